This design comes from an exercise in tuning for small area on the open sky130 flow, not from production work.
RTL that was checked went through simulation tests only; none was proved equivalent to the original.
Runs are listed by start time; runs that overlapped did not see each other's results, and the first one shown may already differ from the original design.
Some runs may be left out. An edit can pass the tests and still lose a function that they never use.
Function not checked in runs 1 and 4 to 7: the RTL went through the layout flow alone.
Power is estimated from default activity; no workload was simulated.

--- run.sh ---
#!/bin/bash
# synth_recipe.tcl (not shown) runs the flow's synth.tcl, then flattens the netlist and writes it again
# the make line also repeats each setting of config.mk as NAME=value (left out here)
make -C /OpenROAD-flow-scripts/flow DESIGN_CONFIG=/design/flow/config.mk WORK_HOME=/design/flow/orfs CLKGATE_MAP_FILE= SYNTH_SCRIPT=/design/flow/synth_recipe.tcl finish
--- config.mk ---
export PLATFORM = sky130hd
export DESIGN_NAME = ost_ddmd
export DESIGN_NICKNAME = ost_ddmd
export VERILOG_FILES = /design/flow/design.v
export SDC_FILE = /design/flow/constraint.sdc
export NUM_CORES = 4
export LEC_CHECK = 0
export CAP_MARGIN = 20
export CORE_AREA = 10 10 310 310
export DIE_AREA = 0 0 320 320
export SLEW_MARGIN = 40
--- constraint.sdc ---
create_clock -name core_clock -period 10.0 [get_ports {clk}]
set_input_delay 2.0000 -clock core_clock [delete_from_list [all_inputs] [get_ports {clk}]]
set_output_delay 2.0000 -clock core_clock [all_outputs]
set_load 0.01 [all_outputs]
--- design.v ---
module ost_desc_decode (
    input  wire [63:0] raw_lo,
    input  wire [63:0] raw_hi,
    input  wire        wide,
    output wire [63:0] base,
    output wire [19:0] limit,
    output wire [3:0]  dtype,
    output wire        s,
    output wire [1:0]  dpl,
    output wire        p,
    output wire        avl,
    output wire        l,
    output wire        db,
    output wire        g
);
    assign limit = {raw_lo[51:48], raw_lo[15:0]};
    assign base  = {(wide ? raw_hi[31:0] : 32'h0), raw_lo[63:56], raw_lo[39:32], raw_lo[31:16]};
    assign dtype = raw_lo[43:40];
    assign s     = raw_lo[44];
    assign dpl   = raw_lo[46:45];
    assign p     = raw_lo[47];
    assign avl   = raw_lo[52];
    assign l     = raw_lo[53];
    assign db    = raw_lo[54];
    assign g     = raw_lo[55];
endmodule
module ost_sel_decode (
    input  wire [15:0] sel,
    output wire [1:0]  rpl,
    output wire        ti,
    output wire [12:0] index
);
    assign rpl   = sel[1:0];
    assign ti    = sel[2];
    assign index = sel[15:3];
endmodule
module ost_ddmd (
    input  wire         clk,
    input  wire         rst,
    input  wire         req_valid,
    output wire         req_ready,
    input  wire [31:0]  req_op,
    input  wire [31:0]  req_in_len,
    input  wire [31:0]  req_out_cap,
    input  wire [95:0]  req_in,         
    output wire         resp_valid,
    input  wire         resp_ready,
    output wire [1:0]   resp_status,
    output wire [31:0]  resp_bytes,
    output wire [319:0] resp_out,       
    output wire         prim_valid,
    output wire [2:0]   prim_cmd,
    output wire [63:0]  prim_addr,
    output wire [63:0]  prim_wdata,
    input  wire         prim_ack,
    input  wire [63:0]  prim_rdata,
    input  wire [15:0]  prim_rlimit,
    input  wire         prim_fault,
    output wire         faulted
);
    localparam [31:0] OPC_READ_MSR      = 32'h0000_0001;
    localparam [31:0] OPC_WRITE_MSR     = 32'h0000_0002;
    localparam [31:0] OPC_QUERY_SEGMENT = 32'h0000_0003;
    localparam [1:0] ST_SUCCESS     = 2'd0;
    localparam [1:0] ST_BUF_SMALL   = 2'd1;
    localparam [1:0] ST_INV_OPERAND = 2'd2;
    localparam [1:0] ST_UNSUPPORTED = 2'd3;
    localparam [2:0] P_RDMSR  = 3'd0;
    localparam [2:0] P_WRMSR  = 3'd1;
    localparam [2:0] P_RDSREG = 3'd2;
    localparam [2:0] P_SGDT   = 3'd3;
    localparam [2:0] P_MEMRD  = 3'd4;
    localparam [1:0] H_NONE  = 2'd0;
    localparam [1:0] H_RDMSR = 2'd1;
    localparam [1:0] H_WRMSR = 2'd2;
    localparam [1:0] H_QSEG  = 2'd3;
    localparam [3:0] S_IDLE      = 4'd0;
    localparam [3:0] S_RECEIVED  = 4'd1;
    localparam [3:0] S_VALIDATED = 4'd2;
    localparam [3:0] S_RDMSR     = 4'd3;
    localparam [3:0] S_WRMSR     = 4'd4;
    localparam [3:0] S_RDSREG    = 4'd5;
    localparam [3:0] S_SGDT      = 4'd6;
    localparam [3:0] S_BOUNDS    = 4'd7;
    localparam [3:0] S_MEM_LO    = 4'd8;
    localparam [3:0] S_MEM_HI    = 4'd9;
    localparam [3:0] S_DECODE    = 4'd10;
    localparam [3:0] S_EXECUTED  = 4'd11;
    localparam [3:0] S_COMPLETED = 4'd12;
    localparam [3:0] S_FAULTED   = 4'd13;
    reg [3:0] state;
    reg [31:0] req_op_q;
    reg [31:0] req_in_len_q;
    reg [31:0] req_out_cap_q;
    reg [95:0] in_buf;
    reg [1:0]  handler;
    reg [31:0] op_msr_addr;
    reg [31:0] op_lo;
    reg [31:0] op_hi;
    reg [15:0] op_seg_idx;
    reg [63:0] res_msr;
    reg [15:0] res_sel;
    reg [15:0] gdt_limit;
    reg [63:0] gdt_base;
    reg [63:0] rd_lo;
    reg [63:0] rd_hi;
    reg        rd_wide;
    reg        res_resolved;
    reg [63:0] res_raw_lo;
    reg [63:0] res_raw_hi;
    reg [63:0] res_base;
    reg [19:0] res_limit;
    reg [3:0]  res_type;
    reg        res_s;
    reg [1:0]  res_dpl;
    reg        res_p;
    reg        res_avl;
    reg        res_l;
    reg        res_db;
    reg        res_g;
    reg        res_wide;
    reg [1:0]   status_q;
    reg [31:0]  bytes_q;
    reg [319:0] out_buf;
    reg [1:0]  lookup_h;
    reg [31:0] in_min;
    reg [31:0] out_size;
    always @(*) begin
        case (req_op_q)
            OPC_READ_MSR:      begin lookup_h = H_RDMSR; in_min = 32'd4;  out_size = 32'd8;  end
            OPC_WRITE_MSR:     begin lookup_h = H_WRMSR; in_min = 32'd12; out_size = 32'd0;  end
            OPC_QUERY_SEGMENT: begin lookup_h = H_QSEG;  in_min = 32'd2;  out_size = 32'd40; end
            default:           begin lookup_h = H_NONE;  in_min = 32'd0;  out_size = 32'd0;  end
        endcase
    end
    wire size_short = (req_in_len_q < in_min) || (req_out_cap_q < out_size);
    wire [1:0]  sel_rpl;
    wire        sel_ti;
    wire [12:0] sel_index;
    ost_sel_decode u_sel (
        .sel   (res_sel),
        .rpl   (sel_rpl),
        .ti    (sel_ti),
        .index (sel_index)
    );
    wire [16:0] gdt_off   = {1'b0, sel_index, 3'b000};
    wire [16:0] off_end7  = gdt_off + 17'd7;
    wire [16:0] off_end15 = gdt_off + 17'd15;
    wire        lo_in_table = off_end7  <= {1'b0, gdt_limit};
    wire        hi_in_table = off_end15 <= {1'b0, gdt_limit};
    wire [63:0] entry_addr  = gdt_base + {47'd0, gdt_off};
    wire [63:0] entry_addr8 = entry_addr + 64'd8;
    wire [63:0] dec_base;
    wire [19:0] dec_limit;
    wire [3:0]  dec_type;
    wire        dec_s, dec_p, dec_avl, dec_l, dec_db, dec_g;
    wire [1:0]  dec_dpl;
    ost_desc_decode u_dec (
        .raw_lo (rd_lo),
        .raw_hi (rd_hi),
        .wide   (rd_wide),
        .base   (dec_base),
        .limit  (dec_limit),
        .dtype  (dec_type),
        .s      (dec_s),
        .dpl    (dec_dpl),
        .p      (dec_p),
        .avl    (dec_avl),
        .l      (dec_l),
        .db     (dec_db),
        .g      (dec_g)
    );
    reg [2:0]  pcmd;
    reg [63:0] paddr;
    always @(*) begin
        case (state)
            S_RDMSR:  begin pcmd = P_RDMSR;  paddr = {32'd0, op_msr_addr}; end
            S_WRMSR:  begin pcmd = P_WRMSR;  paddr = {32'd0, op_msr_addr}; end
            S_RDSREG: begin pcmd = P_RDSREG; paddr = {48'd0, op_seg_idx}; end
            S_SGDT:   begin pcmd = P_SGDT;   paddr = 64'd0; end
            S_MEM_LO: begin pcmd = P_MEMRD;  paddr = entry_addr; end
            S_MEM_HI: begin pcmd = P_MEMRD;  paddr = entry_addr8; end
            default:  begin pcmd = P_RDMSR;  paddr = 64'd0; end
        endcase
    end
    assign prim_valid = (state == S_RDMSR) || (state == S_WRMSR) || (state == S_RDSREG) ||
                        (state == S_SGDT)  || (state == S_MEM_LO) || (state == S_MEM_HI);
    assign prim_cmd   = pcmd;
    assign prim_addr  = paddr;
    assign prim_wdata = {op_hi, op_lo};
    assign req_ready   = (state == S_IDLE);
    assign resp_valid  = (state == S_COMPLETED);
    assign resp_status = status_q;
    assign resp_bytes  = bytes_q;
    assign resp_out    = out_buf;
    assign faulted     = (state == S_FAULTED);
    task clear_view;
        begin
            res_resolved <= 1'b0;
            res_raw_lo   <= 64'd0;
            res_raw_hi   <= 64'd0;
            res_base     <= 64'd0;
            res_limit    <= 20'd0;
            res_type     <= 4'd0;
            res_s        <= 1'b0;
            res_dpl      <= 2'd0;
            res_p        <= 1'b0;
            res_avl      <= 1'b0;
            res_l        <= 1'b0;
            res_db       <= 1'b0;
            res_g        <= 1'b0;
            res_wide     <= 1'b0;
        end
    endtask
    always @(posedge clk) begin
        if (rst) begin
            state <= S_IDLE;
        end else begin
            case (state)
                S_IDLE: begin
                    if (req_valid) begin
                        req_op_q      <= req_op;
                        req_in_len_q  <= req_in_len;
                        req_out_cap_q <= req_out_cap;
                        in_buf        <= req_in;
                        state         <= S_RECEIVED;
                    end
                end
                S_RECEIVED: begin
                    handler <= lookup_h;
                    if (lookup_h == H_NONE) begin
                        status_q <= ST_UNSUPPORTED;
                        bytes_q  <= 32'd0;
                        state    <= S_COMPLETED;
                    end else if (size_short) begin
                        status_q <= ST_BUF_SMALL;
                        bytes_q  <= 32'd0;
                        state    <= S_COMPLETED;
                    end else begin
                        op_msr_addr <= in_buf[31:0];
                        op_lo       <= in_buf[63:32];
                        op_hi       <= in_buf[95:64];
                        op_seg_idx  <= in_buf[15:0];
                        state       <= S_VALIDATED;
                    end
                end
                S_VALIDATED: begin
                    case (handler)
                        H_RDMSR: state <= S_RDMSR;
                        H_WRMSR: state <= S_WRMSR;
                        default: begin
                            if (op_seg_idx > 16'd5) begin
                                status_q <= ST_INV_OPERAND;
                                bytes_q  <= 32'd0;
                                state    <= S_COMPLETED;
                            end else begin
                                state <= S_RDSREG;
                            end
                        end
                    endcase
                end
                S_RDMSR: begin
                    if (prim_ack) begin
                        if (prim_fault) begin
                            state <= S_FAULTED;
                        end else begin
                            res_msr <= prim_rdata;
                            state   <= S_EXECUTED;
                        end
                    end
                end
                S_WRMSR: begin
                    if (prim_ack) begin
                        if (prim_fault) state <= S_FAULTED;
                        else            state <= S_EXECUTED;
                    end
                end
                S_RDSREG: begin
                    if (prim_ack) begin
                        res_sel <= prim_rdata[15:0];
                        state   <= S_SGDT;
                        if (prim_rdata[2] || (prim_rdata[15:3] == 13'd0)) begin
                            clear_view;
                            state <= S_EXECUTED;
                        end
                    end
                end
                S_SGDT: begin
                    if (prim_ack) begin
                        gdt_limit <= prim_rlimit;
                        gdt_base  <= prim_rdata;
                        state     <= S_BOUNDS;
                    end
                end
                S_BOUNDS: begin
                    if (lo_in_table) begin
                        state <= S_MEM_LO;
                    end else begin
                        clear_view;
                        state <= S_EXECUTED;
                    end
                end
                S_MEM_LO: begin
                    if (prim_ack) begin
                        if (prim_fault) begin
                            state <= S_FAULTED;
                        end else begin
                            rd_lo   <= prim_rdata;
                            rd_hi   <= 64'd0;
                            rd_wide <= ~prim_rdata[44];
                            if (~prim_rdata[44]) begin
                                if (hi_in_table) begin
                                    state <= S_MEM_HI;
                                end else begin
                                    clear_view;
                                    state <= S_EXECUTED;
                                end
                            end else begin
                                state <= S_DECODE;
                            end
                        end
                    end
                end
                S_MEM_HI: begin
                    if (prim_ack) begin
                        if (prim_fault) begin
                            state <= S_FAULTED;
                        end else begin
                            rd_hi <= prim_rdata;
                            state <= S_DECODE;
                        end
                    end
                end
                S_DECODE: begin
                    res_resolved <= 1'b1;
                    res_raw_lo   <= rd_lo;
                    res_raw_hi   <= rd_hi;
                    res_base     <= dec_base;
                    res_limit    <= dec_limit;
                    res_type     <= dec_type;
                    res_s        <= dec_s;
                    res_dpl      <= dec_dpl;
                    res_p        <= dec_p;
                    res_avl      <= dec_avl;
                    res_l        <= dec_l;
                    res_db       <= dec_db;
                    res_g        <= dec_g;
                    res_wide     <= rd_wide;
                    state        <= S_EXECUTED;
                end
                S_EXECUTED: begin
                    status_q <= ST_SUCCESS;
                    case (handler)
                        H_RDMSR: begin
                            out_buf[63:0] <= res_msr;
                            bytes_q       <= 32'd8;
                        end
                        H_WRMSR: begin
                            bytes_q <= 32'd0;
                        end
                        default: begin
                            out_buf[15:0]    <= res_sel;
                            out_buf[23:16]   <= {7'd0, res_resolved};
                            out_buf[31:24]   <= {7'd0, res_wide};
                            out_buf[63:32]   <= {12'd0, res_limit};
                            out_buf[127:64]  <= res_base;
                            out_buf[135:128] <= {4'd0, res_type};
                            out_buf[143:136] <= {7'd0, res_s};
                            out_buf[151:144] <= {6'd0, res_dpl};
                            out_buf[159:152] <= {7'd0, res_p};
                            out_buf[167:160] <= {7'd0, res_avl};
                            out_buf[175:168] <= {7'd0, res_l};
                            out_buf[183:176] <= {7'd0, res_db};
                            out_buf[191:184] <= {7'd0, res_g};
                            out_buf[255:192] <= res_raw_lo;
                            out_buf[319:256] <= res_raw_hi;
                            bytes_q          <= 32'd40;
                        end
                    endcase
                    state <= S_COMPLETED;
                end
                S_COMPLETED: begin
                    if (resp_ready) state <= S_IDLE;
                end
                S_FAULTED: begin
                    state <= S_FAULTED;
                end
                default: state <= S_IDLE;
            endcase
        end
    end
endmodule
==> flow_metrics.py, run 1 <==
metrics = {
    "layout": {
        "num_antenna_cells": 0,
        "final_net_count": 3387,
        "instances_no_fill": 4305,
        "final-seq-area_sq_um": 29060,
        "syn2layout_area_growth_pct": 29.34,
        "drive_gt1_frac": 0.08917,
        "postLayoutCellArea_sq_um": 49500,
        "multiInputGateArea_sq_um": 8197,
        "n_fill_cell": 7071,
    },
    "flow_run": {
        "drv_cap": 0,
    },
    "die": {
        "num_io_pins": 767,
        "start_util": 0.4311,
        "die_height_microns": 320,
        "die_area_sq_um": 102400,
        "fp.dieW_microns": 320,
        "rows": 109,
        "core_sq_um": 88780,
    },
    "route": {
        "vias": 22133,
        "wl_per_cell_microns": 25.99,
        "postRouteAntennaNets": 0,
        "via_per_inst": 5.141,
        "initialDrtViolationCount": 1764,
        "drc_errors": 0,
        "dr.pass1.iters": 6,
        "drt_wl_total_microns": 111900,
    },
    "global_routing": {
        "grtUsageTotal": 0.2118,
        "grt_start_max_net_pins": 106,
        "grt_overflow_total": 0,
        "grt_pass1_vias": 22641,
        "grt_util_met2": 0.3725,
        "gr-usage-met3": 0.07022,
        "grt_pass1_wl_microns": 160000,
        "grt.busiest_layer": "met2",
        "grt_use_met1": 0.2511,
        "antenna_found_initial": 7,
    },
    "setup_path": {
        "worstPathRequired_ns": 8.00,
        "r2r_end": "res_raw_hi[41]",
        "start_kind": "flop",
        "cp-end-kind": "primary output",
        "crit_fanout": 11,
        "critPathLaunch": "res_sel[9]",
        "crit_type": "flop to primary output",
        "reg2reg_from": "res_sel[5]",
        "crit_end": "prim_addr[63]",
        "r2r_slack_ns": 5.11,
        "r2r_cells": 19,
        "arrival_ns": 6.28,
    },
    "synthesis": {
        "yosysMostFrequentCell": "edfxtp_1",
        "yosysSeqAreaShare": 0.7593,
        "synth_cell_types": 87,
        "synth.avg_cell_area_sq_um": 16.16,
        "yosysTopAreaCell": "edfxtp_1",
        "synthTopCellsByArea": "edfxtp_1 76%, and2_1 2.7%, buf_4 2.6%",
        "synth_edf_count": 965,
        "synth_ff_type": "edfxtp_1",
        "synth_common_cells": "965 x edfxtp_1, 167 x and2_1, 132 x buf_4",
        "ys.warnings.count": 1,
        "synth_area_sq_um": 38270,
        "synth_seq_cells": 969,
        "synth_top_area_frac": 0.7572,
        "async_flop_share": 0,
        "syn_inst": 2368,
    },
    "sta": {
        "worst_slew_pin_slew_ns": 0.8493,
        "rsz0062_at_grt": "false",
        "hold_slack_ns": 0.3881,
        "fin_ws_ns": 1.723,
        "slew_violations": 0,
        "finalCriticalPeriod_ns": 8.277,
        "clock_skew_ns": 0.04318,
        "max_freq_ghz": 0.1208,
        "max_slew_margin": 0.4338,
        "hold_viol_final": 0,
        "setup_viol": 0,
        "fin_crit_sh": 0.8277,
    },
    "cts": {
        "clock_latency_ns": 0.67,
        "cts.path.max_buffers": 3,
        "clock_sinks": 969,
        "htreeDepth": 3,
        "cts_tree": "built",
        "ctsResizeCount": 0,
        "path_clk_slew_ns": 0.06,
        "cts_buffers": 98,
        "postCtsSetupRepairBufs": 0,
        "holdBufCountCts": 0,
        "ctsRootBufferMaster": "clkbuf_16",
    },
    "pwr": {
        "pwr_density_cell_nw_per_um2": 199.6,
        "power_frac_comb": 0.122,
        "intPower_mw": 7.468,
        "p_leak_nw": 16.87,
        "power.total_mw": 9.882,
        "power_frac_seq": 0.491,
        "swShare": 0.2443,
        "clkPwrFrac": 0.387,
        "switching_power_mw": 2.414,
        "peakVddDrop_uv": 146.4,
    },
    "placed_design": {
        "placed_cell_area_sq_um": 46010,
        "dp.cells": 4121,
        "hpwl_microns": 82040,
        "io_buffers": 680,
        "dp_slack_ns": 2.436,
        "globalplace.congestion": 0.8713,
    },
    "hold_path": {
        "min_path_type": "flop to flop",
    },
    "status": {
        "status": "finished clean",
    },
}
layout make-up:
class | count | area share
flip-flops and latches | 969 | 0.5872
multi-input cells | 1232 | 0.1656
repair buffers | 714 | 0.1453
clock buffers | 113 | 0.05068
well taps | 1165 | 0.02945
clock inverters | 67 | 0.01843
inverters | 45 | 0.003413
cells in the final DEF (no fill, tap or decap), types with 9 or more instances in the layout:
cell type          n
edfxtp_1         965
clkdlybuf4s50_1  680
and2_1           167
and3_1           109
nand2_1          107
nor2_1            99
clkbuf_16         98
conb_1            82
xnor2_1           81
nand3_1           53
o21ai_0           48
ha_1              47
inv_1             44
nand4_1           42
a21oi_1           41
xor2_1            40
nor4_1            37
mux2_2            36
nor3_1            34
clkinv_1          20
buf_4             20
bufinv_16         18
clkbuf_1          15
clkinv_2          15
nand2b_1          12
a21o_1            12
o211ai_1          11
a211oi_1           9
cell families after synthesis:
kind of cell | synth area share
AO/OA/AOI/OAI | 0.03927
XOR/XNOR | 0.02812
adder cells (fa/ha/maj) | 0.01622
buffers and inverters | 0.03809
flip-flops | 0.7593
multiplexers | 0.01112
other | 0.00009799
AND/OR/NAND/NOR | 0.1078
power groups by stage:
stage	sequential [mW]	combinational, mW	clock (mW)
after global placement	4.93	1.20	0
after CTS	4.85	1.22	3.92
final	4.85	1.20	3.83
after floorplan	4.94	0.582	0
after detailed placement	4.94	1.22	0
after global routing	4.87	1.30	4.07
layer usage:
metal	routed length [microns]	share of wire
met5	80	0.00072
met4	2004	0.018
met3	9968	0.089
met2	56570	0.51
met1	43260	0.39
state kept, by name, indices dropped and copies added (netlist names), 29 cells and up:
name and count:
out_buf 224, in_buf 96, gdt_base 64, rd_hi 64
rd_lo 64, res_msr 64, res_raw_hi 64, res_base 63
op_hi 32, op_lo 32, op_msr_addr 32, req_op_q 32
req_in_len_q 31, req_out_cap_q 29
stage by stage:
step | TNS, ns | utilization
global placement | 0 | 0.5167
global route | 0 | 0.5575
CTS | 0 | 0.5567
detailed placement | 0 | 0.5182
floorplan | -13.59 | -
finish | 0 | 0.5575
critical path, cell delays in order, from the launching register on:
cell and delay (ns):
edfxtp_1 0.54, ha_1 0.43, a21oi_1 0.36, o21ai_1 0.20, a211oi_4 0.73, nand2_1 0.29
xnor2_1 0.29, a211oi_2 0.35, nand4_1 0.44, nor4_4 0.81, nand4_1 0.21, xnor2_1 0.18
nor2_1 0.18, clkdlybuf4s50_1 0.58
how the worst min path moves through the flow:
stage	start	to	cells after the start
final	in_buf[6]	op_msr_addr[6]	0
after global routing	in_buf[6]	op_msr_addr[6]	0
after CTS	in_buf[23]	op_msr_addr[23]	0
after detailed placement	in_buf[86]	op_hi[22]	0
after global placement	in_buf[34]	op_lo[2]	0
after floorplan	in_buf[64]	op_hi[0]	0
==> inputs of run 2 (changes only) <==
==> design.v (replaced) <==
module ost_desc_decode (
    input  wire [63:0] raw_lo,
    input  wire [63:0] raw_hi,
    input  wire        wide,
    output wire [63:0] base,
    output wire [19:0] limit,
    output wire [3:0]  dtype,
    output wire        s,
    output wire [1:0]  dpl,
    output wire        p,
    output wire        avl,
    output wire        l,
    output wire        db,
    output wire        g
);
    assign limit = {raw_lo[51:48], raw_lo[15:0]};
    assign base  = {(wide ? raw_hi[31:0] : 32'h0), raw_lo[63:56], raw_lo[39:32], raw_lo[31:16]};
    assign dtype = raw_lo[43:40];
    assign s     = raw_lo[44];
    assign dpl   = raw_lo[46:45];
    assign p     = raw_lo[47];
    assign avl   = raw_lo[52];
    assign l     = raw_lo[53];
    assign db    = raw_lo[54];
    assign g     = raw_lo[55];
endmodule
module ost_sel_decode (
    input  wire [15:0] sel,
    output wire [1:0]  rpl,
    output wire        ti,
    output wire [12:0] index
);
    assign rpl   = sel[1:0];
    assign ti    = sel[2];
    assign index = sel[15:3];
endmodule
module ost_ddmd (
    input  wire         clk,
    input  wire         rst,
    input  wire         req_valid,
    output wire         req_ready,
    input  wire [31:0]  req_op,
    input  wire [31:0]  req_in_len,
    input  wire [31:0]  req_out_cap,
    input  wire [95:0]  req_in,         
    output wire         resp_valid,
    input  wire         resp_ready,
    output wire [1:0]   resp_status,
    output wire [31:0]  resp_bytes,
    output wire [319:0] resp_out,       
    output wire         prim_valid,
    output wire [2:0]   prim_cmd,
    output wire [63:0]  prim_addr,
    output wire [63:0]  prim_wdata,
    input  wire         prim_ack,
    input  wire [63:0]  prim_rdata,
    input  wire [15:0]  prim_rlimit,
    input  wire         prim_fault,
    output wire         faulted
);
    localparam [3:0] S_IDLE   = 4'b0000;
    localparam [3:0] S_RESP   = 4'b0001;
    localparam [3:0] S_FAULT  = 4'b0010;
    localparam [3:0] S_ADD    = 4'b0011;
    localparam [3:0] S_RDMSR  = 4'b1000;
    localparam [3:0] S_WRMSR  = 4'b1001;
    localparam [3:0] S_RDSREG = 4'b1010;
    localparam [3:0] S_SGDT   = 4'b1011;
    localparam [3:0] S_MEMLO  = 4'b1100;
    localparam [3:0] S_MEMHI  = 4'b1101;
    reg [3:0]  state;
    reg [1:0]  st;         
    reg        q;          
    reg        m;          
    reg        res;        
    reg        hi_ok;      
    reg [15:0] sel;
    reg [63:0] pa;
    reg [63:0] wd;
    wire op_hi0   = (req_op[31:2] == 30'd0);
    wire op_rd    = op_hi0 & (req_op[1:0] == 2'd1);
    wire op_wr    = op_hi0 & (req_op[1:0] == 2'd2);
    wire op_qs    = op_hi0 & (req_op[1:0] == 2'd3);
    wire op_ok    = op_hi0 & (req_op[1:0] != 2'd0);
    wire len_hi0  = (req_in_len[31:4] == 28'd0);
    wire cap_hi0  = (req_out_cap[31:6] == 26'd0);
    wire small_rd = (len_hi0 & (req_in_len[3:0] < 4'd4)) | (cap_hi0 & (req_out_cap[5:0] < 6'd8));
    wire small_wr = (len_hi0 & (req_in_len[3:0] < 4'd12));
    wire small_qs = (len_hi0 & (req_in_len[3:0] < 4'd2)) | (cap_hi0 & (req_out_cap[5:0] < 6'd40));
    wire short_in    = (op_rd & small_rd) | (op_wr & small_wr) | (op_qs & small_qs);
    wire bad_idx  = (req_in[15:3] != 13'd0) | (req_in[2] & req_in[1]);
    wire inv      = op_qs & ~short_in & bad_idx;
    wire go       = op_ok & ~short_in & ~inv;
    wire [12:0] index  = sel[15:3];
    wire [16:0] off7   = {1'b0, index, 3'b111};
    wire [16:0] off15  = off7 + 17'd8;
    wire        lo_in  = off7  <= {1'b0, prim_rlimit};
    wire        hi_in  = off15 <= {1'b0, prim_rlimit};
    wire [12:0] add_x  = (state == S_ADD) ? index : 13'd1;
    wire [60:0] pa_sum = pa[63:3] + {48'd0, add_x};
    wire ack = prim_ack;
    wire sel_null = prim_rdata[2] | (prim_rdata[15:3] == 13'd0);
    always @(posedge clk) begin
        if (rst) begin
            state <= S_IDLE;
        end else begin
            case (state)
                S_IDLE: begin
                    if (req_valid) begin
                        st  <= {~op_ok | inv, ~op_ok | short_in};
                        q   <= go & op_qs;
                        m   <= go & op_rd;
                        res <= 1'b0;
                        pa[31:0] <= req_in[31:0];
                        wd  <= req_in[95:32];
                        if (!go)        state <= S_RESP;
                        else if (op_rd) state <= S_RDMSR;
                        else if (op_wr) state <= S_WRMSR;
                        else            state <= S_RDSREG;
                    end
                end
                S_RDMSR: begin
                    if (ack) begin
                        sel <= prim_rdata[15:0];
                        wd  <= prim_rdata;
                        state <= prim_fault ? S_FAULT : S_RESP;
                    end
                end
                S_WRMSR: begin
                    if (ack) state <= prim_fault ? S_FAULT : S_RESP;
                end
                S_RDSREG: begin
                    if (ack) begin
                        sel <= prim_rdata[15:0];
                        if (sel_null) begin
                            pa <= 64'd0;
                            wd <= 64'd0;
                            state <= S_RESP;
                        end else begin
                            state <= S_SGDT;
                        end
                    end
                end
                S_SGDT: begin
                    if (ack) begin
                        hi_ok <= hi_in;
                        if (lo_in) begin
                            pa <= prim_rdata;
                            state <= S_ADD;
                        end else begin
                            pa <= 64'd0;
                            wd <= 64'd0;
                            state <= S_RESP;
                        end
                    end
                end
                S_ADD: begin
                    pa[63:3] <= pa_sum;
                    state <= S_MEMLO;
                end
                S_MEMLO: begin
                    if (ack) begin
                        if (prim_fault) begin
                            state <= S_FAULT;
                        end else if (prim_rdata[44]) begin
                            wd  <= prim_rdata;
                            pa  <= 64'd0;
                            res <= 1'b1;
                            state <= S_RESP;
                        end else if (hi_ok) begin
                            wd  <= prim_rdata;
                            pa[63:3] <= pa_sum;
                            res <= 1'b1;
                            state <= S_MEMHI;
                        end else begin
                            wd <= 64'd0;
                            pa <= 64'd0;
                            state <= S_RESP;
                        end
                    end
                end
                S_MEMHI: begin
                    if (ack) begin
                        pa <= prim_rdata;
                        state <= prim_fault ? S_FAULT : S_RESP;
                    end
                end
                S_RESP: begin
                    if (resp_ready) state <= S_IDLE;
                end
                S_FAULT: begin
                    state <= S_FAULT;
                end
                default: state <= S_IDLE;
            endcase
        end
    end
    assign req_ready  = (state == S_IDLE);
    assign resp_valid = (state == S_RESP);
    assign faulted    = (state == S_FAULT);
    assign prim_valid = state[3];
    assign prim_cmd   = state[2] ? 3'd4 : {1'b0, state[1:0]};
    assign prim_addr  = pa;
    assign prim_wdata = wd;
    assign resp_status = st;
    assign resp_bytes  = {26'd0, q, 1'b0, q | m, 3'd0};
    wire [63:0] dec_base;
    wire [19:0] dec_limit;
    wire [3:0]  dec_type;
    wire        dec_s, dec_p, dec_avl, dec_l, dec_db, dec_g;
    wire [1:0]  dec_dpl;
    ost_desc_decode u_dec (
        .raw_lo (wd),
        .raw_hi (pa),
        .wide   (1'b1),       
        .base   (dec_base),
        .limit  (dec_limit),
        .dtype  (dec_type),
        .s      (dec_s),
        .dpl    (dec_dpl),
        .p      (dec_p),
        .avl    (dec_avl),
        .l      (dec_l),
        .db     (dec_db),
        .g      (dec_g)
    );
    wire wide = res & ~wd[44];
    assign resp_out[15:0]   = sel;
    assign resp_out[16]     = q ? res  : wd[16];
    assign resp_out[23:17]  = q ? 7'd0 : wd[23:17];
    assign resp_out[24]     = q ? wide : wd[24];
    assign resp_out[31:25]  = q ? 7'd0 : wd[31:25];
    assign resp_out[63:32]  = q ? {12'd0, dec_limit} : wd[63:32];
    assign resp_out[127:64]  = dec_base;
    assign resp_out[135:128] = {4'd0, dec_type};
    assign resp_out[143:136] = {7'd0, dec_s};
    assign resp_out[151:144] = {6'd0, dec_dpl};
    assign resp_out[159:152] = {7'd0, dec_p};
    assign resp_out[167:160] = {7'd0, dec_avl};
    assign resp_out[175:168] = {7'd0, dec_l};
    assign resp_out[183:176] = {7'd0, dec_db};
    assign resp_out[191:184] = {7'd0, dec_g};
    assign resp_out[255:192] = wd;
    assign resp_out[319:256] = pa;
    wire [1:0]  sel_rpl;
    wire        sel_ti;
    wire [12:0] sel_index;
    ost_sel_decode u_sel (
        .sel   (sel),
        .rpl   (sel_rpl),
        .ti    (sel_ti),
        .index (sel_index)
    );
endmodule
==> flow_metrics.py, run 2 <==
metrics = {
    "synthesis": {
        "yosysSeqAreaShare": 0.3767,
        "synth_area_sq_um": 12170,
        "synth.avg_cell_area_sq_um": 9.470,
        "synth_cell_types": 72,
        "synthTopCellsByArea": "edfxtp_1 37%, buf_4 18%, a22o_1 5.0%",
        "async_flop_share": 0,
        "ys.warnings.count": 1,
        "synth_top_area_frac": 0.3701,
        "yosysMostFrequentCell": "buf_4",
        "synth_seq_cells": 154,
        "synth_ff_type": "edfxtp_1",
        "synth_common_cells": "299 x buf_4, 150 x edfxtp_1, 88 x nand2_1",
        "yosysTopAreaCell": "edfxtp_1",
        "syn_inst": 1285,
        "synth_edf_count": 150,
    },
    "die": {
        "num_io_pins": 767,
        "core_sq_um": 88780,
        "rows": 109,
        "die_area_sq_um": 102400,
        "die_height_microns": 320,
        "start_util": 0.1371,
        "fp.dieW_microns": 320,
    },
    "setup_path": {
        "worstPathRequired_ns": 10.36,
        "crit_type": "primary input to flop",
        "crit_fanout": 46,
        "arrival_ns": 6.00,
        "cp_slowest_cell": "a21oi_4",
        "cp-end-kind": "flop",
        "crit_path_max_incr_delay_ns": 0.68,
        "start_kind": "primary input",
        "cp_num_buf_inv": 3,
        "crit_chain": "clkdlybuf4s50_1 -> inv_1 -> ha_1 -> a211oi_1 -> o21bai_1 -> a2111oi_0 -> a21oi_1 -> a21oi_4 -> buf_4 -> a22oi_1 -> o21ai_0",
        "path_delay_family": "compound AO/OA/AOI/OAI gates",
    },
    "global_routing": {
        "grt_pass1_wl_microns": 101900,
        "grt_overflow_total": 0,
        "grtUsageTotal": 0.1432,
        "grt_pass1_vias": 12024,
        "grt_start_max_net_pins": 64,
        "antenna_found_initial": 29,
    },
    "route": {
        "postRouteAntennaNets": 0,
        "via_per_inst": 4.002,
        "initialDrtViolationCount": 941,
        "dr.pass1.iters": 5,
        "wl_per_cell_microns": 26.29,
        "drt_wl_total_microns": 76610,
        "drc_errors": 0,
        "vias": 11663,
    },
    "layout": {
        "drive_gt1_frac": 0.04986,
        "reg_top3": "pa (64), wd (64), sel (16)",
        "n_fill_cell": 9727,
        "final_cell_mix": "680 x clkdlybuf4s50_1, 150 x edfxtp_1, 88 x nand2_1",
        "mostFrequentLayoutCell": "clkdlybuf4s50_1",
        "final_util": 0.2156,
        "final_net_count": 2051,
        "syn2layout_area_growth_pct": 57.31,
        "postLayoutCellArea_sq_um": 19140,
    },
    "sta": {
        "clock_skew_ns": 0.01714,
        "setup_viol": 0,
        "finalCriticalPeriod_ns": 5.647,
        "hold_slack_ns": 0.6938,
        "rsz0062_at_grt": "false",
        "fin_setup_tns_ns": 0,
        "slew_violations": 0,
        "max_slew_margin": 0.4663,
        "hold_viol_final": 0,
        "max_freq_ghz": 0.1771,
        "worst_slew_pin_slew_ns": 0.8006,
        "fin_crit_sh": 0.5647,
    },
    "pwr": {
        "peakVddDrop_uv": 142.6,
        "pwr_density_cell_nw_per_um2": 103.2,
        "power.total_mw": 1.976,
        "p_leak_nw": 6.834,
    },
    "hold_path": {
        "min_path_type": "flop to flop",
    },
    "placed_design": {
        "placed_cell_area_sq_um": 18520,
        "io_buffers": 680,
        "globalplace.congestion": 0.8850,
        "hpwl_microns": 63710,
    },
    "cts": {
        "htreeDepth": 4,
        "clock_sinks": 154,
        "cts.path.max_buffers": 2,
        "cts_buffers": 17,
        "ctsRootBufferMaster": "clkbuf_16",
        "path_clk_slew_ns": 0.08,
        "clock_latency_ns": 0.51,
        "ctsResizeCount": 0,
        "holdBufCountCts": 0,
        "postCtsSetupRepairBufs": 0,
        "cts_tree": "built",
    },
    "flow_run": {
        "drv_cap": 0,
    },
    "status": {
        "status": "finished clean",
    },
}
-- run 2: changes by cell type in the layout (fill, tap and decap cells not counted), sizes merged, moves of 20 or more --
cell | previous run | this run
nor2 | 104 | 79
nor2b | 4 | 35
clkinv | 43 | 3
and2 | 167 | 9
xor2 | 41 | 21
a22o | 4 | 70
nand2 | 111 | 88
and3 | 109 | 8
edfxtp | 965 | 150
clkbuf | 113 | 17
xnor2 | 81 | 37
-- run 2: cells by family after synthesis --
group | Yosys count | share of synthesized area
compound gates | 244 | 0.1472
xor+xnor | 58 | 0.04174
fa+ha+maj | 41 | 0.04277
buf+inv | 385 | 0.2118
flops | 154 | 0.3767
mux | 20 | 0.01820
other cells | 1 | 0.0003082
simple gates | 382 | 0.1612
-- run 2: final timing paths --
kind                                 startpoint  endpoint  slack (ns)  cells past startpoint
worst max-delay path            prim_rlimit[13]    pa[21]        4.35                     11
worst min-delay path                     pa[63]    pa[63]        0.69                      2
worst max register to register          sel[13]    pa[21]        5.70                      9
worst min register to register           pa[63]    pa[63]        0.69                      2
-- run 2: cell type report --
type                       instances  area [sq um]  area share
timing repair buffer             697          6942      0.3626
multi-input combinational        827          5413      0.2827
sequential                       154          4584      0.2395
tap                             1165          1458     0.07614
clock buffer                      17         425.4     0.02222
clock inverter                    15         180.2    0.009412
inverter                          35         131.4    0.006863
antenna                            4         10.01   0.0005229
-- run 2: stage by stage --
| step | std cells | setup slack (ns) |
|---|---|---|
| 2_1_floorplan | 1366 | 2.622 |
| 3_3_place_gp | 2878 | 3.872 |
| 3_5_place_dp | 2878 | 3.927 |
| 4_1_cts | 2910 | 4.476 |
| 5_1_grt | 2910 | 4.284 |
| 6_report | 2914 | 4.353 |
-- run 2: where the power goes --
group,total [mW],switching (mW),internal (mW)
Clock,0.736,0.359,0.377
Sequential,0.784,0.0474,0.737
Combinational,0.455,0.204,0.251
-- run 2: worst register-to-register path, stage by stage (launching register included) --
cell and delay, ns:
edfxtp_1 0.59, ha_1 0.40, a211oi_1 0.22, o21bai_1 0.15
a2111oi_0 0.63, a21oi_1 0.37, a21oi_4 0.68, buf_4 0.62
a22oi_1 0.38, o21ai_0 0.13
-- run 2: per-layer routing --
layer	GRT usage	vias to the layer above	wire length, microns
met3	0.04692	73	7252
met5	0	-	69
met1	0.1896	5715	33930
met2	0.2169	651	33730
met4	0.04622	12	1621
li1	-	5212	-
==> inputs of run 3 (changes only) <==
==> flow/run.sh (new file) <==
#!/bin/bash
# Standard ORFS layout (standard.sh, standard synthesis unchanged),
# with the port buffers that buffer_ports inserts taken as the smallest
# buffer cell instead of the default delay buffer.
set -euo pipefail
export BUFFER_PORTS_ARGS="-buffer_cell sky130_fd_sc_hd__buf_1"
bash standard.sh > standard_flow.log 2>&1
==> standard.sh (new file) <==
#!/bin/bash
# synth_recipe.tcl (not shown) runs the flow's synth.tcl, then flattens the netlist and writes it again
# the make line also repeats each setting of config.mk as NAME=value (left out here)
make -C /OpenROAD-flow-scripts/flow DESIGN_CONFIG=/design/flow/config.mk WORK_HOME=/design/flow/orfs CLKGATE_MAP_FILE= SYNTH_SCRIPT=/design/flow/synth_recipe.tcl "${@:-finish}"
removed: run.sh
==> flow_metrics.py, run 3 <==
metrics = {
    "status": {
        "status": "finished clean",
    },
    "route": {
        "drc_errors": 0,
        "drt_wl_total_microns": 74460,
        "dr.pass1.iters": 5,
        "postRouteAntennaNets": 0,
        "wl_per_cell_microns": 25.49,
        "vias": 11721,
        "via_per_inst": 4.013,
        "initialDrtViolationCount": 1034,
    },
    "cts": {
        "cts.path.max_buffers": 2,
        "clock_sinks": 154,
        "clock_latency_ns": 0.50,
        "cts_buffers": 17,
        "ctsRootBufferMaster": "clkbuf_16",
        "path_clk_slew_ns": 0.07,
        "holdBufCountCts": 0,
        "ctsResizeCount": 0,
        "cts_tree": "built",
        "htreeDepth": 4,
        "postCtsSetupRepairBufs": 0,
    },
    "hold_path": {
        "hold_depth": 2,
        "min_path_type": "flop to flop",
    },
    "setup_path": {
        "r2r_cells": 13,
        "cp-end-kind": "flop",
        "crit_type": "primary input to flop",
        "crit_chain": "buf_1 -> inv_1 -> ha_1 -> a211oi_1 -> o21bai_1 -> a2111oi_0 -> a21oi_1 -> a21oi_4 -> buf_4 -> a22oi_1 -> o21ai_0",
        "worstPathRequired_ns": 10.34,
        "start_kind": "primary input",
        "r2r_slack_ns": 5.80,
        "cp_slowest_cell": "buf_4",
        "arrival_ns": 5.33,
        "crit_fanout": 50,
        "crit_path_max_incr_delay_ns": 0.61,
    },
    "sta": {
        "finalCriticalPeriod_ns": 4.989,
        "hold_viol_final": 0,
        "slew_violations": 0,
        "setup_viol": 0,
        "worst_slew_pin_slew_ns": 0.8250,
        "max_freq_ghz": 0.2004,
        "fin_crit_sh": 0.4989,
        "clock_skew_ns": 0.01403,
        "max_slew_margin": 0.4500,
        "rsz0062_at_grt": "false",
        "fin_setup_tns_ns": 0,
    },
    "pwr": {
        "power_frac_seq": 0.442,
        "switching_power_mw": 0.5997,
        "peakVddDrop_uv": 136.3,
        "clkPwrFrac": 0.390,
        "p_leak_nw": 4.981,
        "swShare": 0.3369,
        "power_frac_comb": 0.169,
        "intPower_mw": 1.180,
        "pwr_density_cell_nw_per_um2": 119.6,
    },
    "global_routing": {
        "grt_overflow_total": 0,
        "grt_pass1_wl_microns": 97750,
        "antenna_found_initial": 28,
        "grt_start_max_net_pins": 64,
        "grt_pass1_vias": 11950,
        "grtUsageTotal": 0.1376,
    },
    "synthesis": {
        "yosysSeqAreaShare": 0.3767,
        "synth_edf_count": 150,
        "async_flop_share": 0,
        "synthMuxAreaShare": 0.01820,
        "synth_ff_type": "edfxtp_1",
        "synth_xor_area_frac": 0.04174,
        "synthTopCellsByArea": "edfxtp_1 37%, buf_4 18%, a22o_1 5.0%",
        "synth_area_sq_um": 12170,
        "synth_top_area_frac": 0.3701,
        "synth_simple_gate_area_frac": 0.1612,
        "synth_fa_ha_area_frac": 0.04277,
        "synth_common_cells": "299 x buf_4, 150 x edfxtp_1, 88 x nand2_1",
        "synth_cell_types": 72,
        "yosysTopAreaCell": "edfxtp_1",
        "synth-compound-area-share": 0.1472,
        "synth.avg_cell_area_sq_um": 9.470,
        "syn_inst": 1285,
        "ys.warnings.count": 1,
        "yosysMostFrequentCell": "buf_4",
        "synth_seq_cells": 154,
        "synth_comb_area_leader": "buffers and inverters",
    },
    "die": {
        "core_sq_um": 88780,
        "num_io_pins": 767,
        "die_area_sq_um": 102400,
        "die_height_microns": 320,
        "rows": 109,
        "start_util": 0.1371,
        "fp.dieW_microns": 320,
    },
    "layout": {
        "n_fill_cell": 10059,
        "final_cell_mix": "679 x buf_1, 150 x edfxtp_1, 88 x nand2_1",
        "mostFrequentLayoutCell": "buf_1",
        "syn2layout_area_growth_pct": 22.24,
        "instances_no_fill": 2921,
        "final_net_count": 2056,
        "reg_top3": "pa (64), wd (64), sel (16)",
        "drive_gt1_frac": 0.05314,
    },
    "placed_design": {
        "hpwl_microns": 61940,
        "dp.cells": 2883,
        "io_buffers": 680,
        "globalplace.congestion": 0.8739,
    },
    "flow_run": {
        "drv_cap": 0,
    },
}
-- run 3: cell counts after synthesis --
No cell type changed its count.
-- run 3: worst paths after layout --
path | startpoint | to
worst min register to register | pa[63] | pa[63]
worst max register to register | state[2] | pa[61]
worst min-delay path | pa[63] | pa[63]
worst max-delay path | prim_rlimit[13] | pa[21]
-- run 3: kinds of logic after synthesis --
family / Yosys count
buffers and inverters: 385
xor gates and xnor gates: 58
muxes: 20
adders and majority gates: 41
AOI/OAI and AO/OA: 244
DFF: 154
other: 1
and+or+nand+nor: 382
-- run 3: cell type report --
| class | instances | area (sq um) | share of cell area |
|---|---|---|---|
| multi-input cells | 827 | 5400 | 0.3630 |
| flip-flops and latches | 154 | 4584 | 0.3082 |
| repair buffers | 702 | 2723 | 0.1830 |
| well taps | 1165 | 1458 | 0.09799 |
| clock buffers | 17 | 425.4 | 0.02860 |
| clock inverters | 15 | 138.9 | 0.009336 |
| inverters | 35 | 131.4 | 0.008832 |
| diodes | 6 | 15.01 | 0.001009 |
-- run 3: metal layers --
layer | GRT usage | part of all wire
met1 | 0.1865 | 0.45
met5 | 0 | 0.0016
met2 | 0.2032 | 0.43
met4 | 0.04435 | 0.023
met3 | 0.04483 | 0.096
-- run 3: critical path, delay by kind of cell --
family | cells | cell delay (ns)
AO/OA/AOI/OAI | 7 | 2.16
buffers and inverters | 3 | 0.80
adder cells (fa/ha/maj) | 1 | 0.26
-- run 3: power groups by stage --
stage / logic [mW] / clock network [mW] / registers, mW
floorplan: 0.200 / 0 / 0.784
global placement: 0.301 / 0 / 0.800
detailed placement: 0.302 / 0 / 0.801
CTS: 0.303 / 0.737 / 0.786
global route: 0.327 / 0.749 / 0.789
finish: 0.300 / 0.693 / 0.786
-- run 3: metrics by stage --
step           worst slack [ns]    util  hold slack [ns]  power, mW  cell area, sq um
2_1_floorplan             2.622       -           0.6183     0.9837             12480
3_3_place_gp              4.418  0.1610           0.6629      1.101             14290
3_5_place_dp              4.426  0.1610           0.6740      1.102             14300
4_1_cts                   5.003  0.1674           0.6931      1.826             14860
5_1_grt                   4.782  0.1674           0.7398      1.865             14860
6_report                  5.011  0.1675           0.6864      1.780             14880
==> inputs of run 4 (changes only) <==
--- a/design.v
+++ b/design.v
@@ -61,7 +61,7 @@
     localparam [3:0] S_IDLE   = 4'b0000;
     localparam [3:0] S_RESP   = 4'b0001;
     localparam [3:0] S_FAULT  = 4'b0010;
-    localparam [3:0] S_ADD    = 4'b0011;
+    localparam [3:0] S_SER    = 4'b0011;    
     localparam [3:0] S_RDMSR  = 4'b1000;
     localparam [3:0] S_WRMSR  = 4'b1001;
     localparam [3:0] S_RDSREG = 4'b1010;
@@ -77,6 +77,17 @@
     reg [15:0] sel;
     reg [63:0] pa;
     reg [63:0] wd;
+    reg [5:0]  cnt;        
+    reg        cy;         
+    wire s_idle   = (state == S_IDLE);
+    wire s_rdmsr  = (state == S_RDMSR);
+    wire s_wrmsr  = (state == S_WRMSR);
+    wire s_rdsreg = (state == S_RDSREG);
+    wire s_sgdt   = (state == S_SGDT);
+    wire s_ser    = (state == S_SER);
+    wire s_memlo  = (state == S_MEMLO);
+    wire s_memhi  = (state == S_MEMHI);
+    wire s_resp   = (state == S_RESP);
     wire op_hi0   = (req_op[31:2] == 30'd0);
     wire op_rd    = op_hi0 & (req_op[1:0] == 2'd1);
     wire op_wr    = op_hi0 & (req_op[1:0] == 2'd2);
@@ -87,19 +98,24 @@
     wire small_rd = (len_hi0 & (req_in_len[3:0] < 4'd4)) | (cap_hi0 & (req_out_cap[5:0] < 6'd8));
     wire small_wr = (len_hi0 & (req_in_len[3:0] < 4'd12));
     wire small_qs = (len_hi0 & (req_in_len[3:0] < 4'd2)) | (cap_hi0 & (req_out_cap[5:0] < 6'd40));
-    wire short_in    = (op_rd & small_rd) | (op_wr & small_wr) | (op_qs & small_qs);
+    wire short_in = (op_rd & small_rd) | (op_wr & small_wr) | (op_qs & small_qs);
     wire bad_idx  = (req_in[15:3] != 13'd0) | (req_in[2] & req_in[1]);
     wire inv      = op_qs & ~short_in & bad_idx;
     wire go       = op_ok & ~short_in & ~inv;
+    wire acc = s_idle & req_valid;
+    wire ack      = prim_ack;
+    wire sel_null = prim_rdata[2] | (prim_rdata[15:3] == 13'd0);
+    wire narrow   = prim_rdata[44];
     wire [12:0] index  = sel[15:3];
     wire [16:0] off7   = {1'b0, index, 3'b111};
     wire [16:0] off15  = off7 + 17'd8;
     wire        lo_in  = off7  <= {1'b0, prim_rlimit};
     wire        hi_in  = off15 <= {1'b0, prim_rlimit};
-    wire [12:0] add_x  = (state == S_ADD) ? index : 13'd1;
-    wire [60:0] pa_sum = pa[63:3] + {48'd0, add_x};
-    wire ack = prim_ack;
-    wire sel_null = prim_rdata[2] | (prim_rdata[15:3] == 13'd0);
+    wire [63:0] off   = {48'd0, index, 3'b000};
+    wire        opb   = res ? (cnt == 6'd3) : off[cnt];
+    wire        s_bit = pa[0] ^ opb ^ cy;
+    wire        s_cy  = (pa[0] & opb) | (pa[0] & cy) | (opb & cy);
+    wire        last  = (cnt == 6'd63);
     always @(posedge clk) begin
         if (rst) begin
             state <= S_IDLE;
@@ -107,82 +123,29 @@
             case (state)
                 S_IDLE: begin
                     if (req_valid) begin
-                        st  <= {~op_ok | inv, ~op_ok | short_in};
-                        q   <= go & op_qs;
-                        m   <= go & op_rd;
-                        res <= 1'b0;
-                        pa[31:0] <= req_in[31:0];
-                        wd  <= req_in[95:32];
                         if (!go)        state <= S_RESP;
                         else if (op_rd) state <= S_RDMSR;
                         else if (op_wr) state <= S_WRMSR;
                         else            state <= S_RDSREG;
                     end
                 end
-                S_RDMSR: begin
-                    if (ack) begin
-                        sel <= prim_rdata[15:0];
-                        wd  <= prim_rdata;
-                        state <= prim_fault ? S_FAULT : S_RESP;
-                    end
-                end
-                S_WRMSR: begin
+                S_RDMSR, S_WRMSR, S_MEMHI: begin
                     if (ack) state <= prim_fault ? S_FAULT : S_RESP;
                 end
                 S_RDSREG: begin
-                    if (ack) begin
-                        sel <= prim_rdata[15:0];
-                        if (sel_null) begin
-                            pa <= 64'd0;
-                            wd <= 64'd0;
-                            state <= S_RESP;
-                        end else begin
-                            state <= S_SGDT;
-                        end
-                    end
+                    if (ack) state <= sel_null ? S_RESP : S_SGDT;
                 end
                 S_SGDT: begin
-                    if (ack) begin
-                        hi_ok <= hi_in;
-                        if (lo_in) begin
-                            pa <= prim_rdata;
-                            state <= S_ADD;
-                        end else begin
-                            pa <= 64'd0;
-                            wd <= 64'd0;
-                            state <= S_RESP;
-                        end
-                    end
-                end
-                S_ADD: begin
-                    pa[63:3] <= pa_sum;
-                    state <= S_MEMLO;
+                    if (ack) state <= lo_in ? S_SER : S_RESP;
+                end
+                S_SER: begin
+                    if (last) state <= res ? S_MEMHI : S_MEMLO;
                 end
                 S_MEMLO: begin
                     if (ack) begin
-                        if (prim_fault) begin
-                            state <= S_FAULT;
-                        end else if (prim_rdata[44]) begin
-                            wd  <= prim_rdata;
-                            pa  <= 64'd0;
-                            res <= 1'b1;
-                            state <= S_RESP;
-                        end else if (hi_ok) begin
-                            wd  <= prim_rdata;
-                            pa[63:3] <= pa_sum;
-                            res <= 1'b1;
-                            state <= S_MEMHI;
-                        end else begin
-                            wd <= 64'd0;
-                            pa <= 64'd0;
-                            state <= S_RESP;
-                        end
-                    end
-                end
-                S_MEMHI: begin
-                    if (ack) begin
-                        pa <= prim_rdata;
-                        state <= prim_fault ? S_FAULT : S_RESP;
+                        if (prim_fault)             state <= S_FAULT;
+                        else if (!narrow && hi_ok)  state <= S_SER;
+                        else                        state <= S_RESP;
                     end
                 end
                 S_RESP: begin
@@ -195,8 +158,40 @@
             endcase
         end
     end
-    assign req_ready  = (state == S_IDLE);
-    assign resp_valid = (state == S_RESP);
+    always @(posedge clk) begin
+        if (acc) begin
+            st  <= {~op_ok | inv, ~op_ok | short_in};
+            q   <= go & op_qs;
+            m   <= go & op_rd;
+        end
+        if (acc)
+            res <= 1'b0;
+        else if (ack & s_memlo)
+            res <= narrow | hi_ok;
+        if (ack & s_sgdt)
+            hi_ok <= hi_in;
+        cnt <= s_ser ? cnt + 6'd1 : 6'd0;
+        cy  <= s_ser & s_cy;
+    end
+    wire sel_ld = ack & (s_rdsreg | s_rdmsr);
+    wire unres  = ack & ((s_rdsreg & sel_null) | (s_sgdt & ~lo_in));
+    wire w_in   = acc;
+    wire w_rd   = ack & (s_rdmsr | (s_memlo & (narrow | hi_ok)));
+    wire w_hold = ~(w_in | w_rd | unres | (ack & s_memlo));
+    wire p_in   = acc;
+    wire p_rd   = ack & ((s_sgdt & lo_in) | s_memhi);
+    wire p_sh   = s_ser;
+    wire p_hold = ~(p_in | p_rd | p_sh | unres | (ack & s_memlo & (narrow | ~hi_ok)));
+    always @(posedge clk) begin
+        sel <= ({16{sel_ld}} & prim_rdata[15:0]) | ({16{~sel_ld}} & sel);
+        wd  <= ({64{w_in}} & req_in[95:32]) | ({64{w_rd}} & prim_rdata) | ({64{w_hold}} & wd);
+        pa[31:0]  <= ({32{p_in}} & req_in[31:0]) | ({32{p_rd}} & prim_rdata[31:0]) |
+                     ({32{p_sh}} & pa[32:1]) | ({32{p_hold}} & pa[31:0]);
+        pa[63:32] <= ({32{p_rd}} & prim_rdata[63:32]) | ({32{p_sh}} & {s_bit, pa[63:33]}) |
+                     ({32{p_hold | p_in}} & pa[63:32]);
+    end
+    assign req_ready  = s_idle;
+    assign resp_valid = s_resp;
     assign faulted    = (state == S_FAULT);
     assign prim_valid = state[3];
     assign prim_cmd   = state[2] ? 3'd4 : {1'b0, state[1:0]};
--- a/config.mk
+++ b/config.mk
@@ -6,6 +6,6 @@
 export NUM_CORES = 4
 export LEC_CHECK = 0
 export CAP_MARGIN = 20
-export CORE_AREA = 10 10 310 310
-export DIE_AREA = 0 0 320 320
+export CORE_AREA = 5 5 195 195
+export DIE_AREA = 0 0 200 200
 export SLEW_MARGIN = 40
==> flow_metrics.py, run 4 <==
metrics = {
    "status": {
        "status": "did not finish",
        "stop_stage": "I/O pin placement (3_2_place_iop)",
        "stop_error": "[ERROR PPL-0024] Number of IO pins (767) exceeds maximum number of available positions (718). Increase the die perimeter from 800.00um to 1043.12um.",
    },
    "synthesis": {
        "yosysSeqAreaShare": 0.3285,
        "synth.avg_cell_area_sq_um": 8.095,
        "synth_comb_area_leader": "buffers and inverters",
        "synth_common_cells": "300 x buf_4, 151 x nand3_1, 140 x dfxtp_1",
        "syn_inst": 1291,
        "synth_cell_types": 62,
        "synth_simple_gate_area_frac": 0.1645,
        "synthTopCellsByArea": "dfxtp_1 27%, buf_4 22%, a22oi_1 9.3%",
        "async_flop_share": 0,
        "yosysTopAreaCell": "dfxtp_1",
        "yosysMostFrequentCell": "buf_4",
        "synth_fa_ha_area_frac": 0.03544,
        "synth_top_area_frac": 0.2682,
        "synth_ff_type": "dfxtp_1",
        "synth_area_sq_um": 10450,
        "synth_seq_cells": 161,
        "synthMuxAreaShare": 0.008381,
        "ys.warnings.count": 1,
        "synth_xor_area_frac": 0.01173,
        "synth-compound-area-share": 0.1761,
        "synth_edf_count": 21,
    },
    "die": {
        "fp.dieW_microns": 200,
        "rows": 69,
        "start_util": 0.2938,
        "die_height_microns": 200,
    },
}
## run 4: cell count changes after synthesis, sizes merged, moves of 33 or more
cell,change
dfxtp,+136
edfxtp,-129
a22oi,+115
nand3,+113
a22o,-70
inv,+56
nor2b,-33
## run 4: cells by family after synthesis
kind of cell	after synthesis
buf+inv	455
xor+xnor	14
fa+ha+maj	29
simple gates	352
other cells	1
mux	5
compound gates	274
flops	161
==> inputs of run 5 (changes only) <==
--- a/config.mk
+++ b/config.mk
@@ -7,5 +7,6 @@
 export LEC_CHECK = 0
 export CAP_MARGIN = 20
 export CORE_AREA = 5 5 195 195
+export CTS_BUF_LIST = sky130_fd_sc_hd__clkbuf_8
 export DIE_AREA = 0 0 200 200
 export SLEW_MARGIN = 40
==> flow_metrics.py, run 5 <==
metrics = {
    "status": {
        "status": "did not finish",
        "stop_stage": "I/O pin placement (3_2_place_iop)",
        "stop_error": "[ERROR PPL-0024] Number of IO pins (767) exceeds maximum number of available positions (718). Increase the die perimeter from 800.00um to 1043.12um.",
    },
    "synthesis": {
        "synth_area_sq_um": 10450,
        "synth_seq_cells": 161,
        "async_flop_share": 0,
        "synth_ff_type": "dfxtp_1",
        "synth_cell_types": 62,
        "synth_common_cells": "300 x buf_4, 151 x nand3_1, 140 x dfxtp_1",
        "ys.warnings.count": 1,
        "yosysTopAreaCell": "dfxtp_1",
        "yosysSeqAreaShare": 0.3285,
        "yosysMostFrequentCell": "buf_4",
        "synth_edf_count": 21,
        "synth.avg_cell_area_sq_um": 8.095,
        "syn_inst": 1291,
        "synthTopCellsByArea": "dfxtp_1 27%, buf_4 22%, a22oi_1 9.3%",
        "synth_top_area_frac": 0.2682,
    },
    "die": {
        "die_height_microns": 200,
        "rows": 69,
        "start_util": 0.2938,
        "fp.dieW_microns": 200,
    },
}
[run 5: cells by family after synthesis]
kind of cell | count (synthesis) | synth area share
compound gates | 274 | 0.1761
xor+xnor | 14 | 0.01173
fa+ha+maj | 29 | 0.03544
buf+inv | 455 | 0.2749
flops | 161 | 0.3285
mux | 5 | 0.008381
other cells | 1 | 0.0003589
simple gates | 352 | 0.1645
==> inputs of run 6 (changes only) <==
--- a/config.mk
+++ b/config.mk
@@ -6,7 +6,7 @@
 export NUM_CORES = 4
 export LEC_CHECK = 0
 export CAP_MARGIN = 20
-export CORE_AREA = 5 5 195 195
+export CORE_AREA = 5 5 265 265
 export CTS_BUF_LIST = sky130_fd_sc_hd__clkbuf_8
-export DIE_AREA = 0 0 200 200
+export DIE_AREA = 0 0 270 270
 export SLEW_MARGIN = 40
==> flow_metrics.py, run 6 <==
metrics = {
    "setup_path": {
        "cp_slowest_cell": "dfxtp_1",
        "cp_num_buf_inv": 1,
        "crit_path_max_incr_delay_ns": 0.52,
        "crit_type": "flop to primary output",
        "worstPathRequired_ns": 8.00,
        "arrival_ns": 2.15,
        "crit_fanout": 15,
        "path_delay_family": "simple AND/OR/NAND/NOR gates",
        "cp-end-kind": "primary output",
        "start_kind": "flop",
        "crit_chain": "nand2b_1 -> nor3_1 -> buf_1",
    },
    "global_routing": {
        "grt_pass1_wl_microns": 75600,
        "grt_pass1_vias": 10485,
        "grt_start_max_net_pins": 66,
        "grt_overflow_total": 0,
        "antenna_found_initial": 17,
        "gr-usage-met3": 0.04699,
        "grt_util_met2": 0.2216,
        "grtUsageTotal": 0.1419,
        "grt.busiest_layer": "met2",
        "grt_use_met1": 0.1772,
    },
    "route": {
        "drc_errors": 0,
        "dr.pass1.iters": 8,
        "initialDrtViolationCount": 739,
        "drt_wl_total_microns": 55160,
        "wl_per_cell_microns": 21.08,
        "via_per_inst": 4.230,
        "vias": 11069,
        "postRouteAntennaNets": 0,
    },
    "pwr": {
        "pwr_density_cell_nw_per_um2": 174.5,
        "p_leak_nw": 4.545,
        "peakVddDrop_uv": 79.76,
    },
    "sta": {
        "slew_violations": 0,
        "setup_viol": 0,
        "clock_skew_ns": 0.01576,
        "fin_crit_sh": 0.4152,
        "max_freq_ghz": 0.2408,
        "fin_ws_ns": 5.848,
        "max_slew_margin": 0.4430,
        "worst_slew_pin_slew_ns": 0.8344,
        "finalCriticalPeriod_ns": 4.152,
        "rsz0062_at_grt": "false",
        "hold_viol_final": 0,
        "fin_setup_tns_ns": 0,
    },
    "synthesis": {
        "ys.warnings.count": 1,
        "yosysSeqAreaShare": 0.3285,
        "synth_edf_count": 21,
        "synth_seq_cells": 161,
        "yosysMostFrequentCell": "buf_4",
        "async_flop_share": 0,
        "synth_ff_type": "dfxtp_1",
        "synth_area_sq_um": 10450,
        "syn_inst": 1291,
        "synth.avg_cell_area_sq_um": 8.095,
        "yosysTopAreaCell": "dfxtp_1",
        "synthTopCellsByArea": "dfxtp_1 27%, buf_4 22%, a22oi_1 9.3%",
        "synth_cell_types": 62,
        "synth_common_cells": "300 x buf_4, 151 x nand3_1, 140 x dfxtp_1",
        "synth_top_area_frac": 0.2682,
    },
    "cts": {
        "cts_tree": "built",
        "ctsRootBufferMaster": "clkbuf_8",
        "holdBufCountCts": 0,
        "cts_buffers": 17,
        "htreeDepth": 4,
        "clock_latency_ns": 0.53,
        "cts.path.max_buffers": 2,
        "ctsResizeCount": 0,
        "clock_sinks": 161,
        "path_clk_slew_ns": 0.11,
        "postCtsSetupRepairBufs": 0,
    },
    "hold_path": {
        "min_path_type": "flop to flop",
    },
    "die": {
        "core_sq_um": 67160,
        "fp.dieW_microns": 270,
        "start_util": 0.1556,
        "rows": 95,
        "die_area_sq_um": 72900,
        "die_height_microns": 270,
        "num_io_pins": 767,
    },
    "placed_design": {
        "io_buffers": 680,
        "dp_slack_ns": 5.310,
        "hpwl_microns": 43590,
        "globalplace.congestion": 0.9048,
    },
    "layout": {
        "syn2layout_area_growth_pct": 19.64,
        "multiInputGateArea_sq_um": 4508,
        "mostFrequentLayoutCell": "buf_1",
        "n_fill_cell": 7723,
        "final-seq-area_sq_um": 3433,
        "final_net_count": 2034,
        "reg_top3": "pa (64), wd (64), cnt (6)",
        "drive_gt1_frac": 0.03966,
        "final_cell_mix": "680 x buf_1, 151 x nand3_1, 140 x dfxtp_1",
    },
    "status": {
        "status": "finished clean",
    },
    "flow_run": {
        "drv_cap": 0,
    },
}
==> run 6: layout make-up <==
| cell class | instances | area share |
|---|---|---|
| multi-input combinational | 756 | 0.3606 |
| timing repair buffer | 700 | 0.2168 |
| sequential | 161 | 0.2746 |
| inverter | 91 | 0.02752 |
| tap | 873 | 0.08737 |
| antenna | 4 | 0.0008006 |
| clock inverter | 15 | 0.01361 |
| clock buffer | 17 | 0.01871 |
==> run 6: layer usage <==
layer  part of all wire  wire (microns)
met1               0.42           23220
met2               0.45           24580
met3              0.091            5015
met4              0.041            2247
met5             0.0017              92
==> run 6: metrics by stage <==
step | instances | area (sq um) | hold WS, ns | power [mW] | utilization
CTS | 2613 | 12490 | 0.5123 | 2.229 | 0.1860
global placement | 2581 | 12080 | 0.4844 | 1.670 | 0.1798
floorplan | 1372 | 10750 | 0.4805 | 1.469 | -
finish | 2617 | 12500 | 0.5123 | 2.182 | 0.1862
global route | 2615 | 12500 | 0.5552 | 2.320 | 0.1861
detailed placement | 2581 | 12090 | 0.4950 | 1.672 | 0.1800
==> run 6: where the power goes <==
part,leakage (nW),internal [mW],total [mW],switching (mW)
sequential,1.35,0.752,0.937,0.184
clock,0.212,0.230,0.533,0.303
combinational,2.98,0.224,0.712,0.488
total,4.54,1.21,2.18,0.975
==> run 6: path summary, 6_finish.rpt <==
kind	endpoint	cells after the start	startpoint	slack, ns
min	wd[48]	2	wd[48]	0.51
max	faulted	3	state[2]	5.85
max reg2reg	wd[63]	6	state[0]	6.47
min reg2reg	wd[48]	2	wd[48]	0.51
==> run 6: cell families (layout without fill, tap and decap cells) <==
logic type | Yosys count | count (layout) | synth area share
XOR/XNOR | 14 | 14 | 0.01173
multiplexers | 5 | 5 | 0.008381
AND/OR/NAND/NOR | 352 | 352 | 0.1645
adder cells (fa/ha/maj) | 29 | 29 | 0.03544
other | 1 | 86 | 0.0003589
AO/OA/AOI/OAI | 274 | 274 | 0.1761
buffers and inverters | 455 | 823 | 0.2749
flip-flops | 161 | 161 | 0.3285
==> run 6: tightest hold or removal path: stages (launching register included) <==
cell,delay (ns)
dfxtp_1,0.35
inv_1,0.05
o21ai_0,0.07
==> inputs of run 7 (changes only) <==
--- a/config.mk
+++ b/config.mk
@@ -7,6 +7,5 @@
 export LEC_CHECK = 0
 export CAP_MARGIN = 20
 export CORE_AREA = 5 5 265 265
-export CTS_BUF_LIST = sky130_fd_sc_hd__clkbuf_8
 export DIE_AREA = 0 0 270 270
 export SLEW_MARGIN = 40
==> flow_metrics.py, run 7 <==
metrics = {
    "route": {
        "dr.pass1.iters": 5,
        "postRouteAntennaNets": 0,
        "wl_per_cell_microns": 21.09,
        "drc_errors": 0,
        "via_per_inst": 4.227,
        "initialDrtViolationCount": 784,
        "vias": 11063,
        "drt_wl_total_microns": 55180,
    },
    "setup_path": {
        "cp_slowest_cell": "buf_4",
        "crit_path_max_incr_delay_ns": 0.50,
        "cp-end-kind": "flop",
        "crit_end": "pa[30]",
        "reg2reg_from": "state[0]",
        "path_delay_family": "buffers and inverters",
        "r2r_cells": 6,
        "r2r_end": "wd[63]",
        "r2r_slack_ns": 6.46,
        "cp_num_buf_inv": 4,
        "crit_fanout": 33,
        "crit_chain": "buf_1 -> inv_1 -> ha_1 -> nand4_1 -> nor2_1 -> nand4_1 -> o311ai_4 -> buf_4 -> buf_4 -> nand3_1 -> nand3_1",
        "crit_type": "primary input to flop",
        "worstPathRequired_ns": 10.42,
        "arrival_ns": 4.54,
        "start_kind": "primary input",
        "cp.depth": 11,
        "critPathLaunch": "prim_rlimit[14]",
    },
    "sta": {
        "max_slew_margin": 0.4331,
        "fin_setup_tns_ns": 0,
        "worst_slew_pin_slew_ns": 0.8492,
        "hold_viol_final": 0,
        "rsz0062_at_grt": "false",
        "max_freq_ghz": 0.2425,
        "setup_viol": 0,
        "slew_violations": 0,
        "fin_crit_sh": 0.4124,
        "finalCriticalPeriod_ns": 4.124,
        "clock_skew_ns": 0.01243,
    },
    "cts": {
        "clock_latency_ns": 0.47,
        "postCtsSetupRepairBufs": 0,
        "ctsRootBufferMaster": "clkbuf_16",
        "cts_tree": "built",
        "cts_buffers": 17,
        "path_clk_slew_ns": 0.08,
        "clock_sinks": 161,
        "cts.path.max_buffers": 2,
        "htreeDepth": 4,
        "holdBufCountCts": 0,
        "ctsResizeCount": 0,
    },
    "placed_design": {
        "io_buffers": 680,
        "hpwl_microns": 43590,
        "globalplace.congestion": 0.9048,
    },
    "synthesis": {
        "yosysSeqAreaShare": 0.3285,
        "synth_seq_cells": 161,
        "synth_edf_count": 21,
        "synth_cell_types": 62,
        "yosysMostFrequentCell": "buf_4",
        "async_flop_share": 0,
        "synth_common_cells": "300 x buf_4, 151 x nand3_1, 140 x dfxtp_1",
        "yosysTopAreaCell": "dfxtp_1",
        "ys.warnings.count": 1,
        "synth.avg_cell_area_sq_um": 8.095,
        "synth_top_area_frac": 0.2682,
        "synth_ff_type": "dfxtp_1",
        "synthTopCellsByArea": "dfxtp_1 27%, buf_4 22%, a22oi_1 9.3%",
        "syn_inst": 1291,
        "synth_area_sq_um": 10450,
    },
    "die": {
        "num_io_pins": 767,
        "die_area_sq_um": 72900,
        "start_util": 0.1556,
        "core_sq_um": 67160,
        "die_height_microns": 270,
        "rows": 95,
        "fp.dieW_microns": 270,
    },
    "global_routing": {
        "grtUsageTotal": 0.1420,
        "grt_overflow_total": 0,
        "grt_start_max_net_pins": 66,
        "grt_pass1_wl_microns": 75660,
        "grt_pass1_vias": 10492,
        "antenna_found_initial": 17,
    },
    "status": {
        "status": "finished clean",
    },
    "layout": {
        "final_cell_mix": "680 x buf_1, 151 x nand3_1, 140 x dfxtp_1",
        "final_net_count": 2034,
        "mostFrequentLayoutCell": "buf_1",
        "drive_gt1_frac": 0.03966,
        "reg_top3": "pa (64), wd (64), cnt (6)",
        "syn2layout_area_growth_pct": 21.47,
        "n_fill_cell": 7701,
    },
    "pwr": {
        "swShare": 0.4240,
        "p_leak_nw": 4.632,
        "power.total_mw": 2.349,
        "switching_power_mw": 0.9960,
        "intPower_mw": 1.353,
        "clkPwrFrac": 0.298,
        "pwr_density_cell_nw_per_um2": 185.0,
        "power_frac_comb": 0.303,
        "peakVddDrop_uv": 72.95,
        "power_frac_seq": 0.399,
    },
    "flow_run": {
        "drv_cap": 0,
    },
    "hold_path": {
        "min_path_type": "flop to flop",
    },
}
[run 7: cell types whose count changed in the layout (fill, tap and decap cells not counted)]
cell and change:
clkbuf_8 -17, clkbuf_16 +17
[run 7: cells by family (layout without fill, tap and decap cells)]
kind of cell / count (synthesis) / after routing / share of synthesized area
AO/OA/AOI/OAI: 274 / 274 / 0.1761
adder cells (fa/ha/maj): 29 / 29 / 0.03544
other: 1 / 86 / 0.0003589
multiplexers: 5 / 5 / 0.008381
flip-flops: 161 / 161 / 0.3285
AND/OR/NAND/NOR: 352 / 352 / 0.1645
buffers and inverters: 455 / 823 / 0.2749
XOR/XNOR: 14 / 14 / 0.01173
[run 7: worst min path at each step]
stage | from | endpoint | slack [ns] | depth (start not counted)
after detailed placement | wd[48] | wd[48] | 0.49 | 2
after global routing | wd[16] | wd[16] | 0.55 | 2
after floorplan | wd[55] | wd[55] | 0.48 | 2
final | wd[48] | wd[48] | 0.51 | 2
after CTS | wd[48] | wd[48] | 0.51 | 2
after global placement | wd[48] | wd[48] | 0.48 | 2
[run 7: worst reg2reg max path: cells and delay by family (launching register included)]
| family | cells | cell delay, ns |
|---|---|---|
| AOI/OAI and AO/OA | 2 | 0.52 |
| DFF | 1 | 0.50 |
| and+or+nand+nor | 2 | 1.12 |
| buffers and inverters | 2 | 1.34 |
[run 7: metrics by stage]
| stage | std cells | hold slack [ns] | utilization | area, sq um | worst slack (ns) |
|---|---|---|---|---|---|
| floorplan | 1372 | 0.4805 | - | 10750 | 6.297 |
| global placement | 2581 | 0.4844 | 0.1798 | 12080 | 5.087 |
| detailed placement | 2581 | 0.4950 | 0.1800 | 12090 | 5.310 |
| CTS | 2613 | 0.5069 | 0.1889 | 12680 | 5.857 |
| global route | 2615 | 0.5500 | 0.1889 | 12690 | 5.713 |
| finish | 2617 | 0.5115 | 0.1890 | 12690 | 5.876 |
[run 7: area by class of cell]
class	instances	area, sq um	share of cell area
inverters	91	344.1	0.02711
flip-flops and latches	161	3433	0.2705
clock inverters	15	170.2	0.01341
clock buffers	17	425.4	0.03351
well taps	873	1092	0.08605
multi-input cells	756	4508	0.3552
repair buffers	700	2710	0.2135
diodes	4	10.01	0.0007886
[run 7: routing by layer]
layer	track usage	wire [microns]	vias up
li1	-	-	5030
met3	0.04726	4841	109
met4	0.06557	2309	14
met2	0.2216	24520	699
met1	0.1773	23420	5211
met5	0	92	-
[run 7: power by group through the flow]
stage / sequential, mW / combinational (mW) / clock (mW)
floorplan: 0.897 / 0.572 / 0
global placement: 0.952 / 0.719 / 0
detailed placement: 0.954 / 0.719 / 0
CTS: 0.941 / 0.721 / 0.734
global route: 0.957 / 0.778 / 0.754
finish: 0.937 / 0.712 / 0.700
==> inputs of run 8 (changes only) <==
--- a/design.v
+++ b/design.v
@@ -75,8 +75,10 @@
     reg        res;        
     reg        hi_ok;      
     reg [15:0] sel;
-    reg [63:0] pa;
-    reg [63:0] wd;
+    reg [63:0] pa_n;       
+    reg [63:0] wd_n;       
+    wire [63:0] pa = ~pa_n;
+    wire [63:0] wd = ~wd_n;
     reg [5:0]  cnt;        
     reg        cy;         
     wire s_idle   = (state == S_IDLE);
@@ -107,10 +109,10 @@
     wire sel_null = prim_rdata[2] | (prim_rdata[15:3] == 13'd0);
     wire narrow   = prim_rdata[44];
     wire [12:0] index  = sel[15:3];
-    wire [16:0] off7   = {1'b0, index, 3'b111};
-    wire [16:0] off15  = off7 + 17'd8;
-    wire        lo_in  = off7  <= {1'b0, prim_rlimit};
-    wire        hi_in  = off15 <= {1'b0, prim_rlimit};
+    wire        r7     = (prim_rlimit[2:0] == 3'd7);
+    wire [13:0] dsum   = {1'b0, prim_rlimit[15:3]} + {1'b0, ~index} + {13'd0, r7};
+    wire        lo_in  = dsum[13];
+    wire        hi_in  = dsum[13] & (dsum[12:0] != 13'd0);
     wire [63:0] off   = {48'd0, index, 3'b000};
     wire        opb   = res ? (cnt == 6'd3) : off[cnt];
     wire        s_bit = pa[0] ^ opb ^ cy;
@@ -177,6 +179,8 @@
     wire unres  = ack & ((s_rdsreg & sel_null) | (s_sgdt & ~lo_in));
     wire w_in   = acc;
     wire w_rd   = ack & (s_rdmsr | (s_memlo & (narrow | hi_ok)));
+    wire w_lo   = ack & s_memlo & (narrow | hi_ok);
+    wire w_msr  = ack & s_rdmsr;
     wire w_hold = ~(w_in | w_rd | unres | (ack & s_memlo));
     wire p_in   = acc;
     wire p_rd   = ack & ((s_sgdt & lo_in) | s_memhi);
@@ -184,11 +188,14 @@
     wire p_hold = ~(p_in | p_rd | p_sh | unres | (ack & s_memlo & (narrow | ~hi_ok)));
     always @(posedge clk) begin
         sel <= ({16{sel_ld}} & prim_rdata[15:0]) | ({16{~sel_ld}} & sel);
-        wd  <= ({64{w_in}} & req_in[95:32]) | ({64{w_rd}} & prim_rdata) | ({64{w_hold}} & wd);
-        pa[31:0]  <= ({32{p_in}} & req_in[31:0]) | ({32{p_rd}} & prim_rdata[31:0]) |
-                     ({32{p_sh}} & pa[32:1]) | ({32{p_hold}} & pa[31:0]);
-        pa[63:32] <= ({32{p_rd}} & prim_rdata[63:32]) | ({32{p_sh}} & {s_bit, pa[63:33]}) |
-                     ({32{p_hold | p_in}} & pa[63:32]);
+        wd_n[15:0]  <= ~(({16{w_in}} & req_in[47:32]) | ({16{w_lo}} & prim_rdata[15:0]) |
+                         ({16{w_msr}} & prim_rdata[47:32]) | ({16{w_hold}} & wd[15:0]));
+        wd_n[63:16] <= ~(({48{w_in}} & req_in[95:48]) | ({48{w_rd}} & prim_rdata[63:16]) |
+                         ({48{w_hold}} & wd[63:16]));
+        pa_n[31:0]  <= ~(({32{p_in}} & req_in[31:0]) | ({32{p_rd}} & prim_rdata[31:0]) |
+                         ({32{p_sh}} & pa[32:1]) | ({32{p_hold}} & pa[31:0]));
+        pa_n[63:32] <= ~(({32{p_rd}} & prim_rdata[63:32]) | ({32{p_sh}} & {s_bit, pa[63:33]}) |
+                         ({32{p_hold | p_in}} & pa[63:32]));
     end
     assign req_ready  = s_idle;
     assign resp_valid = s_resp;
@@ -225,7 +232,9 @@
     assign resp_out[23:17]  = q ? 7'd0 : wd[23:17];
     assign resp_out[24]     = q ? wide : wd[24];
     assign resp_out[31:25]  = q ? 7'd0 : wd[31:25];
-    assign resp_out[63:32]  = q ? {12'd0, dec_limit} : wd[63:32];
+    assign resp_out[47:32]  = wd[15:0];
+    assign resp_out[51:48]  = wd[51:48];
+    assign resp_out[63:52]  = q ? 12'd0 : wd[63:52];
     assign resp_out[127:64]  = dec_base;
     assign resp_out[135:128] = {4'd0, dec_type};
     assign resp_out[143:136] = {7'd0, dec_s};
--- a/config.mk
+++ b/config.mk
@@ -7,5 +7,6 @@
 export LEC_CHECK = 0
 export CAP_MARGIN = 20
 export CORE_AREA = 5 5 265 265
+export CTS_BUF_LIST = sky130_fd_sc_hd__clkbuf_8
 export DIE_AREA = 0 0 270 270
 export SLEW_MARGIN = 40
==> flow_metrics.py, run 8 <==
metrics = {
    "cts": {
        "ctsResizeCount": 0,
        "clock_latency_ns": 0.53,
        "ctsRootBufferMaster": "clkbuf_8",
        "path_clk_slew_ns": 0.10,
        "postCtsSetupRepairBufs": 0,
        "htreeDepth": 4,
        "cts_tree": "built",
        "cts.path.max_buffers": 2,
        "holdBufCountCts": 0,
        "cts_buffers": 17,
        "clock_sinks": 161,
    },
    "hold_path": {
        "min_path_type": "flop to flop",
        "hold_end": "wd_n[14]",
        "hold_depth": 2,
        "hold_start": "wd_n[14]",
    },
    "layout": {
        "reg_top3": "pa_n (64), wd_n (64), cnt (6)",
        "final_net_count": 1912,
        "n_fill_cell": 7706,
        "syn2layout_area_growth_pct": 18.96,
        "postLayoutCellArea_sq_um": 12140,
        "mostFrequentLayoutCell": "buf_1",
        "final_cell_mix": "680 x buf_1, 153 x inv_1, 140 x dfxtp_1",
        "instances_no_fill": 2508,
        "drive_gt1_frac": 0.04169,
    },
    "placed_design": {
        "io_buffers": 680,
        "globalplace.congestion": 0.8925,
        "hpwl_microns": 48210,
        "dp.cells": 2472,
        "dp_slack_ns": 4.859,
        "placed_cell_area_sq_um": 11730,
    },
    "synthesis": {
        "synth_cell_types": 69,
        "synth_edf_count": 21,
        "synth_top_area_frac": 0.2747,
        "async_flop_share": 0,
        "synth_seq_cells": 161,
        "synth_area_sq_um": 10200,
        "ys.warnings.count": 1,
        "synthTopCellsByArea": "dfxtp_1 27%, buf_4 23%, a222oi_1 6.3%",
        "synth_ff_type": "dfxtp_1",
        "yosysSeqAreaShare": 0.3366,
        "yosysTopAreaCell": "dfxtp_1",
        "synth.avg_cell_area_sq_um": 8.515,
        "synth_common_cells": "315 x buf_4, 150 x inv_1, 140 x dfxtp_1",
        "yosysMostFrequentCell": "buf_4",
        "syn_inst": 1198,
    },
    "setup_path": {
        "r2r_slack_ns": 6.45,
        "critPathLaunch": "prim_rlimit[2]",
        "reg2reg_from": "state[0]",
        "arrival_ns": 4.94,
        "r2r_cells": 9,
        "crit_type": "primary input to flop",
        "start_kind": "primary input",
        "r2r_end": "pa_n[0]",
        "crit_fanout": 37,
        "worstPathRequired_ns": 10.38,
        "cp-end-kind": "flop",
    },
    "route": {
        "initialDrtViolationCount": 1291,
        "via_per_inst": 4.219,
        "vias": 10581,
        "drc_errors": 0,
        "dr.pass1.iters": 10,
        "postRouteAntennaNets": 0,
        "wl_per_cell_microns": 23.31,
        "drt_wl_total_microns": 58450,
    },
    "die": {
        "start_util": 0.1519,
        "die_area_sq_um": 72900,
        "core_sq_um": 67160,
        "fp.dieW_microns": 270,
        "die_height_microns": 270,
        "num_io_pins": 767,
        "rows": 95,
    },
    "global_routing": {
        "antenna_found_initial": 12,
        "grt_pass1_vias": 10139,
        "grt_start_max_net_pins": 55,
        "grtUsageTotal": 0.1518,
        "grt_overflow_total": 0,
        "grt_pass1_wl_microns": 79330,
    },
    "sta": {
        "worst_slew_pin_slew_ns": 0.7570,
        "rsz0062_at_grt": "false",
        "slew_violations": 0,
        "hold_viol_final": 0,
        "max_slew_margin": 0.4954,
        "fin_crit_sh": 0.4554,
        "max_freq_ghz": 0.2196,
        "finalCriticalPeriod_ns": 4.554,
        "hold_slack_ns": 0.5150,
        "clock_skew_ns": 0.02625,
        "fin_setup_tns_ns": 0,
        "fin_ws_ns": 5.446,
        "setup_viol": 0,
    },
    "status": {
        "status": "finished clean",
    },
    "pwr": {
        "peakVddDrop_uv": 86.87,
        "p_leak_nw": 4.771,
        "pwr_density_cell_nw_per_um2": 166.5,
    },
    "flow_run": {
        "drv_cap": 0,
    },
}
run 8: cell count changes after synthesis, moves of 19 or more:
cell,previous run,this run
o22ai_1,2,34
a222oi_1,0,64
o221ai_1,1,32
inv_1,90,150
nand2_1,65,46
a31oi_1,1,65
o21ai_0,69,17
nand3_1,151,7
a22oi_1,129,0
run 8: where the power goes:
group / internal (mW) / switching [mW]
sequential: 0.734 / 0.0499
clock: 0.227 / 0.297
combinational: 0.209 / 0.503
run 8: cell type report:
class	instances	area, sq um	share of cell area
timing repair buffer	697	2708	0.2231
inverter	151	569.3	0.04691
multi-input combinational	590	3936	0.3244
tap	873	1092	0.09001
clock inverter	14	138.9	0.01144
sequential	161	3433	0.2829
antenna	4	10.01	0.0008248
clock buffer	18	247.7	0.02041
run 8: stage by stage:
stage,power [mW],util
after detailed placement,1.516,0.1747
after floorplan,1.375,-
after global routing,2.151,0.1806
final,2.020,0.1807
after CTS,2.062,0.1805
after global placement,1.511,0.1735
run 8: worst max-delay path, stage by stage:
cell and delay (ns):
buf_1 0.07, and3_1 0.18, fa_1 0.44, a211oi_2 0.24, o21ai_1 0.15, a2111o_1 0.49
a41oi_4 0.34, a211oi_4 0.11, buf_4 0.30, a222oi_1 0.54
run 8: cells by family (layout without fill, tap and decap cells):
| logic type | count (synthesis) | in the layout | synth area share |
|---|---|---|---|
| other | 1 | 86 | 0.0003676 |
| muxes | 7 | 7 | 0.01067 |
| adders and majority gates | 16 | 16 | 0.02183 |
| AOI/OAI and AO/OA | 293 | 293 | 0.2203 |
| and+or+nand+nor | 184 | 184 | 0.09003 |
| DFF | 161 | 161 | 0.3366 |
| buffers and inverters | 528 | 880 | 0.3134 |
| xor gates and xnor gates | 8 | 8 | 0.006869 |
run 8: worst max path at each step:
stage | slack, ns | cells past startpoint | to
floorplan | 5.31 | 9 | hi_ok
global placement | 4.52 | 7 | state[1]
detailed placement | 4.86 | 7 | state[1]
CTS | 5.48 | 7 | state[1]
global route | 5.37 | 10 | wd_n[53]
finish | 5.45 | 10 | wd_n[53]
run 8: layer usage:
| layer | GRT usage | wire length [microns] | part of all wire | vias to the layer above |
|---|---|---|---|---|
| li1 | - | - | - | 4723 |
| met1 | 0.1972 | 24340 | 0.42 | 5074 |
| met2 | 0.2451 | 27060 | 0.46 | 716 |
| met3 | 0.04726 | 5778 | 0.099 | 60 |
| met4 | 0.03983 | 1220 | 0.021 | 8 |
| met5 | 0 | 55 | 0.00094 | - |
==> inputs of run 9 (changes only) <==
--- a/config.mk
+++ b/config.mk
@@ -5,8 +5,10 @@
 export SDC_FILE = /design/flow/constraint.sdc
 export NUM_CORES = 4
 export LEC_CHECK = 0
-export CAP_MARGIN = 20
+export CAP_MARGIN = 10
 export CORE_AREA = 5 5 265 265
 export CTS_BUF_LIST = sky130_fd_sc_hd__clkbuf_8
+export CTS_CLUSTER_DIAMETER = 100
+export CTS_CLUSTER_SIZE = 30
 export DIE_AREA = 0 0 270 270
-export SLEW_MARGIN = 40
+export SLEW_MARGIN = 10
==> flow_metrics.py, run 9 <==
metrics = {
    "status": {
        "status": "finished clean",
    },
    "synthesis": {
        "synthTopCellsByArea": "dfxtp_1 27%, buf_4 23%, a222oi_1 6.3%",
        "synthMuxAreaShare": 0.01067,
        "synth_cell_types": 69,
        "synth_comb_area_leader": "buffers and inverters",
        "synth_edf_count": 21,
        "synth.avg_cell_area_sq_um": 8.515,
        "synth_fa_ha_area_frac": 0.02183,
        "synth_xor_area_frac": 0.006869,
        "yosysMostFrequentCell": "buf_4",
        "synth_simple_gate_area_frac": 0.09003,
        "synth_seq_cells": 161,
        "async_flop_share": 0,
        "synth_ff_type": "dfxtp_1",
        "synth-compound-area-share": 0.2203,
        "yosysTopAreaCell": "dfxtp_1",
        "synth_area_sq_um": 10200,
        "synth_top_area_frac": 0.2747,
        "yosysSeqAreaShare": 0.3366,
        "synth_common_cells": "315 x buf_4, 150 x inv_1, 140 x dfxtp_1",
        "ys.warnings.count": 1,
        "syn_inst": 1198,
    },
    "sta": {
        "fin_crit_sh": 0.4787,
        "hold_viol_final": 0,
        "clock_skew_ns": 0.02040,
        "max_slew_margin": 0.2530,
        "fin_setup_tns_ns": 0,
        "finalCriticalPeriod_ns": 4.787,
        "rsz0062_at_grt": "false",
        "slew_violations": 0,
        "setup_viol": 0,
        "max_freq_ghz": 0.2089,
        "hold_slack_ns": 0.5177,
        "worst_slew_pin_slew_ns": 1.116,
    },
    "layout": {
        "reg_top3": "pa_n (64), wd_n (64), cnt (6)",
        "drive_gt1_frac": 0.04054,
        "final-seq-area_sq_um": 3433,
        "instances_no_fill": 2510,
        "n_fill_cell": 7732,
        "postLayoutCellArea_sq_um": 12080,
        "final_net_count": 1909,
        "syn2layout_area_growth_pct": 18.46,
        "multiInputGateArea_sq_um": 3902,
        "final_cell_mix": "680 x buf_1, 150 x inv_1, 140 x dfxtp_1",
        "mostFrequentLayoutCell": "buf_1",
    },
    "cts": {
        "cts_tree": "built",
        "clock_latency_ns": 0.54,
        "ctsRootBufferMaster": "clkbuf_8",
        "cts.path.max_buffers": 2,
        "htreeDepth": 4,
        "cts_buffers": 17,
        "holdBufCountCts": 0,
        "path_clk_slew_ns": 0.11,
        "clock_sinks": 161,
        "postCtsSetupRepairBufs": 0,
        "ctsResizeCount": 0,
    },
    "die": {
        "fp.dieW_microns": 270,
        "core_sq_um": 67160,
        "start_util": 0.1519,
        "rows": 95,
        "num_io_pins": 767,
        "die_height_microns": 270,
        "die_area_sq_um": 72900,
    },
    "setup_path": {
        "r2r_slack_ns": 6.42,
        "worstPathRequired_ns": 10.45,
        "arrival_ns": 5.24,
        "cp-end-kind": "flop",
        "crit_type": "primary input to flop",
        "r2r_cells": 9,
        "crit_fanout": 3,
        "r2r_end": "hi_ok",
        "start_kind": "primary input",
    },
    "route": {
        "via_per_inst": 4.252,
        "drt_wl_total_microns": 58670,
        "wl_per_cell_microns": 23.37,
        "drc_errors": 0,
        "initialDrtViolationCount": 1193,
        "postRouteAntennaNets": 0,
        "vias": 10673,
        "dr.pass1.iters": 9,
    },
    "pwr": {
        "p_leak_nw": 4.747,
        "switching_power_mw": 0.8810,
        "power_frac_seq": 0.382,
        "peakVddDrop_uv": 71.86,
        "power_frac_comb": 0.348,
        "intPower_mw": 1.172,
        "pwr_density_cell_nw_per_um2": 169.9,
        "power.total_mw": 2.053,
        "swShare": 0.4291,
        "clkPwrFrac": 0.270,
    },
    "global_routing": {
        "grt_pass1_vias": 10198,
        "grt_pass1_wl_microns": 79920,
        "grt_overflow_total": 0,
        "grtUsageTotal": 0.1532,
        "antenna_found_initial": 12,
        "grt_start_max_net_pins": 66,
    },
    "placed_design": {
        "placed_cell_area_sq_um": 11650,
        "globalplace.congestion": 0.8925,
        "io_buffers": 680,
        "dp.cells": 2469,
        "hpwl_microns": 47840,
    },
    "flow_run": {
        "drv_cap": 0,
    },
    "hold_path": {
        "hold_depth": 2,
        "hold_end": "cnt[5]",
        "hold_start": "cnt[5]",
        "min_path_type": "flop to flop",
    },
}
run 9: changes by cell type in the layout (fill, tap and decap cells not counted), moves of 2 or more:
cell	delta
inv_4	-2
nor4_1	+2
inv_8	+3
diode_2	+5
inv_1	-3
nor4_2	-2
buf_8	-2
inv_6	+2
run 9: worst max-delay path, stage by stage:
cell       delay (ns)
buf_1            0.08
nor4_1           0.72
and4_1           0.66
o311ai_0         0.39
a2111oi_2        0.91
a21oi_1          0.17
a311oi_1         0.28
run 9: how the worst max path moves through the flow:
| stage | start | end | slack, ns | cells after the start |
|---|---|---|---|---|
| 2_1_floorplan | prim_rlimit[2] | hi_ok | 5.31 | 9 |
| 3_3_place_gp | req_in[5] | state[1] | 4.52 | 7 |
| 3_5_place_dp | req_in[5] | state[1] | 4.47 | 7 |
| 4_1_cts | req_in[5] | state[1] | 5.11 | 7 |
| 5_1_grt | req_in[5] | state[1] | 4.90 | 7 |
| 6_report | req_in[5] | state[1] | 5.21 | 7 |
run 9: through the flow:
step           utilization  setup WS (ns)
2_1_floorplan            -          5.313
3_3_place_gp        0.1735          4.521
3_5_place_dp        0.1735          4.467
4_1_cts             0.1796          5.109
5_1_grt             0.1797          4.904
6_report            0.1799          5.213
run 9: logic make-up after synthesis:
group / after synthesis
adders and majority gates: 16
DFF: 161
other: 1
xor gates and xnor gates: 8
AOI/OAI and AO/OA: 293
muxes: 7
and+or+nand+nor: 184
buffers and inverters: 528
run 9: area by class of cell:
| cell class | count | share of cell area |
|---|---|---|
| multi-input combinational | 590 | 0.3229 |
| sequential | 161 | 0.2841 |
| timing repair buffer | 694 | 0.2199 |
| tap | 873 | 0.09039 |
| inverter | 151 | 0.04711 |
| clock buffer | 17 | 0.01936 |
| clock inverter | 15 | 0.01429 |
| antenna | 9 | 0.001864 |
run 9: power by group through the flow:
stage | sequential, mW | combinational, mW | clock, mW
after floorplan | 0.777 | 0.598 | 0
after global placement | 0.797 | 0.715 | 0
after detailed placement | 0.799 | 0.717 | 0
after CTS | 0.784 | 0.719 | 0.593
after global routing | 0.793 | 0.778 | 0.608
final | 0.784 | 0.714 | 0.555
run 9: layer usage:
| metal | vias up | GRT usage | share of wire |
|---|---|---|---|
| met4 | 6 | 0.04295 | 0.019 |
| li1 | 4720 | - | - |
| met3 | 56 | 0.04602 | 0.095 |
| met5 | - | 0 | 0.00080 |
| met2 | 701 | 0.2472 | 0.47 |
| met1 | 5190 | 0.1989 | 0.42 |
==> inputs of run 10 (changes only) <==
==> flow/run.sh (replaced) <==
#!/bin/bash
# Standard ORFS layout (standard.sh, standard synthesis unchanged),
# with the port buffers that buffer_ports inserts taken as the smallest
# buffer cell instead of the default delay buffer, and a clock tree with
# larger leaf clusters.
set -euo pipefail
export BUFFER_PORTS_ARGS="-buffer_cell sky130_fd_sc_hd__buf_1"
export CTS_ARGS="-sink_clustering_enable -repair_clock_nets -buf_list sky130_fd_sc_hd__clkbuf_8 -sink_clustering_size 30 -sink_clustering_max_diameter 100 -sink_buffer_max_cap_derate 0.5"
bash standard.sh > standard_flow.log 2>&1
==> flow_metrics.py, run 10 <==
metrics = {
    "status": {
        "status": "finished clean",
    },
    "route": {
        "initialDrtViolationCount": 1193,
        "drt_wl_total_microns": 58670,
        "postRouteAntennaNets": 0,
        "drc_errors": 0,
        "vias": 10673,
        "wl_per_cell_microns": 23.37,
        "via_per_inst": 4.252,
        "dr.pass1.iters": 9,
    },
    "pwr": {
        "intPower_mw": 1.172,
        "power_frac_comb": 0.348,
        "clkPwrFrac": 0.270,
        "swShare": 0.4291,
        "switching_power_mw": 0.8810,
        "power_frac_seq": 0.382,
        "peakVddDrop_uv": 71.86,
        "pwr_density_cell_nw_per_um2": 169.9,
        "power.total_mw": 2.053,
        "p_leak_nw": 4.747,
    },
    "hold_path": {
        "min_path_type": "flop to flop",
    },
    "sta": {
        "clock_skew_ns": 0.02040,
        "hold_slack_ns": 0.5177,
        "setup_viol": 0,
        "hold_viol_final": 0,
        "rsz0062_at_grt": "false",
        "worst_slew_pin_slew_ns": 1.116,
        "fin_setup_tns_ns": 0,
        "slew_violations": 0,
        "fin_crit_sh": 0.4787,
        "max_slew_margin": 0.2530,
        "finalCriticalPeriod_ns": 4.787,
        "max_freq_ghz": 0.2089,
    },
    "die": {
        "num_io_pins": 767,
        "die_area_sq_um": 72900,
        "core_sq_um": 67160,
        "die_height_microns": 270,
        "rows": 95,
        "fp.dieW_microns": 270,
        "start_util": 0.1519,
    },
    "synthesis": {
        "synth_area_sq_um": 10200,
        "yosysSeqAreaShare": 0.3366,
        "synth.avg_cell_area_sq_um": 8.515,
        "syn_inst": 1198,
        "synth_common_cells": "315 x buf_4, 150 x inv_1, 140 x dfxtp_1",
        "yosysMostFrequentCell": "buf_4",
        "synth_edf_count": 21,
        "synth_seq_cells": 161,
        "async_flop_share": 0,
        "ys.warnings.count": 1,
        "synth_top_area_frac": 0.2747,
        "synth_cell_types": 69,
        "yosysTopAreaCell": "dfxtp_1",
        "synthTopCellsByArea": "dfxtp_1 27%, buf_4 23%, a222oi_1 6.3%",
        "synth_ff_type": "dfxtp_1",
    },
    "cts": {
        "cts_buffers": 17,
        "htreeDepth": 4,
        "ctsRootBufferMaster": "clkbuf_8",
        "clock_sinks": 161,
        "cts.path.max_buffers": 2,
        "path_clk_slew_ns": 0.11,
        "clock_latency_ns": 0.54,
        "holdBufCountCts": 0,
        "postCtsSetupRepairBufs": 0,
        "ctsResizeCount": 0,
        "cts_tree": "built",
    },
    "setup_path": {
        "crit_fanout": 3,
        "crit_type": "primary input to flop",
        "arrival_ns": 5.24,
        "worstPathRequired_ns": 10.45,
        "cp-end-kind": "flop",
        "start_kind": "primary input",
    },
    "layout": {
        "mostFrequentLayoutCell": "buf_1",
        "final_cell_mix": "680 x buf_1, 150 x inv_1, 140 x dfxtp_1",
        "syn2layout_area_growth_pct": 18.46,
        "reg_top3": "pa_n (64), wd_n (64), cnt (6)",
        "instances_no_fill": 2510,
        "final_net_count": 1909,
        "drive_gt1_frac": 0.04054,
    },
    "placed_design": {
        "hpwl_microns": 47840,
        "io_buffers": 680,
        "globalplace.congestion": 0.8925,
        "dp.cells": 2469,
    },
    "global_routing": {
        "grt_overflow_total": 0,
        "antenna_found_initial": 12,
        "grt_start_max_net_pins": 66,
        "grt_pass1_vias": 10198,
        "grtUsageTotal": 0.1532,
        "grt_pass1_wl_microns": 79920,
    },
    "flow_run": {
        "drv_cap": 0,
    },
}
[run 10: cell counts after synthesis]
Identical to the previous run, type by type.
[run 10: routing by layer]
metal,vias to the layer above,share of wire,GRT usage
met5,-,0.00080,0
met3,56,0.095,0.04602
met4,6,0.019,0.04295
met1,5190,0.42,0.1989
li1,4720,-,-
met2,701,0.47,0.2472
[run 10: cells by family after synthesis]
kind of cell	share of synthesized area
adders and majority gates	0.02183
xor gates and xnor gates	0.006869
other	0.0003676
AOI/OAI and AO/OA	0.2203
DFF	0.3366
and+or+nand+nor	0.09003
buffers and inverters	0.3134
muxes	0.01067
[run 10: critical path: stages]
cell and delay [ns]:
buf_1 0.08, nor4_1 0.72, and4_1 0.66, o311ai_0 0.39, a2111oi_2 0.91, a21oi_1 0.17, a311oi_1 0.28
[run 10: cell type report]
cell class                      instances  area [sq um]
Antenna cell                            9         22.52
Clock buffer                           17         234.0
Clock inverter                         15         172.7
Fill cell                            7732         55070
Inverter                              151         569.3
Multi-Input combinational cell        590          3902
Sequential cell                       161          3433
Tap cell                              873          1092
Timing Repair Buffer                  694          2658
[run 10: final timing paths]
check / start / slack (ns) / cells after the start / end
setup / recovery: req_in[5] / 5.21 / 7 / state[1]
hold reg to reg: cnt[5] / 0.52 / 2 / cnt[5]
hold / removal: cnt[5] / 0.52 / 2 / cnt[5]
setup reg to reg: flop / 6.42 / 9 / hi_ok
[run 10: power by group through the flow]
| stage | Combinational (mW) | Clock, mW | Sequential (mW) |
|---|---|---|---|
| 3_3_place_gp | 0.715 | 0 | 0.797 |
| 5_1_grt | 0.778 | 0.608 | 0.793 |
| 4_1_cts | 0.719 | 0.593 | 0.784 |
| 3_5_place_dp | 0.717 | 0 | 0.799 |
| 6_report | 0.714 | 0.555 | 0.784 |
| 2_1_floorplan | 0.598 | 0 | 0.777 |
[run 10: metrics by stage]
step,worst slack [ns],area [sq um],util
finish,5.213,12080,0.1799
global route,4.904,12070,0.1797
CTS,5.109,12060,0.1796
detailed placement,4.467,11650,0.1735
global placement,4.521,11650,0.1735
floorplan,5.313,10510,-
==> inputs of run 11 (changes only) <==
==> flow/run.sh (replaced) <==
#!/bin/bash
# Standard ORFS layout (standard.sh, standard synthesis unchanged),
# with the port buffers that buffer_ports inserts taken as the smallest
# buffer cell instead of the default delay buffer, and a clock tree with
# larger leaf clusters.
set -euo pipefail
export BUFFER_PORTS_ARGS="-buffer_cell sky130_fd_sc_hd__buf_1"
export CTS_ARGS="-sink_clustering_enable -repair_clock_nets -buf_list sky130_fd_sc_hd__clkbuf_8 -sink_clustering_size 40 -sink_clustering_max_diameter 200 -dont_use_dummy_load"
bash standard.sh > standard_flow.log 2>&1
==> flow_metrics.py, run 11 <==
metrics = {
    "status": {
        "status": "finished clean",
    },
    "setup_path": {
        "worstPathRequired_ns": 10.44,
        "arrival_ns": 5.31,
        "r2r_slack_ns": 6.43,
        "start_kind": "primary input",
        "cp-end-kind": "flop",
        "crit_type": "primary input to flop",
        "crit_fanout": 3,
    },
    "global_routing": {
        "grt.busiest_layer": "met2",
        "grt_use_met1": 0.1990,
        "grt_pass1_vias": 10161,
        "grtUsageTotal": 0.1530,
        "grt_overflow_total": 0,
        "grt_pass1_wl_microns": 79770,
        "grt_util_met2": 0.2468,
        "antenna_found_initial": 12,
        "gr-usage-met3": 0.04593,
        "grt_start_max_net_pins": 66,
    },
    "die": {
        "fp.dieW_microns": 270,
        "num_io_pins": 767,
        "die_area_sq_um": 72900,
        "core_sq_um": 67160,
        "rows": 95,
        "die_height_microns": 270,
        "start_util": 0.1519,
    },
    "sta": {
        "max_slew_margin": 0.2371,
        "clock_skew_ns": 0.03171,
        "slew_violations": 0,
        "rsz0062_at_grt": "false",
        "fin_setup_tns_ns": 0,
        "worst_slew_pin_slew_ns": 1.140,
        "finalCriticalPeriod_ns": 4.867,
        "hold_slack_ns": 0.5183,
        "fin_crit_sh": 0.4867,
        "hold_viol_final": 0,
        "setup_viol": 0,
        "max_freq_ghz": 0.2055,
        "fin_ws_ns": 5.133,
    },
    "cts": {
        "cts_tree": "built",
        "htreeDepth": 4,
        "clock_latency_ns": 0.53,
        "postCtsSetupRepairBufs": 0,
        "path_clk_slew_ns": 0.09,
        "cts_buffers": 17,
        "holdBufCountCts": 0,
        "clock_sinks": 161,
        "cts.path.max_buffers": 2,
        "ctsResizeCount": 0,
        "ctsRootBufferMaster": "clkbuf_8",
    },
    "route": {
        "initialDrtViolationCount": 1249,
        "dr.pass1.iters": 8,
        "drc_errors": 0,
        "postRouteAntennaNets": 0,
        "vias": 10595,
        "wl_per_cell_microns": 23.43,
        "drt_wl_total_microns": 58490,
        "via_per_inst": 4.245,
    },
    "pwr": {
        "power.total_mw": 1.913,
        "pwr_density_cell_nw_per_um2": 160.5,
        "p_leak_nw": 4.662,
        "peakVddDrop_uv": 71.94,
    },
    "synthesis": {
        "synth_top_area_frac": 0.2747,
        "async_flop_share": 0,
        "yosysTopAreaCell": "dfxtp_1",
        "yosysMostFrequentCell": "buf_4",
        "synth.avg_cell_area_sq_um": 8.515,
        "synth_area_sq_um": 10200,
        "yosysSeqAreaShare": 0.3366,
        "synthTopCellsByArea": "dfxtp_1 27%, buf_4 23%, a222oi_1 6.3%",
        "synth_seq_cells": 161,
        "synth_common_cells": "315 x buf_4, 150 x inv_1, 140 x dfxtp_1",
        "syn_inst": 1198,
        "synth_ff_type": "dfxtp_1",
        "synth_edf_count": 21,
        "synth_cell_types": 69,
        "ys.warnings.count": 1,
    },
    "hold_path": {
        "min_path_type": "flop to flop",
    },
    "layout": {
        "final_net_count": 1909,
        "final_cell_mix": "680 x buf_1, 150 x inv_1, 140 x dfxtp_1",
        "postLayoutCellArea_sq_um": 11910,
        "drive_gt1_frac": 0.03162,
        "reg_top3": "pa_n (64), wd_n (64), cnt (6)",
        "mostFrequentLayoutCell": "buf_1",
        "syn2layout_area_growth_pct": 16.79,
        "final_util": 0.1774,
        "instances_no_fill": 2496,
    },
    "placed_design": {
        "dp_slack_ns": 4.467,
        "globalplace.congestion": 0.8925,
        "io_buffers": 680,
        "hpwl_microns": 47840,
        "dp.cells": 2469,
        "placed_cell_area_sq_um": 11650,
    },
    "flow_run": {
        "drv_cap": 0,
    },
}
==> run 11: cell counts after synthesis <==
No cell type changed its count.
==> run 11: worst max-delay path, cell delays in order <==
cell and delay (ns):
buf_1 0.08, nor4_1 0.74, and4_1 0.71, o311ai_0 0.41, a2111oi_2 0.89, a21oi_1 0.17
a311oi_1 0.27
==> run 11: worst paths after layout <==
kind | start | to | cells past startpoint
setup / recovery | req_in[5] | state[1] | 7
hold / removal | cnt[5] | cnt[5] | 2
setup reg to reg | flop | hi_ok | 9
hold reg to reg | cnt[5] | cnt[5] | 2
==> run 11: power by group <==
group          total (mW)  internal [mW]  switching, mW
sequential          0.784          0.734         0.0498
clock               0.415          0.150          0.265
combinational       0.714          0.208          0.505
total                1.91           1.09          0.820
==> run 11: layout make-up <==
| cell class | count | area (sq um) |
|---|---|---|
| fillers | 7743 | 55240 |
| multi-input cells | 590 | 3902 |
| flip-flops and latches | 161 | 3433 |
| repair buffers | 694 | 2658 |
| well taps | 873 | 1092 |
| inverters | 151 | 569.3 |
| clock buffers | 17 | 234.0 |
| diodes | 10 | 25.02 |
==> run 11: kinds of logic after synthesis <==
kind of cell / count (synthesis) / share of synthesized area
AOI/OAI and AO/OA: 293 / 0.2203
xor gates and xnor gates: 8 / 0.006869
adders and majority gates: 16 / 0.02183
buffers and inverters: 528 / 0.3134
DFF: 161 / 0.3366
muxes: 7 / 0.01067
other: 1 / 0.0003676
and+or+nand+nor: 184 / 0.09003
==> run 11: per-layer routing <==
metal / share of wire / wire length (microns)
met1: 0.42 / 24640
met4: 0.020 / 1143
met3: 0.092 / 5370
met2: 0.47 / 27280
met5: 0.00080 / 47
==> inputs of run 12 (changes only) <==
==> flow/run.sh (replaced) <==
#!/bin/bash
# Standard ORFS layout (standard.sh, standard synthesis unchanged),
# with the port buffers that buffer_ports inserts taken as the smallest
# buffer cell instead of the default delay buffer, pins one track apart,
# and a clock tree without dummy loads.
set -euo pipefail
export BUFFER_PORTS_ARGS="-buffer_cell sky130_fd_sc_hd__buf_1"
export PLACE_PINS_ARGS="-min_distance 1 -min_distance_in_tracks"
export CTS_ARGS="-sink_clustering_enable -repair_clock_nets -buf_list sky130_fd_sc_hd__clkbuf_8 -sink_clustering_size 40 -sink_clustering_max_diameter 200 -dont_use_dummy_load"
bash standard.sh > standard_flow.log 2>&1
==> config.mk (replaced) <==
export PLATFORM = sky130hd
export DESIGN_NAME = ost_ddmd
export DESIGN_NICKNAME = ost_ddmd
export VERILOG_FILES = /design/flow/design.v
export SDC_FILE = /design/flow/constraint.sdc
export NUM_CORES = 4
export LEC_CHECK = 0
export CAP_MARGIN = 10
export CORE_AREA = 5 5 165 165
export DIE_AREA = 0 0 170 170
export SLEW_MARGIN = 10
==> flow_metrics.py, run 12 <==
metrics = {
    "synthesis": {
        "synth_cell_types": 69,
        "yosysTopAreaCell": "dfxtp_1",
        "synth_ff_type": "dfxtp_1",
        "async_flop_share": 0,
        "synth-compound-area-share": 0.2203,
        "ys.warnings.count": 1,
        "synth_xor_area_frac": 0.006869,
        "synthTopCellsByArea": "dfxtp_1 27%, buf_4 23%, a222oi_1 6.3%",
        "synth_simple_gate_area_frac": 0.09003,
        "synth_fa_ha_area_frac": 0.02183,
        "synth_seq_cells": 161,
        "synth_edf_count": 21,
        "synth_comb_area_leader": "buffers and inverters",
        "synth.avg_cell_area_sq_um": 8.515,
        "yosysMostFrequentCell": "buf_4",
        "synth_top_area_frac": 0.2747,
        "yosysSeqAreaShare": 0.3366,
        "synthMuxAreaShare": 0.01067,
        "synth_common_cells": "315 x buf_4, 150 x inv_1, 140 x dfxtp_1",
        "synth_area_sq_um": 10200,
        "syn_inst": 1198,
    },
    "cts": {
        "clock_latency_ns": 0.46,
        "ctsRootBufferMaster": "clkbuf_8",
        "holdBufCountCts": 0,
        "cts_tree": "built",
        "clock_sinks": 161,
        "cts.path.max_buffers": 2,
        "postCtsSetupRepairBufs": 0,
        "cts_buffers": 17,
        "htreeDepth": 4,
        "path_clk_slew_ns": 0.08,
        "ctsResizeCount": 0,
    },
    "global_routing": {
        "grt_pass1_vias": 10020,
        "grtUsageTotal": 0.2489,
        "grt.busiest_layer": "met2",
        "grt_util_met2": 0.4146,
        "grt_use_met1": 0.2970,
        "gr-usage-met3": 0.06132,
        "grt_pass1_wl_microns": 56190,
        "antenna_found_initial": 0,
        "grt_start_max_net_pins": 65,
        "grt_overflow_total": 0,
    },
    "placed_design": {
        "placed_cell_area_sq_um": 10950,
        "dp.cells": 1924,
        "dp_slack_ns": 4.741,
        "hpwl_microns": 31400,
        "globalplace.congestion": 0.9840,
        "io_buffers": 680,
    },
    "layout": {
        "n_fill_cell": 2638,
        "drive_gt1_frac": 0.02917,
        "mostFrequentLayoutCell": "buf_1",
        "num_antenna_cells": 0,
        "final_util": 0.4442,
        "final_net_count": 1907,
        "postLayoutCellArea_sq_um": 11190,
        "syn2layout_area_growth_pct": 9.653,
        "reg_top3": "pa_n (64), wd_n (64), cnt (6)",
        "instances_no_fill": 1941,
        "final_cell_mix": "680 x buf_1, 150 x inv_1, 140 x dfxtp_1",
    },
    "setup_path": {
        "start_kind": "primary input",
        "arrival_ns": 5.09,
        "worstPathRequired_ns": 10.27,
        "crit_fanout": 42,
        "r2r_slack_ns": 5.95,
        "crit_type": "primary input to flop",
        "cp-end-kind": "flop",
    },
    "pwr": {
        "pwr_density_cell_nw_per_um2": 160.5,
        "p_leak_nw": 4.654,
        "peakVddDrop_uv": 57.11,
        "power.total_mw": 1.796,
    },
    "die": {
        "start_util": 0.4051,
        "rows": 58,
        "num_io_pins": 767,
        "fp.dieW_microns": 170,
        "die_height_microns": 170,
        "die_area_sq_um": 28900,
        "core_sq_um": 25180,
    },
    "sta": {
        "slew_violations": 0,
        "fin_ws_ns": 5.188,
        "hold_slack_ns": 0.5121,
        "hold_viol_final": 0,
        "finalCriticalPeriod_ns": 4.812,
        "max_freq_ghz": 0.2078,
        "fin_setup_tns_ns": 0,
        "max_slew_margin": 0.2575,
        "setup_viol": 0,
        "fin_crit_sh": 0.4812,
        "clock_skew_ns": 0.02538,
        "rsz0062_at_grt": "false",
        "worst_slew_pin_slew_ns": 1.110,
    },
    "route": {
        "initialDrtViolationCount": 979,
        "via_per_inst": 5.412,
        "drc_errors": 0,
        "wl_per_cell_microns": 20.44,
        "vias": 10505,
        "postRouteAntennaNets": 0,
        "dr.pass1.iters": 10,
        "drt_wl_total_microns": 39680,
    },
    "hold_path": {
        "min_path_type": "flop to flop",
    },
    "status": {
        "status": "finished clean",
    },
    "flow_run": {
        "drv_cap": 0,
    },
}
## run 12: where the power goes
| group | switching, mW | internal, mW | total, mW |
|---|---|---|---|
| Sequential | 0.0449 | 0.735 | 0.779 |
| Clock | 0.215 | 0.150 | 0.365 |
| Combinational | 0.444 | 0.208 | 0.651 |
| Total | 0.703 | 1.09 | 1.80 |
## run 12: per-layer routing
layer,part of all wire,vias to the layer above
met2,0.49,678
li1,-,4692
met5,0,-
met3,0.091,111
met1,0.38,5024
met4,0.047,0
## run 12: final cells by class
class,count,area [sq um],share of cell area
inverter,151,568.0,0.05078
tap,330,412.9,0.03691
sequential,161,3433,0.3069
clock buffer,17,234.0,0.02092
timing repair buffer,692,2643,0.2362
multi-input combinational,590,3895,0.3482
## run 12: worst max-delay path, cell delays in order
cell and delay [ns]:
buf_1 0.06, and3_1 0.16, fa_1 0.24, a211oi_2 0.10, o21ai_1 0.27, a2111o_1 0.27, a41oi_4 0.20, a211oi_4 0.96
buf_4 0.59, a222oi_1 0.20
## run 12: final timing paths
kind	start	endpoint	cells after the start
worst max register to register	state[0]	wd_n[61]	7
worst min-delay path	cnt[5]	cnt[5]	2
worst max-delay path	prim_rlimit[2]	wd_n[61]	10
worst min register to register	cnt[5]	cnt[5]	2
## run 12: logic make-up after synthesis
logic type,Yosys count
other,1
muxes,7
AOI/OAI and AO/OA,293
buffers and inverters,528
xor gates and xnor gates,8
adders and majority gates,16
and+or+nand+nor,184
DFF,161
==> inputs of run 13 (changes only) <==
==> flow/run.sh (replaced) <==
#!/bin/bash
# Standard ORFS layout (standard.sh, standard synthesis unchanged),
# with these changes:
#  - buffer_ports uses the smallest buffer cell for the port buffers;
#  - the constant outputs share the synthesized tie cell instead of getting
#    one tie cell each (SKIP_REPAIR_TIE_FANOUT);
#  - the clock tree uses clkbuf_8 and no dummy loads.
set -euo pipefail
export BUFFER_PORTS_ARGS="-buffer_cell sky130_fd_sc_hd__buf_1"
export SKIP_REPAIR_TIE_FANOUT=1
export CTS_ARGS="-sink_clustering_enable -repair_clock_nets -buf_list sky130_fd_sc_hd__clkbuf_8 -sink_clustering_size 40 -sink_clustering_max_diameter 200 -dont_use_dummy_load"
bash standard.sh > standard_flow.log 2>&1
--- a/config.mk
+++ b/config.mk
@@ -6,6 +6,9 @@
 export NUM_CORES = 4
 export LEC_CHECK = 0
 export CAP_MARGIN = 10
-export CORE_AREA = 5 5 165 165
-export DIE_AREA = 0 0 170 170
+export CORE_AREA = 5 5 265 265
+export CTS_BUF_LIST = sky130_fd_sc_hd__clkbuf_8
+export CTS_CLUSTER_DIAMETER = 100
+export CTS_CLUSTER_SIZE = 30
+export DIE_AREA = 0 0 270 270
 export SLEW_MARGIN = 10
==> flow_metrics.py, run 13 <==
metrics = {
    "status": {
        "status": "finished clean",
    },
    "die": {
        "start_util": 0.1519,
        "die_area_sq_um": 72900,
        "die_height_microns": 270,
        "core_sq_um": 67160,
        "num_io_pins": 767,
        "fp.dieW_microns": 270,
        "rows": 95,
    },
    "route": {
        "vias": 10358,
        "initialDrtViolationCount": 1069,
        "wl_per_cell_microns": 24.13,
        "postRouteAntennaNets": 0,
        "dr.pass1.iters": 10,
        "drc_errors": 0,
        "via_per_inst": 4.294,
        "drt_wl_total_microns": 58200,
    },
    "setup_path": {
        "reg2reg_from": "state[3]",
        "worstPathRequired_ns": 10.34,
        "path_common_cell": "nand2_1",
        "crit_chain": "buf_1 -> nand2_1 -> nor3_2 -> nand2_1 -> nor2_2 -> or2_2 -> buf_4 -> a222oi_1",
        "crit_type": "primary input to flop",
        "arrival_ns": 5.29,
        "crit_path_max_incr_delay_ns": 0.88,
        "r2r_slack_ns": 5.86,
        "crit_fanout": 30,
        "r2r_end": "wd_n[25]",
        "r2r_cells": 7,
        "cp_slowest_cell": "nor2_2",
        "start_kind": "primary input",
        "cp-end-kind": "flop",
    },
    "cts": {
        "ctsResizeCount": 0,
        "cts_buffers": 17,
        "path_clk_slew_ns": 0.09,
        "postCtsSetupRepairBufs": 0,
        "clock_latency_ns": 0.55,
        "cts.path.max_buffers": 2,
        "htreeDepth": 4,
        "clock_sinks": 161,
        "cts_tree": "built",
        "ctsRootBufferMaster": "clkbuf_8",
        "holdBufCountCts": 0,
    },
    "global_routing": {
        "grt_start_max_net_pins": 83,
        "grt_overflow_total": 0,
        "antenna_found_initial": 19,
        "grtUsageTotal": 0.1516,
        "grt_pass1_wl_microns": 78810,
        "grt_pass1_vias": 9908,
    },
    "pwr": {
        "intPower_mw": 1.093,
        "p_leak_nw": 4.396,
        "switching_power_mw": 0.8130,
        "pwr_density_cell_nw_per_um2": 164.3,
        "power_frac_seq": 0.411,
        "swShare": 0.4266,
        "power_frac_comb": 0.371,
        "peakVddDrop_uv": 78.78,
        "clkPwrFrac": 0.217,
    },
    "sta": {
        "fin_crit_sh": 0.4948,
        "finalCriticalPeriod_ns": 4.948,
        "hold_viol_final": 0,
        "worst_slew_pin_slew_ns": 1.105,
        "setup_viol": 0,
        "clock_skew_ns": 0.04782,
        "slew_violations": 0,
        "max_slew_margin": 0.2626,
        "fin_setup_tns_ns": 0,
        "max_freq_ghz": 0.2021,
        "rsz0062_at_grt": "false",
    },
    "synthesis": {
        "synth_top_area_frac": 0.2747,
        "synth_seq_cells": 161,
        "synth_edf_count": 21,
        "async_flop_share": 0,
        "synth.avg_cell_area_sq_um": 8.515,
        "synth_area_sq_um": 10200,
        "synth_common_cells": "315 x buf_4, 150 x inv_1, 140 x dfxtp_1",
        "yosysMostFrequentCell": "buf_4",
        "synthTopCellsByArea": "dfxtp_1 27%, buf_4 23%, a222oi_1 6.3%",
        "synth_cell_types": 69,
        "yosysTopAreaCell": "dfxtp_1",
        "ys.warnings.count": 1,
        "yosysSeqAreaShare": 0.3366,
        "syn_inst": 1198,
        "synth_ff_type": "dfxtp_1",
    },
    "layout": {
        "syn2layout_area_growth_pct": 13.69,
        "drive_gt1_frac": 0.03266,
        "mostFrequentLayoutCell": "buf_1",
        "final_cell_mix": "680 x buf_1, 150 x inv_1, 140 x dfxtp_1",
        "final_net_count": 1827,
        "reg_top3": "pa_n (64), wd_n (64), cnt (6)",
        "postLayoutCellArea_sq_um": 11600,
    },
    "flow_run": {
        "drv_cap": 0,
    },
    "placed_design": {
        "hpwl_microns": 46990,
        "placed_cell_area_sq_um": 11340,
        "globalplace.congestion": 0.9123,
        "io_buffers": 680,
    },
    "hold_path": {
        "hold_start": "cnt[5]",
        "min_path_type": "flop to flop",
        "hold_depth": 2,
        "hold_end": "cnt[5]",
    },
}
[run 13: layout make-up]
| cell class | count | area [sq um] |
|---|---|---|
| repair buffers | 693 | 2650 |
| inverters | 151 | 569.3 |
| well taps | 873 | 1092 |
| diodes | 8 | 20.02 |
| multi-input cells | 509 | 3598 |
| fillers | 7703 | 55560 |
| clock buffers | 17 | 234.0 |
| flip-flops and latches | 161 | 3433 |
[run 13: layer usage]
metal / GRT usage / routed length, microns / share of wire / up-vias
met5: 0 / 34 / 0.00058 / -
met4: 0.04783 / 1399 / 0.024 / 6
met3: 0.04317 / 5077 / 0.087 / 71
met2: 0.2464 / 27120 / 0.47 / 709
met1: 0.1949 / 24560 / 0.42 / 4950
li1: - / - / - / 4622
[run 13: cells by family after synthesis]
group,after synthesis,synth area share
buffers and inverters,528,0.3134
AO/OA/AOI/OAI,293,0.2203
AND/OR/NAND/NOR,184,0.09003
flip-flops,161,0.3366
adder cells (fa/ha/maj),16,0.02183
XOR/XNOR,8,0.006869
multiplexers,7,0.01067
other,1,0.0003676
[run 13: worst max-delay path, delay by kind of cell]
| family | cells | cell delay, ns |
|---|---|---|
| and+or+nand+nor | 5 | 2.39 |
| AOI/OAI and AO/OA | 1 | 0.16 |
| buffers and inverters | 2 | 0.67 |
[run 13: metrics by stage]
| step | instances | hold WS, ns | utilization | power [mW] | setup slack (ns) |
|---|---|---|---|---|---|
| after floorplan | 1198 | 0.4713 | - | 1.375 | 5.313 |
| after global placement | 2387 | 0.4909 | 0.1689 | 1.510 | 4.435 |
| after detailed placement | 2387 | 0.4999 | 0.1689 | 1.513 | 4.460 |
| after CTS | 2404 | 0.5153 | 0.1724 | 1.948 | 5.062 |
| after global routing | 2410 | 0.5431 | 0.1726 | 2.025 | 4.828 |
| final | 2412 | 0.5109 | 0.1727 | 1.906 | 5.052 |
[run 13: worst max path at each step]
stage / to / slack (ns) / startpoint / depth (start not counted)
after floorplan: hi_ok / 5.31 / prim_rlimit[2] / 9
after global placement: wd_n[57] / 4.43 / prim_ack / 8
after detailed placement: wd_n[25] / 4.46 / prim_ack / 8
after CTS: wd_n[25] / 5.06 / prim_ack / 8
after global routing: wd_n[18] / 4.83 / prim_ack / 8
final: wd_n[25] / 5.05 / prim_ack / 8
[run 13: power by group through the flow]
stage               Clock, mW  Sequential, mW  Combinational [mW]
detailed placement          0           0.799               0.715
finish                  0.414           0.784               0.708
CTS                     0.448           0.783               0.717
floorplan                   0           0.777               0.598
global route            0.459           0.792               0.774
global placement            0           0.797               0.713
==> inputs of run 14 (changes only) <==
--- a/design.v
+++ b/design.v
@@ -75,9 +75,8 @@
     reg        res;        
     reg        hi_ok;      
     reg [15:0] sel;
-    reg [63:0] pa_n;       
+    reg [63:0] pa;         
     reg [63:0] wd_n;       
-    wire [63:0] pa = ~pa_n;
     wire [63:0] wd = ~wd_n;
     reg [5:0]  cnt;        
     reg        cy;         
@@ -192,10 +191,10 @@
                          ({16{w_msr}} & prim_rdata[47:32]) | ({16{w_hold}} & wd[15:0]));
         wd_n[63:16] <= ~(({48{w_in}} & req_in[95:48]) | ({48{w_rd}} & prim_rdata[63:16]) |
                          ({48{w_hold}} & wd[63:16]));
-        pa_n[31:0]  <= ~(({32{p_in}} & req_in[31:0]) | ({32{p_rd}} & prim_rdata[31:0]) |
-                         ({32{p_sh}} & pa[32:1]) | ({32{p_hold}} & pa[31:0]));
-        pa_n[63:32] <= ~(({32{p_rd}} & prim_rdata[63:32]) | ({32{p_sh}} & {s_bit, pa[63:33]}) |
-                         ({32{p_hold | p_in}} & pa[63:32]));
+        pa[31:0]  <= ({32{p_in}} & req_in[31:0]) | ({32{p_rd}} & prim_rdata[31:0]) |
+                     ({32{p_sh}} & pa[32:1]) | ({32{p_hold}} & pa[31:0]);
+        pa[63:32] <= ({32{p_rd}} & prim_rdata[63:32]) | ({32{p_sh}} & {s_bit, pa[63:33]}) |
+                     ({32{p_hold | p_in}} & pa[63:32]);
     end
     assign req_ready  = s_idle;
     assign resp_valid = s_resp;
==> config.mk (replaced) <==
export PLATFORM = sky130hd
export DESIGN_NAME = ost_ddmd
export DESIGN_NICKNAME = ost_ddmd
export VERILOG_FILES = /design/flow/design.v
export SDC_FILE = /design/flow/constraint.sdc
export NUM_CORES = 4
export LEC_CHECK = 0
export CAP_MARGIN = 0
export CORE_AREA = 5 5 265 265
export DIE_AREA = 0 0 270 270
export SLEW_MARGIN = 0
==> flow_metrics.py, run 14 <==
metrics = {
    "hold_path": {
        "hold_start": "wd_n[11]",
        "hold_depth": 2,
        "min_path_type": "flop to flop",
        "hold_end": "wd_n[11]",
    },
    "layout": {
        "final_cell_mix": "680 x buf_1, 140 x dfxtp_1, 87 x inv_1",
        "mostFrequentLayoutCell": "buf_1",
        "reg_top3": "pa (64), wd_n (64), cnt (6)",
        "final_util": 0.1709,
        "final_net_count": 1739,
        "syn2layout_area_growth_pct": 13.91,
        "drive_gt1_frac": 0.03257,
    },
    "pwr": {
        "intPower_mw": 1.027,
        "power_frac_seq": 0.450,
        "pwr_density_cell_nw_per_um2": 147.2,
        "p_leak_nw": 4.054,
        "clkPwrFrac": 0.239,
        "peakVddDrop_uv": 73.39,
        "swShare": 0.3923,
        "switching_power_mw": 0.6631,
        "power_frac_comb": 0.311,
    },
    "synthesis": {
        "synthTopCellsByArea": "dfxtp_1 28%, buf_4 23%, a221o_1 6.4%",
        "yosysSeqAreaShare": 0.3407,
        "yosysMostFrequentCell": "buf_4",
        "synth_top_area_frac": 0.2781,
        "synth_seq_cells": 161,
        "yosysTopAreaCell": "dfxtp_1",
        "synth_ff_type": "dfxtp_1",
        "synth_common_cells": "315 x buf_4, 140 x dfxtp_1, 87 x inv_1",
        "synth_area_sq_um": 10080,
        "synth.avg_cell_area_sq_um": 9.103,
        "ys.warnings.count": 1,
        "synth_cell_types": 59,
        "syn_inst": 1107,
        "async_flop_share": 0,
        "synth_edf_count": 21,
    },
    "cts": {
        "ctsResizeCount": 0,
        "cts.path.max_buffers": 2,
        "htreeDepth": 4,
        "holdBufCountCts": 0,
        "clock_latency_ns": 0.54,
        "postCtsSetupRepairBufs": 0,
        "cts_buffers": 17,
        "cts_tree": "built",
        "path_clk_slew_ns": 0.09,
        "clock_sinks": 161,
        "ctsRootBufferMaster": "clkbuf_8",
    },
    "sta": {
        "rsz0062_at_grt": "false",
        "slew_violations": 0,
        "setup_viol": 0,
        "fin_setup_tns_ns": 0,
        "max_freq_ghz": 0.2100,
        "max_slew_margin": 0.3028,
        "hold_viol_final": 0,
        "finalCriticalPeriod_ns": 4.761,
        "worst_slew_pin_slew_ns": 1.043,
        "fin_crit_sh": 0.4761,
        "clock_skew_ns": 0.04124,
    },
    "placed_design": {
        "hpwl_microns": 40400,
        "globalplace.congestion": 0.9444,
        "io_buffers": 680,
    },
    "setup_path": {
        "cp-end-kind": "flop",
        "crit_path_max_incr_delay_ns": 0.84,
        "arrival_ns": 5.23,
        "worstPathRequired_ns": 10.47,
        "r2r_cells": 7,
        "crit_type": "primary input to flop",
        "r2r_end": "pa[39]",
        "r2r_slack_ns": 6.36,
        "crit_fanout": 38,
        "start_kind": "primary input",
        "crit_chain": "buf_1 -> ha_1 -> nand4_1 -> or3_1 -> o22ai_1 -> o21ai_1 -> a21oi_4 -> buf_4 -> a221o_1",
        "cp_slowest_cell": "a21oi_4",
        "reg2reg_from": "state[2]",
    },
    "global_routing": {
        "grt_pass1_wl_microns": 69860,
        "grt_start_max_net_pins": 83,
        "antenna_found_initial": 7,
        "grt_pass1_vias": 9523,
        "grtUsageTotal": 0.1321,
        "grt_overflow_total": 0,
    },
    "die": {
        "start_util": 0.1501,
        "die_height_microns": 270,
        "die_area_sq_um": 72900,
        "core_sq_um": 67160,
        "rows": 95,
        "num_io_pins": 767,
        "fp.dieW_microns": 270,
    },
    "route": {
        "drc_errors": 0,
        "postRouteAntennaNets": 0,
        "via_per_inst": 4.241,
        "dr.pass1.iters": 7,
        "drt_wl_total_microns": 51130,
        "wl_per_cell_microns": 22.06,
        "initialDrtViolationCount": 1002,
        "vias": 9830,
    },
    "flow_run": {
        "drv_cap": 0,
    },
    "status": {
        "status": "finished clean",
    },
}
## run 14: cells by family after synthesis
family,Yosys count,synth area share
buf+inv,461,0.2945
compound gates,267,0.2271
simple gates,187,0.09821
flops,161,0.3407
fa+ha+maj,16,0.02210
mux,8,0.01179
xor+xnor,6,0.005215
other cells,1,0.0003721
## run 14: worst max-delay path, delay by kind of cell
family / cells / cell delay, ns
AO/OA/AOI/OAI: 4 / 1.53
AND/OR/NAND/NOR: 2 / 0.53
buffers and inverters: 2 / 0.65
adder cells (fa/ha/maj): 1 / 0.44
## run 14: routing by layer
metal | wire length (microns) | vias to the layer above | share of wire | global-route usage
li1 | - | 4384 | - | -
met1 | 22190 | 4700 | 0.43 | 0.1672
met2 | 23140 | 644 | 0.45 | 0.2088
met3 | 3969 | 96 | 0.078 | 0.03935
met4 | 1793 | 6 | 0.035 | 0.05744
met5 | 35 | - | 0.00068 | 0
## run 14: cell type report
type                       instances  area [sq um]
antenna                            2         5.005
inverter                          87         326.6
fill                            7634         55680
sequential                       161          3433
tap                              873          1092
clock buffer                      17         234.0
multi-input combinational        485          3737
timing repair buffer             693          2650
## run 14: power groups by stage
stage | combinational (mW) | sequential [mW] | clock, mW
floorplan | 0.432 | 0.767 | 0
finish | 0.525 | 0.761 | 0.404
global route | 0.572 | 0.771 | 0.451
detailed placement | 0.532 | 0.776 | 0
CTS | 0.534 | 0.762 | 0.440
global placement | 0.533 | 0.776 | 0
## run 14: metrics by stage
step                      power, mW  setup slack, ns  hold WS, ns  std cells  cell area [sq um]
final                         1.690            5.239       0.5035       2318              11480
after global routing          1.794            5.134       0.5460       2317              11480
after CTS                     1.735            5.342       0.5105       2316              11470
after detailed placement      1.308            4.707       0.4978       2299              11240
after global placement        1.308            4.722       0.4870       2299              11240
after floorplan               1.199            5.288       0.4713       1107              10080
## run 14: worst max path at each step
stage                     slack [ns]       startpoint  cells after the start     end
after floorplan                 5.29   prim_rlimit[2]                      9   hi_ok
after global placement          4.72  prim_rlimit[12]                      9  pa[51]
after detailed placement        4.71  prim_rlimit[12]                      9  pa[32]
after CTS                       5.34  prim_rlimit[12]                      9  pa[32]
after global routing            5.13  prim_rlimit[12]                      9  pa[32]
final                           5.24  prim_rlimit[12]                      9  pa[32]
==> inputs of run 15 (changes only) <==
--- a/config.mk
+++ b/config.mk
@@ -5,7 +5,10 @@
 export SDC_FILE = /design/flow/constraint.sdc
 export NUM_CORES = 4
 export LEC_CHECK = 0
-export CAP_MARGIN = 0
+export CAP_MARGIN = 10
 export CORE_AREA = 5 5 265 265
+export CTS_BUF_LIST = sky130_fd_sc_hd__clkbuf_8
+export CTS_CLUSTER_DIAMETER = 100
+export CTS_CLUSTER_SIZE = 30
 export DIE_AREA = 0 0 270 270
-export SLEW_MARGIN = 0
+export SLEW_MARGIN = 10
==> flow_metrics.py, run 15 <==
metrics = {
    "layout": {
        "multiInputGateArea_sq_um": 3737,
        "n_fill_cell": 7634,
        "final_util": 0.1709,
        "final-seq-area_sq_um": 3433,
        "reg_top3": "pa (64), wd_n (64), cnt (6)",
        "syn2layout_area_growth_pct": 13.91,
        "final_net_count": 1739,
        "final_cell_mix": "680 x buf_1, 140 x dfxtp_1, 87 x inv_1",
        "mostFrequentLayoutCell": "buf_1",
        "drive_gt1_frac": 0.03257,
    },
    "hold_path": {
        "hold_depth": 2,
        "hold_end": "wd_n[11]",
        "min_path_type": "flop to flop",
        "hold_start": "wd_n[11]",
    },
    "die": {
        "rows": 95,
        "start_util": 0.1501,
        "core_sq_um": 67160,
        "die_height_microns": 270,
        "num_io_pins": 767,
        "fp.dieW_microns": 270,
        "die_area_sq_um": 72900,
    },
    "setup_path": {
        "r2r_cells": 7,
        "cp_slowest_cell": "a21oi_4",
        "crit_chain": "buf_1 -> ha_1 -> nand4_1 -> or3_1 -> o22ai_1 -> o21ai_1 -> a21oi_4 -> buf_4 -> a221o_1",
        "crit_type": "primary input to flop",
        "worstPathRequired_ns": 10.47,
        "r2r_end": "pa[39]",
        "reg2reg_from": "state[2]",
        "cp-end-kind": "flop",
        "cp_num_buf_inv": 2,
        "arrival_ns": 5.23,
        "crit_fanout": 38,
        "r2r_slack_ns": 6.36,
        "path_delay_family": "compound AO/OA/AOI/OAI gates",
        "crit_path_max_incr_delay_ns": 0.84,
        "start_kind": "primary input",
    },
    "sta": {
        "max_freq_ghz": 0.2100,
        "slew_violations": 0,
        "max_slew_margin": 0.3028,
        "fin_crit_sh": 0.4761,
        "worst_slew_pin_slew_ns": 1.043,
        "fin_setup_tns_ns": 0,
        "rsz0062_at_grt": "false",
        "hold_viol_final": 0,
        "setup_viol": 0,
        "finalCriticalPeriod_ns": 4.761,
        "clock_skew_ns": 0.04124,
    },
    "synthesis": {
        "synth_seq_cells": 161,
        "yosysSeqAreaShare": 0.3407,
        "synth_ff_type": "dfxtp_1",
        "yosysTopAreaCell": "dfxtp_1",
        "synth.avg_cell_area_sq_um": 9.103,
        "synth_cell_types": 59,
        "synth_area_sq_um": 10080,
        "syn_inst": 1107,
        "ys.warnings.count": 1,
        "synth_common_cells": "315 x buf_4, 140 x dfxtp_1, 87 x inv_1",
        "synth_edf_count": 21,
        "synth_top_area_frac": 0.2781,
        "synthTopCellsByArea": "dfxtp_1 28%, buf_4 23%, a221o_1 6.4%",
        "async_flop_share": 0,
        "yosysMostFrequentCell": "buf_4",
    },
    "placed_design": {
        "hpwl_microns": 40400,
        "io_buffers": 680,
        "globalplace.congestion": 0.9444,
    },
    "route": {
        "initialDrtViolationCount": 1002,
        "drt_wl_total_microns": 51130,
        "vias": 9830,
        "dr.pass1.iters": 7,
        "postRouteAntennaNets": 0,
        "wl_per_cell_microns": 22.06,
        "drc_errors": 0,
        "via_per_inst": 4.241,
    },
    "pwr": {
        "power_frac_comb": 0.311,
        "intPower_mw": 1.027,
        "peakVddDrop_uv": 73.39,
        "p_leak_nw": 4.054,
        "power_frac_seq": 0.450,
        "pwr_density_cell_nw_per_um2": 147.2,
        "switching_power_mw": 0.6631,
        "clkPwrFrac": 0.239,
        "swShare": 0.3923,
        "power.total_mw": 1.690,
    },
    "cts": {
        "path_clk_slew_ns": 0.09,
        "cts_buffers": 17,
        "cts_tree": "built",
        "holdBufCountCts": 0,
        "clock_sinks": 161,
        "htreeDepth": 4,
        "postCtsSetupRepairBufs": 0,
        "clock_latency_ns": 0.54,
        "ctsRootBufferMaster": "clkbuf_8",
        "ctsResizeCount": 0,
        "cts.path.max_buffers": 2,
    },
    "global_routing": {
        "grt_pass1_vias": 9523,
        "gr-usage-met3": 0.03935,
        "grt_overflow_total": 0,
        "grt_pass1_wl_microns": 69860,
        "grt.busiest_layer": "met2",
        "grt_use_met1": 0.1672,
        "grt_util_met2": 0.2088,
        "grt_start_max_net_pins": 83,
        "grtUsageTotal": 0.1321,
        "antenna_found_initial": 7,
    },
    "status": {
        "status": "finished clean",
    },
    "flow_run": {
        "drv_cap": 0,
    },
}
==> run 15: cell families (layout without fill, tap and decap cells) <==
logic type | after synthesis | in the layout | share of synthesized area
mux | 8 | 8 | 0.01179
compound gates | 267 | 267 | 0.2271
buf+inv | 461 | 797 | 0.2945
other cells | 1 | 3 | 0.0003721
simple gates | 187 | 187 | 0.09821
flops | 161 | 161 | 0.3407
xor+xnor | 6 | 6 | 0.005215
fa+ha+maj | 16 | 16 | 0.02210
==> run 15: metrics by stage <==
step	worst slack (ns)	instance area, sq um	std cells	hold slack [ns]
floorplan	5.288	10080	1107	0.4713
global placement	4.722	11240	2299	0.4870
detailed placement	4.707	11240	2299	0.4978
CTS	5.342	11470	2316	0.5105
global route	5.134	11480	2317	0.5460
finish	5.239	11480	2318	0.5035
==> run 15: worst max path at each step <==
| stage | end | slack (ns) | from | cells past startpoint |
|---|---|---|---|---|
| global route | pa[32] | 5.13 | prim_rlimit[12] | 9 |
| CTS | pa[32] | 5.34 | prim_rlimit[12] | 9 |
| floorplan | hi_ok | 5.29 | prim_rlimit[2] | 9 |
| finish | pa[32] | 5.24 | prim_rlimit[12] | 9 |
| global placement | pa[51] | 4.72 | prim_rlimit[12] | 9 |
| detailed placement | pa[32] | 4.71 | prim_rlimit[12] | 9 |
==> run 15: worst reg2reg max path: cells and delay by family (launching register included) <==
kind | cells | cell delay [ns]
compound gates | 2 | 0.59
buf+inv | 1 | 0.55
flops | 1 | 0.54
simple gates | 4 | 1.84
==> run 15: layout make-up <==
type,instances,share of cell area
multi-input combinational,485,0.3256
antenna,2,0.0004360
clock buffer,17,0.02038
tap,873,0.09516
timing repair buffer,693,0.2309
sequential,161,0.2991
inverter,87,0.02845
==> run 15: layer usage <==
metal | up-vias | wire (microns) | part of all wire
li1 | 4384 | - | -
met4 | 6 | 1793 | 0.035
met3 | 96 | 3969 | 0.078
met2 | 644 | 23140 | 0.45
met1 | 4700 | 22190 | 0.43
met5 | - | 35 | 0.00068
==> run 15: power groups by stage <==
stage / clock (mW) / sequential (mW) / combinational, mW
detailed placement: 0 / 0.776 / 0.532
global route: 0.451 / 0.771 / 0.572
CTS: 0.440 / 0.762 / 0.534
finish: 0.404 / 0.761 / 0.525
global placement: 0 / 0.776 / 0.533
floorplan: 0 / 0.767 / 0.432

port drivers added, routing unchanged:
Ports are ideal in the flow. The routed layouts listed here were re-timed in OpenROAD. Step 1: set_driving_cell puts a clkbuf_16 on clk and a buf_2 on each other input, an assumption about the parent block. Step 2 moves the port delays by t, midway between the first and last clock arrival at a register: inputs arrive t later, outputs are due t later. That takes back most of the time a late clock gives input paths. Three values: ideal ports, drivers, drivers and shift; two values: the first two.
| run | shift t [ns] | setup slack, ns | worst hold slack (ns) | worst register clock-pin slew, ns | cell pins on the clock port's net |
|---|---|---|---|---|---|
| run 1 | 0.718 | 1.723 / 1.655 / 2.373 | 0.388 / 0.388 / 0.388 | 0.07 / 0.07 | 1 |
| run 2 | 0.560 | 4.353 / 4.357 / 3.797 | 0.694 / 0.694 / 0.694 | 0.08 / 0.08 | 1 |
| run 3 | 0.561 | 5.011 / 5.048 / 4.487 | 0.686 / 0.686 / 0.686 | 0.08 / 0.08 | 1 |
| run 6 | 0.571 | 5.848 / 5.799 / 5.309 | 0.512 / 0.512 / 0.512 | 0.11 / 0.11 | 1 |
| run 7 | 0.517 | 5.876 / 5.843 / 5.326 | 0.512 / 0.512 / 0.512 | 0.08 / 0.08 | 1 |
| run 8 | 0.575 | 5.446 / 5.480 / 4.905 | 0.515 / 0.515 / 0.515 | 0.11 / 0.11 | 1 |
| run 9 | 0.585 | 5.213 / 5.243 / 4.657 | 0.518 / 0.518 / 0.518 | 0.12 / 0.12 | 1 |
| run 10 | 0.585 | 5.213 / 5.243 / 4.657 | 0.518 / 0.518 / 0.518 | 0.12 / 0.12 | 1 |
| run 11 | 0.572 | 5.133 / 5.162 / 4.591 | 0.518 / 0.518 / 0.518 | 0.11 / 0.11 | 1 |
| run 12 | 0.491 | 5.188 / 5.206 / 4.715 | 0.512 / 0.512 / 0.512 | 0.09 / 0.09 | 1 |
| run 13 | 0.577 | 5.052 / 5.043 / 4.466 | 0.511 / 0.511 / 0.511 | 0.11 / 0.11 | 1 |
| run 14 | 0.568 | 5.239 / 5.255 / 4.687 | 0.504 / 0.504 / 0.504 | 0.11 / 0.11 | 1 |
| run 15 | 0.568 | 5.239 / 5.255 / 4.687 | 0.504 / 0.504 / 0.504 | 0.11 / 0.11 | 1 |
After both steps setup and hold are still met in every run listed. The setup slack of run 13, which loses most, moves by -0.009 ns with the drivers and by -0.586 ns with both steps.
